What follows belongs to an exercise in optimizing a design on an open flow for small area and few clock cycles; a production flow would make more cautious choices. Only simulation tests tie the RTL to the original design; equivalence was not proved. The runs stand in the order in which they began. Some may have run side by side, so a run need not build on the results above it, and the first need not be the original design. Not every run is shown, and edits may drop behaviour that the tests do not exercise. Power figures rest on the tool's default switching activity, not on a simulated workload.

==> design.v <==
module mb_crc_table (
    input  wire [7:0]  idx,
    output reg  [15:0] val
);
    always @(*) begin
        case (idx)
            8'h00: val = 16'h0000;
            8'h01: val = 16'hC0C1;
            8'h02: val = 16'hC181;
            8'h03: val = 16'h0140;
            8'h04: val = 16'hC301;
            8'h05: val = 16'h03C0;
            8'h06: val = 16'h0280;
            8'h07: val = 16'hC241;
            8'h08: val = 16'hC601;
            8'h09: val = 16'h06C0;
            8'h0A: val = 16'h0780;
            8'h0B: val = 16'hC741;
            8'h0C: val = 16'h0500;
            8'h0D: val = 16'hC5C1;
            8'h0E: val = 16'hC481;
            8'h0F: val = 16'h0440;
            8'h10: val = 16'hCC01;
            8'h11: val = 16'h0CC0;
            8'h12: val = 16'h0D80;
            8'h13: val = 16'hCD41;
            8'h14: val = 16'h0F00;
            8'h15: val = 16'hCFC1;
            8'h16: val = 16'hCE81;
            8'h17: val = 16'h0E40;
            8'h18: val = 16'h0A00;
            8'h19: val = 16'hCAC1;
            8'h1A: val = 16'hCB81;
            8'h1B: val = 16'h0B40;
            8'h1C: val = 16'hC901;
            8'h1D: val = 16'h09C0;
            8'h1E: val = 16'h0880;
            8'h1F: val = 16'hC841;
            8'h20: val = 16'hD801;
            8'h21: val = 16'h18C0;
            8'h22: val = 16'h1980;
            8'h23: val = 16'hD941;
            8'h24: val = 16'h1B00;
            8'h25: val = 16'hDBC1;
            8'h26: val = 16'hDA81;
            8'h27: val = 16'h1A40;
            8'h28: val = 16'h1E00;
            8'h29: val = 16'hDEC1;
            8'h2A: val = 16'hDF81;
            8'h2B: val = 16'h1F40;
            8'h2C: val = 16'hDD01;
            8'h2D: val = 16'h1DC0;
            8'h2E: val = 16'h1C80;
            8'h2F: val = 16'hDC41;
            8'h30: val = 16'h1400;
            8'h31: val = 16'hD4C1;
            8'h32: val = 16'hD581;
            8'h33: val = 16'h1540;
            8'h34: val = 16'hD701;
            8'h35: val = 16'h17C0;
            8'h36: val = 16'h1680;
            8'h37: val = 16'hD641;
            8'h38: val = 16'hD201;
            8'h39: val = 16'h12C0;
            8'h3A: val = 16'h1380;
            8'h3B: val = 16'hD341;
            8'h3C: val = 16'h1100;
            8'h3D: val = 16'hD1C1;
            8'h3E: val = 16'hD081;
            8'h3F: val = 16'h1040;
            8'h40: val = 16'hF001;
            8'h41: val = 16'h30C0;
            8'h42: val = 16'h3180;
            8'h43: val = 16'hF141;
            8'h44: val = 16'h3300;
            8'h45: val = 16'hF3C1;
            8'h46: val = 16'hF281;
            8'h47: val = 16'h3240;
            8'h48: val = 16'h3600;
            8'h49: val = 16'hF6C1;
            8'h4A: val = 16'hF781;
            8'h4B: val = 16'h3740;
            8'h4C: val = 16'hF501;
            8'h4D: val = 16'h35C0;
            8'h4E: val = 16'h3480;
            8'h4F: val = 16'hF441;
            8'h50: val = 16'h3C00;
            8'h51: val = 16'hFCC1;
            8'h52: val = 16'hFD81;
            8'h53: val = 16'h3D40;
            8'h54: val = 16'hFF01;
            8'h55: val = 16'h3FC0;
            8'h56: val = 16'h3E80;
            8'h57: val = 16'hFE41;
            8'h58: val = 16'hFA01;
            8'h59: val = 16'h3AC0;
            8'h5A: val = 16'h3B80;
            8'h5B: val = 16'hFB41;
            8'h5C: val = 16'h3900;
            8'h5D: val = 16'hF9C1;
            8'h5E: val = 16'hF881;
            8'h5F: val = 16'h3840;
            8'h60: val = 16'h2800;
            8'h61: val = 16'hE8C1;
            8'h62: val = 16'hE981;
            8'h63: val = 16'h2940;
            8'h64: val = 16'hEB01;
            8'h65: val = 16'h2BC0;
            8'h66: val = 16'h2A80;
            8'h67: val = 16'hEA41;
            8'h68: val = 16'hEE01;
            8'h69: val = 16'h2EC0;
            8'h6A: val = 16'h2F80;
            8'h6B: val = 16'hEF41;
            8'h6C: val = 16'h2D00;
            8'h6D: val = 16'hEDC1;
            8'h6E: val = 16'hEC81;
            8'h6F: val = 16'h2C40;
            8'h70: val = 16'hE401;
            8'h71: val = 16'h24C0;
            8'h72: val = 16'h2580;
            8'h73: val = 16'hE541;
            8'h74: val = 16'h2700;
            8'h75: val = 16'hE7C1;
            8'h76: val = 16'hE681;
            8'h77: val = 16'h2640;
            8'h78: val = 16'h2200;
            8'h79: val = 16'hE2C1;
            8'h7A: val = 16'hE381;
            8'h7B: val = 16'h2340;
            8'h7C: val = 16'hE101;
            8'h7D: val = 16'h21C0;
            8'h7E: val = 16'h2080;
            8'h7F: val = 16'hE041;
            8'h80: val = 16'hA001;
            8'h81: val = 16'h60C0;
            8'h82: val = 16'h6180;
            8'h83: val = 16'hA141;
            8'h84: val = 16'h6300;
            8'h85: val = 16'hA3C1;
            8'h86: val = 16'hA281;
            8'h87: val = 16'h6240;
            8'h88: val = 16'h6600;
            8'h89: val = 16'hA6C1;
            8'h8A: val = 16'hA781;
            8'h8B: val = 16'h6740;
            8'h8C: val = 16'hA501;
            8'h8D: val = 16'h65C0;
            8'h8E: val = 16'h6480;
            8'h8F: val = 16'hA441;
            8'h90: val = 16'h6C00;
            8'h91: val = 16'hACC1;
            8'h92: val = 16'hAD81;
            8'h93: val = 16'h6D40;
            8'h94: val = 16'hAF01;
            8'h95: val = 16'h6FC0;
            8'h96: val = 16'h6E80;
            8'h97: val = 16'hAE41;
            8'h98: val = 16'hAA01;
            8'h99: val = 16'h6AC0;
            8'h9A: val = 16'h6B80;
            8'h9B: val = 16'hAB41;
            8'h9C: val = 16'h6900;
            8'h9D: val = 16'hA9C1;
            8'h9E: val = 16'hA881;
            8'h9F: val = 16'h6840;
            8'hA0: val = 16'h7800;
            8'hA1: val = 16'hB8C1;
            8'hA2: val = 16'hB981;
            8'hA3: val = 16'h7940;
            8'hA4: val = 16'hBB01;
            8'hA5: val = 16'h7BC0;
            8'hA6: val = 16'h7A80;
            8'hA7: val = 16'hBA41;
            8'hA8: val = 16'hBE01;
            8'hA9: val = 16'h7EC0;
            8'hAA: val = 16'h7F80;
            8'hAB: val = 16'hBF41;
            8'hAC: val = 16'h7D00;
            8'hAD: val = 16'hBDC1;
            8'hAE: val = 16'hBC81;
            8'hAF: val = 16'h7C40;
            8'hB0: val = 16'hB401;
            8'hB1: val = 16'h74C0;
            8'hB2: val = 16'h7580;
            8'hB3: val = 16'hB541;
            8'hB4: val = 16'h7700;
            8'hB5: val = 16'hB7C1;
            8'hB6: val = 16'hB681;
            8'hB7: val = 16'h7640;
            8'hB8: val = 16'h7200;
            8'hB9: val = 16'hB2C1;
            8'hBA: val = 16'hB381;
            8'hBB: val = 16'h7340;
            8'hBC: val = 16'hB101;
            8'hBD: val = 16'h71C0;
            8'hBE: val = 16'h7080;
            8'hBF: val = 16'hB041;
            8'hC0: val = 16'h5000;
            8'hC1: val = 16'h90C1;
            8'hC2: val = 16'h9181;
            8'hC3: val = 16'h5140;
            8'hC4: val = 16'h9301;
            8'hC5: val = 16'h53C0;
            8'hC6: val = 16'h5280;
            8'hC7: val = 16'h9241;
            8'hC8: val = 16'h9601;
            8'hC9: val = 16'h56C0;
            8'hCA: val = 16'h5780;
            8'hCB: val = 16'h9741;
            8'hCC: val = 16'h5500;
            8'hCD: val = 16'h95C1;
            8'hCE: val = 16'h9481;
            8'hCF: val = 16'h5440;
            8'hD0: val = 16'h9C01;
            8'hD1: val = 16'h5CC0;
            8'hD2: val = 16'h5D80;
            8'hD3: val = 16'h9D41;
            8'hD4: val = 16'h5F00;
            8'hD5: val = 16'h9FC1;
            8'hD6: val = 16'h9E81;
            8'hD7: val = 16'h5E40;
            8'hD8: val = 16'h5A00;
            8'hD9: val = 16'h9AC1;
            8'hDA: val = 16'h9B81;
            8'hDB: val = 16'h5B40;
            8'hDC: val = 16'h9901;
            8'hDD: val = 16'h59C0;
            8'hDE: val = 16'h5880;
            8'hDF: val = 16'h9841;
            8'hE0: val = 16'h8801;
            8'hE1: val = 16'h48C0;
            8'hE2: val = 16'h4980;
            8'hE3: val = 16'h8941;
            8'hE4: val = 16'h4B00;
            8'hE5: val = 16'h8BC1;
            8'hE6: val = 16'h8A81;
            8'hE7: val = 16'h4A40;
            8'hE8: val = 16'h4E00;
            8'hE9: val = 16'h8EC1;
            8'hEA: val = 16'h8F81;
            8'hEB: val = 16'h4F40;
            8'hEC: val = 16'h8D01;
            8'hED: val = 16'h4DC0;
            8'hEE: val = 16'h4C80;
            8'hEF: val = 16'h8C41;
            8'hF0: val = 16'h4400;
            8'hF1: val = 16'h84C1;
            8'hF2: val = 16'h8581;
            8'hF3: val = 16'h4540;
            8'hF4: val = 16'h8701;
            8'hF5: val = 16'h47C0;
            8'hF6: val = 16'h4680;
            8'hF7: val = 16'h8641;
            8'hF8: val = 16'h8201;
            8'hF9: val = 16'h42C0;
            8'hFA: val = 16'h4380;
            8'hFB: val = 16'h8341;
            8'hFC: val = 16'h4100;
            8'hFD: val = 16'h81C1;
            8'hFE: val = 16'h8081;
            8'hFF: val = 16'h4040;
            default: val = 16'h0000;
        endcase
    end
endmodule
module modbus_engine (
    input  wire        clk,
    input  wire        rst,           
    input  wire        start,         
    input  wire [31:0] timeout,       
    input  wire [31:0] now,           
    output wire        busy,
    output reg         done,          
    output reg         ok,
    output reg  [2:0]  cause,
    input  wire        rx_valid,
    input  wire [7:0]  rx_data,
    output wire        rx_ready,
    output wire        tx_valid,
    output reg  [7:0]  tx_data,
    input  wire        tx_ready,
    input  wire        host_we,
    input  wire [15:0] host_addr,
    input  wire [15:0] host_wdata,
    output wire [15:0] host_rdata
);
    localparam STORE_N   = 50;
    localparam RXBUF_CAP = 109;       
    localparam [7:0] FC_RHR = 8'h03;
    localparam [7:0] FC_WSR = 8'h06;
    localparam [7:0] FC_WMR = 8'h10;
    localparam [2:0] C_OK      = 3'd0;
    localparam [2:0] C_TIMEOUT = 3'd1;
    localparam [2:0] C_CRC     = 3'd2;
    localparam [2:0] C_UNSUP   = 3'd3;
    localparam [2:0] C_PRECOND = 3'd5;
    localparam [2:0] ST_IDLE  = 3'd0;   
    localparam [2:0] ST_HDR   = 3'd1;   
    localparam [2:0] ST_DEC   = 3'd2;   
    localparam [2:0] ST_TAIL  = 3'd3;   
    localparam [2:0] ST_CRC   = 3'd4;   
    localparam [2:0] ST_CHECK = 3'd5;   
    localparam [2:0] ST_EXEC  = 3'd6;   
    localparam [2:0] ST_TX    = 3'd7;   
    reg  [2:0]  st;
    reg  [31:0] to_r;                   
    reg  [31:0] t0;                     
    reg  [7:0]  rxbuf [0:RXBUF_CAP-1];
    reg  [6:0]  rx_cnt;                 
    reg  [6:0]  frame_len;
    reg  [6:0]  idx;                    
    reg  [15:0] crc;
    reg  [8:0]  tx_idx;
    reg  [8:0]  tx_len;
    reg  [15:0] store [0:STORE_N-1];
    integer i;
    wire [7:0]  fc        = rxbuf[1];
    wire [15:0] f_start   = {rxbuf[2], rxbuf[3]};
    wire [15:0] f_count   = {rxbuf[4], rxbuf[5]};
    wire [7:0]  byte_cnt  = rxbuf[6];
    wire [15:0] crc_rcv   = {rxbuf[frame_len - 7'd1], rxbuf[frame_len - 7'd2]};
    wire [31:0] elapsed   = now - t0;
    wire        expired   = (elapsed >= to_r);
    wire [7:0]  crc_byte  = (st == ST_TX) ? tx_data : rxbuf[idx];
    wire [15:0] tbl_val;
    wire [15:0] crc_next  = {8'h00, crc[15:8]} ^ tbl_val;
    mb_crc_table u_tbl (
        .idx (crc[7:0] ^ crc_byte),
        .val (tbl_val)
    );
    assign host_rdata = (host_addr < STORE_N) ? store[host_addr] : 16'h0000;
    wire [8:0]  rd_off    = tx_idx - 9'd3;              
    wire [15:0] rd_addr   = f_start + {8'h00, rd_off[8:1]};
    wire [15:0] rd_val    = (rd_addr < STORE_N) ? store[rd_addr] : 16'h0000;
    wire [15:0] wr_addr   = (fc == FC_WSR) ? f_start : f_start + {9'h000, idx};
    wire [15:0] wr_val    = (fc == FC_WSR) ? {rxbuf[4], rxbuf[5]}
                                           : {rxbuf[7 + 2*idx], rxbuf[8 + 2*idx]};
    always @(*) begin
        tx_data = 8'h00;
        if (fc == FC_WSR) begin
            tx_data = rxbuf[tx_idx];
        end else if (fc == FC_WMR) begin
            if (tx_idx < 9'd6)       tx_data = rxbuf[tx_idx];
            else if (tx_idx == 9'd6) tx_data = crc[7:0];
            else                     tx_data = crc[15:8];
        end else begin
            if (tx_idx == 9'd0)                tx_data = rxbuf[0];
            else if (tx_idx == 9'd1)           tx_data = FC_RHR;
            else if (tx_idx == 9'd2)           tx_data = {f_count[6:0], 1'b0};
            else if (tx_idx == tx_len - 9'd2)  tx_data = crc[7:0];
            else if (tx_idx == tx_len - 9'd1)  tx_data = crc[15:8];
            else if (rd_off[0] == 1'b0)        tx_data = rd_val[15:8];
            else                               tx_data = rd_val[7:0];
        end
    end
    assign busy     = (st != ST_IDLE);
    assign rx_ready = ((st == ST_HDR) || (st == ST_TAIL)) && !expired;
    assign tx_valid = (st == ST_TX);
    wire rx_take = rx_valid && rx_ready;
    wire tx_take = tx_valid && tx_ready;
    always @(posedge clk) begin
        if (rst) begin
            st        <= ST_IDLE;
            done      <= 1'b0;
            ok        <= 1'b0;
            cause     <= C_OK;
            to_r      <= 32'd0;
            t0        <= 32'd0;
            rx_cnt    <= 7'd0;
            frame_len <= 7'd0;
            idx       <= 7'd0;
            crc       <= 16'hFFFF;
            tx_idx    <= 9'd0;
            tx_len    <= 9'd0;
            for (i = 0; i < STORE_N; i = i + 1)
                store[i] <= 16'h0000;
        end else begin
            done <= 1'b0;
            case (st)
                ST_IDLE: begin
                    if (start) begin
                        to_r   <= timeout;
                        t0     <= now;
                        rx_cnt <= 7'd0;
                        st     <= ST_HDR;
                    end else if (host_we && host_addr < STORE_N) begin
                        store[host_addr] <= host_wdata;
                    end
                end
                ST_HDR: begin
                    if (expired) begin
                        done  <= 1'b1;
                        ok    <= 1'b0;
                        cause <= C_TIMEOUT;
                        st    <= ST_IDLE;
                    end else if (rx_take) begin
                        rxbuf[rx_cnt] <= rx_data;
                        rx_cnt        <= rx_cnt + 7'd1;
                        if (rx_cnt == 7'd5)
                            st <= ST_DEC;
                    end
                end
                ST_DEC: begin
                    if (fc == FC_RHR || fc == FC_WSR) begin
                        frame_len <= 7'd8;
                        t0        <= now;
                        st        <= ST_TAIL;
                    end else if (fc == FC_WMR) begin
                        if (f_count > (RXBUF_CAP - 9) / 2) begin
                            done  <= 1'b1;
                            ok    <= 1'b0;
                            cause <= C_PRECOND;
                            st    <= ST_IDLE;
                        end else begin
                            frame_len <= 7'd9 + {f_count[5:0], 1'b0};
                            t0        <= now;
                            st        <= ST_TAIL;
                        end
                    end else begin
                        done  <= 1'b1;
                        ok    <= 1'b0;
                        cause <= C_UNSUP;
                        st    <= ST_IDLE;
                    end
                end
                ST_TAIL: begin
                    if (expired) begin
                        done  <= 1'b1;
                        ok    <= 1'b0;
                        cause <= C_TIMEOUT;
                        st    <= ST_IDLE;
                    end else if (rx_take) begin
                        rxbuf[rx_cnt] <= rx_data;
                        rx_cnt        <= rx_cnt + 7'd1;
                        if (rx_cnt == frame_len - 7'd1) begin
                            idx <= 7'd0;
                            crc <= 16'hFFFF;
                            st  <= ST_CRC;
                        end
                    end
                end
                ST_CRC: begin
                    crc <= crc_next;
                    idx <= idx + 7'd1;
                    if (idx == frame_len - 7'd3)
                        st <= ST_CHECK;
                end
                ST_CHECK: begin
                    idx <= 7'd0;
                    if (fc == FC_WMR && {8'h00, byte_cnt} != {f_count[14:0], 1'b0}) begin
                        done  <= 1'b1;
                        ok    <= 1'b0;
                        cause <= C_PRECOND;
                        st    <= ST_IDLE;
                    end else if (crc != crc_rcv) begin
                        done  <= 1'b1;
                        ok    <= 1'b0;
                        cause <= C_CRC;
                        st    <= ST_IDLE;
                    end else if (fc == FC_RHR) begin
                        if (f_count > 16'd127) begin
                            done  <= 1'b1;
                            ok    <= 1'b0;
                            cause <= C_PRECOND;
                            st    <= ST_IDLE;
                        end else begin
                            tx_idx <= 9'd0;
                            tx_len <= 9'd5 + {1'b0, f_count[6:0], 1'b0};
                            crc    <= 16'hFFFF;
                            st     <= ST_TX;
                        end
                    end else begin
                        st <= ST_EXEC;
                    end
                end
                ST_EXEC: begin
                    if (fc == FC_WSR || idx == f_count[6:0]) begin
                        if (fc == FC_WSR && wr_addr < STORE_N)
                            store[wr_addr] <= wr_val;
                        tx_idx <= 9'd0;
                        tx_len <= 9'd8;
                        crc    <= 16'hFFFF;
                        st     <= ST_TX;
                    end else begin
                        if (wr_addr < STORE_N)
                            store[wr_addr] <= wr_val;
                        idx <= idx + 7'd1;
                    end
                end
                ST_TX: begin
                    if (tx_take) begin
                        if (tx_idx < tx_len - 9'd2)
                            crc <= crc_next;
                        tx_idx <= tx_idx + 9'd1;
                        if (tx_idx == tx_len - 9'd1) begin
                            done  <= 1'b1;
                            ok    <= 1'b1;
                            cause <= C_OK;
                            st    <= ST_IDLE;
                        end
                    end
                end
                default: st <= ST_IDLE;
            endcase
        end
    end
endmodule
==> run.sh <==
#!/bin/bash
# synth_recipe.tcl (not shown) runs the flow's synth.tcl, then flattens the netlist and writes it again
# the make line also repeats each setting of config.mk as NAME=value (left out here)
make -C /OpenROAD-flow-scripts/flow DESIGN_CONFIG=/design/flow/config.mk WORK_HOME=/design/flow/orfs CLKGATE_MAP_FILE= SYNTH_SCRIPT=/design/flow/synth_recipe.tcl finish
==> config.mk <==
export PLATFORM = sky130hd
export DESIGN_NAME = modbus_engine
export DESIGN_NICKNAME = modbus_engine
export VERILOG_FILES = /design/flow/design.v
export SDC_FILE = /design/flow/constraint.sdc
export NUM_CORES = 4
export LEC_CHECK = 0
export CAP_MARGIN = 20
export CORE_MARGIN = 2
export CORE_UTILIZATION = 30
export SLEW_MARGIN = 20
==> constraint.sdc <==
create_clock -name core_clock -period 12.0 [get_ports {clk}]
set_input_delay 2.4000 -clock core_clock [delete_from_list [all_inputs] [get_ports {clk}]]
set_output_delay 2.4000 -clock core_clock [all_outputs]
set_load 0.01 [all_outputs]
==> results of run 1 <==
## stage by stage
| step | setup TNS [ns] | utilization | cell area, µm² | hold WS [ns] |
|---|---|---|---|---|
| floorplan | 0 | - | 127000 | 0.436 |
| global placement | -0.183 | 0.324 | 135000 | 0.444 |
| detailed placement | 0 | 0.325 | 135000 | 0.446 |
| CTS | 0 | 0.342 | 143000 | 0.455 |
| global route | 0 | 0.343 | 143000 | 0.473 |
| finish | 0 | 0.343 | 143000 | 0.453 |
## state kept, by name, summed over array words and instances, names as in the netlist, named ones only
name	cells
st	3
done	1
crc	16
tx_idx	9
store	1024
idx	7
t0	32
rx_cnt	7
frame_len	7
tx_len	9
rxbuf	896
to_r	32
cause	3
ok	1
## layout by cell type (no fill, tap or decap), drive strengths merged, types with 141 or more instances in the layout
| cell type | n |
|---|---|
| edfxtp | 1920 |
| mux4 | 1707 |
| nor2 | 1237 |
| nand2 | 473 |
| mux2i | 383 |
| buf | 357 |
| a21oi | 301 |
| clkbuf | 253 |
| conb | 224 |
| o21ai | 213 |
| inv | 150 |
| dfxtp | 141 |
## per-layer routing
layer / routed length, µm / global-route usage
met5: 187 / 0.000905
met2: 231000 / 0.361
met1: 180000 / 0.295
met3: 72000 / 0.0821
met4: 34000 / 0.126
## final cells by class
| type | instances | share of cell area |
|---|---|---|
| Antenna cell | 12 | 0.000210 |
| Clock buffer | 252 | 0.0401 |
| Clock inverter | 165 | 0.0122 |
| Inverter | 140 | 0.00368 |
| Multi-Input combinational cell | 5829 | 0.441 |
| Sequential cell | 2061 | 0.423 |
| Tap cell | 5497 | 0.0481 |
| Timing Repair Buffer | 485 | 0.0313 |
## report_power, final
part | total [mW] | leakage (nW) | switching (mW) | internal (mW)
clock network | 7.18 | 3.63 | 3.15 | 4.03
logic | 1.09 | 22.1 | 0.695 | 0.399
registers | 8.13 | 19.5 | 0.0924 | 8.03
## worst paths after layout
path / end / slack (ns) / from
max: rx_ready / 0.69 / now[0]
min: to_r[5]$_SDFFE_PP0P_ / 0.45 / to_r[5]$_SDFFE_PP0P_
max reg2reg: crc[0]$_SDFFE_PP1P_ / 2.93 / tx_idx[0]$_SDFFE_PP0P_
min reg2reg: to_r[5]$_SDFFE_PP0P_ / 0.45 / to_r[5]$_SDFFE_PP0P_
## logic make-up after synthesis
group	after synthesis	synth area share
xor gates and xnor gates	145	0.0105
buffers and inverters	926	0.0301
muxes	2156	0.342
DFF	2061	0.480
adders and majority gates	115	0.0116
and+or+nand+nor	2141	0.0719
other	1	0.0000298
AOI/OAI and AO/OA	1048	0.0540
## worst max-delay path, delay by kind of cell
| family | cells | cell delay (ns) |
|---|---|---|
| AO/OA/AOI/OAI | 18 | 4.12 |
| buffers and inverters | 6 | 1.19 |
| adder cells (fa/ha/maj) | 3 | 0.84 |
| AND/OR/NAND/NOR | 4 | 0.38 |
==> results.txt, run 1 <==
VDD IR max -> 0.000114 V
Maximum clock rate -> 88.5 MHz
Cell mode on critical path -> o21ai_0
1st-iter DRT viols -> 15800
CP max-delay cell -> a2111oi_1
First-pass GRT wire length -> 715000 µm
Die height -> 652 µm
Critical path data arrival time -> 8.91 ns
Mean area per synthesized cell -> 14.7 µm²
Starting Density -> 0.302
Port bufs -> 141
Final min period -> 11.31 ns
Hold_buf cts -> 0
Final Power -> 16.4 mW
Top_reg_cell synth -> edfxtp_1
Multi-input logic area -> 63100 µm²
Reg2reg path depth -> 21
Asr flop ratio synth -> 0
Placed insts -> 14000
Commonest cells post-synth -> edfxtp_1, mux4_2, nor2_1, clkbuf_1, nand2_1
Vias in the first global route -> 88000
Total Nets Final -> 8965
PD cells -> 115 nW/µm²
Fraction of layout cells with a size suffix above 1 -> 0.293
Post-CTS setup buffers -> 0
Final WS setup -> 0.694 ns
Post-cts repair resize count -> 0
Overall global routing resource usage -> 0.236
Fin. max-slew vios -> 0
WL per Instance -> 35.8 µm
Mapped Area -> 126000 µm²
Hold WC Path Type -> reg -> reg
Class of the most critical setup path -> in -> out
Skew-Pair Late Insertion Delay -> 0.99 ns
Share of the synthesized area in the top cell type -> 0.458
EDFF count, synth -> 1920
CTS tree -> built
Maximum root-to-sink buffer count -> 4
Tcrit/Tclk final -> 0.942
Worst-path clk slew -> 0.06 ns
DRT Pass-1 Iters -> 6
Initial antenna violation count -> 25
Grt ovf -> 0
Worst Skew -> 0.102 ns
Synth Warn # -> 2
Status -> finished clean
Pin count of the biggest net entering global routing -> 117
Hpwl dp -> 352000 µm
Worst-Margin Slew -> 1.23 ns
Critical Path Max Stage Delay -> 0.48 ns
DRC Markers -> 0
CORE AREA -> 417000 µm²
Final WL -> 518000 µm
H-tree depth -> 4
Via/cell ratio -> 6.38
Placement row count -> 237
Clock sink count -> 2061
Root buf cell -> clkbuf_16
FF/Latch Area -> 60500 µm²
CP endpoint kind -> primary output
Dpl ws -> 0.343 ns
Layout area overhead -> 13.5%
GPL Wtd Cong -> 1.01
Syn Inst Count -> 8593
CP Launch Type -> primary input
Post-synth top area cell -> edfxtp_1
Worst-path fanout max -> 3
Die width -> 652 µm
Slew headroom -> 0.160
CTS buffer count -> 224
Count leader, synth -> edfxtp_1
Hold depth -> 2
Unique masters post-synth -> 92
I/O Pins -> 142
Final setup viols -> 0
Final Hold Fails -> 0
Synth area leaders -> edfxtp_1, mux4_2, nor2_1
RSZ-0062 raised after global routing -> no
Total of fill cells in the finished design -> 39600
Pleak -> 45.3 nW
Routed Antenna Nets -> 0
Die area -> 425000 µm²
#FFs+latches synth -> 2061
Max-cap violation count -> 0
Post-synthesis sequential area ratio -> 0.480
Via count of the routed design -> 92200
Critical path required time -> 9.60 ns
Fin cells -> 14400
Testbench counts, summed over its fixed seeds: cycles 58,658.
==> inputs of run 2 (changes only) <==
==> design.v (replaced) <==
module mb_crc_table (
    input  wire [15:0] crc,
    input  wire [7:0]  data,
    output reg  [15:0] nxt
);
    integer k;
    always @(*) begin
        nxt = crc ^ {8'h00, data};
        for (k = 0; k < 8; k = k + 1)
            nxt = nxt[0] ? ((nxt >> 1) ^ 16'hA001) : (nxt >> 1);
    end
endmodule
module modbus_engine (
    input  wire        clk,
    input  wire        rst,           
    input  wire        start,         
    input  wire [31:0] timeout,       
    input  wire [31:0] now,           
    output wire        busy,
    output reg         done,          
    output wire        ok,
    output reg  [2:0]  cause,
    input  wire        rx_valid,
    input  wire [7:0]  rx_data,
    output wire        rx_ready,
    output wire        tx_valid,
    output wire [7:0]  tx_data,
    input  wire        tx_ready,
    input  wire        host_we,
    input  wire [15:0] host_addr,
    input  wire [15:0] host_wdata,
    output wire [15:0] host_rdata
);
    localparam N = 50;
    localparam [2:0] C_OK      = 3'd0;
    localparam [2:0] C_TIMEOUT = 3'd1;
    localparam [2:0] C_CRC     = 3'd2;
    localparam [2:0] C_UNSUP   = 3'd3;
    localparam [2:0] C_PRECOND = 3'd5;
    localparam [1:0] F3  = 2'd0;
    localparam [1:0] F6  = 2'd1;
    localparam [1:0] F16 = 2'd2;
    localparam [1:0] FX  = 2'd3;
    localparam [1:0] P_H = 2'd0;        
    localparam [1:0] P_B = 2'd1;        
    localparam [1:0] P_D = 2'd2;        
    localparam [1:0] P_T = 2'd3;        
    reg         act;                    
    reg         txs;                    
    reg  [1:0]  ph;
    reg  [31:0] to_r;                   
    reg  [31:0] rem;                    
    reg         pn0;                    
    reg  [2:0]  cnt;                    
    reg  [6:0]  ri;                     
    reg  [15:0] crc;
    reg  [7:0]  h0;                     
    reg  [1:0]  ft;                     
    reg  [15:0] fstart;                 
    reg  [15:0] fcount;                 
    reg  [7:0]  hb;                     
    reg         bc_bad;                 
    reg  [15:0] bank_a [0:N-1];
    reg  [15:0] bank_b [0:N-1];
    reg  [N-1:0] sel;                   
    reg  [N-1:0] pv;                    
    wire f3  = (ft == F3);
    wire f6  = (ft == F6);
    wire f16 = (ft == F16);
    assign busy = act;
    assign ok   = (cause == C_OK);
    wire rxs = act & ~txs;
    wire        tick = now[0] ^ pn0;
    wire        rem0 = (rem == 32'd0);
    wire        rem1 = (rem == 32'd1);
    wire        expired = rem0 | (rem1 & tick);
    wire [31:0] rem_dec;
    mb_dec32 u_rdec (.a(rem), .y(rem_dec));
    assign rx_ready = rxs & ~expired;
    assign tx_valid = act & txs;
    wire rx_take = rx_valid & rx_ready;
    wire tx_take = tx_ready & tx_valid;
    wire take    = rx_take | tx_take;
    wire start_take = ~act & start;
    wire ph_h = (ph == P_H);
    wire ph_b = (ph == P_B);
    wire ph_d = (ph == P_D);
    wire ph_t = (ph == P_T);
    wire [6:0] ri_inc;
    mb_inc7 u_inc (.a(ri), .y(ri_inc));
    wire       c_zero  = (fcount[6:0] == 7'd0);
    wire       ri_end  = (ri_inc == fcount[6:0]);
    wire       hdr_end = txs ? (f3 ? cnt == 3'd2 : cnt == 3'd5) : (cnt == 3'd5);
    wire       wr_rx   = rx_take & ((ph_h & f6 & cnt == 3'd5) | (ph_d & cnt[0]));
    wire [15:0] raddr;
    mb_add16 u_add (.a(fstart), .b(ri), .y(raddr));
    wire [7:0] rown, coln;                
    mb_predec u_dec (.addr(act ? raddr : host_addr), .rown(rown), .coln(coln));
    wire [N-1:0] dsa, dsb, en_a, en_b, en_s, sel_d, pv_n;
    wire [16*N-1:0] fa, fb;
    genvar g;
    generate
        for (g = 0; g < N; g = g + 1) begin : g_flat
            assign fa[16*g +: 16] = bank_a[g];
            assign fb[16*g +: 16] = bank_b[g];
        end
    endgenerate
    wire [15:0] rdata;
    mb_rmux u_rmux (.dsa(dsa), .dsb(dsb), .a(fa), .b(fb), .rdata(rdata));
    assign host_rdata = rdata;
    wire        hw   = ~act & host_we;
    wire        we   = hw | wr_rx;
    wire [15:0] wbus = {16{~rst}} & (act ? {hb, rx_data} : host_wdata);
    wire [15:0] crc_nxt;
    mb_crc_table u_crc (
        .crc  (crc),
        .data (tx_data),
        .nxt  (crc_nxt)
    );
    wire rx_last = ph_t & cnt[0];
    wire good    = (crc_nxt == 16'h0000);
    wire commit  = rx_take & rx_last & good & ~(f16 & bc_bad) & ~(f3 & (fcount[15:7] != 9'd0));
    generate
        for (g = 0; g < N; g = g + 1) begin : g_store
            mb_regctl u_ctl (
                .rst(rst), .start(start_take), .rown(rown[g / 8]), .coln(coln[g % 8]),
                .sel(sel[g]), .pv(pv[g]),
                .we(we), .hw(hw), .wr_rx(wr_rx), .commit(commit),
                .dsa(dsa[g]), .dsb(dsb[g]), .en_a(en_a[g]), .en_b(en_b[g]),
                .en_s(en_s[g]), .sel_d(sel_d[g]), .pv_n(pv_n[g])
            );
            always @(posedge clk) begin
                if (en_a[g]) bank_a[g] <= wbus;
                if (en_b[g]) bank_b[g] <= wbus;
                if (en_s[g]) sel[g] <= sel_d[g];
                pv[g] <= pv_n[g];
            end
        end
    endgenerate
    wire        hdr = txs & ph_h;
    wire [11:0] bsel = {
        ~txs,                           
        txs & ph_t &  cnt[0],           
        txs & ph_t & ~cnt[0],           
        txs & ph_d &  cnt[0],           
        txs & ph_d & ~cnt[0],           
        hdr & cnt == 3'd5,              
        hdr & cnt == 3'd4,              
        hdr & cnt == 3'd3,              
        hdr & cnt == 3'd2 & ~f3,        
        hdr & cnt == 3'd2 &  f3,        
        hdr & cnt == 3'd1,              
        hdr & cnt == 3'd0               
    };
    mb_txmux u_txmux (
        .bsel(bsel), .f3(f3), .f6(f6), .f16(f16),
        .h0(h0), .fstart(fstart), .fcount(fcount), .crc(crc), .rdata(rdata),
        .rx_data(rx_data), .tx_data(tx_data)
    );
    always @(posedge clk)
        pn0 <= now[0];
    always @(posedge clk) begin
        if (rst) begin
            act   <= 1'b0;
            done  <= 1'b0;
            cause <= C_OK;
        end else begin
            done <= 1'b0;
            if (start_take) begin
                to_r <= timeout;
                rem  <= timeout;
                act  <= 1'b1;
                txs  <= 1'b0;
                ph   <= P_H;
                cnt  <= 3'd0;
                ri   <= 7'd0;
                crc  <= 16'hFFFF;
            end
            if (~start_take & tick & ~rem0)
                rem <= rem_dec;
            if (rxs & expired) begin
                done  <= 1'b1;
                cause <= C_TIMEOUT;
                act   <= 1'b0;
            end
            if (rx_take) begin
                hb  <= rx_data;
                if (ph_h) begin
                    case (cnt)
                        3'd0: h0 <= rx_data;
                        3'd1: ft <= (rx_data == 8'h03) ? F3 :
                                    (rx_data == 8'h06) ? F6 :
                                    (rx_data == 8'h10) ? F16 : FX;
                        3'd2: fstart[15:8] <= rx_data;
                        3'd3: fstart[7:0]  <= rx_data;
                        3'd4: fcount[15:8] <= rx_data;
                        default: fcount[7:0] <= rx_data;
                    endcase
                    if (cnt == 3'd5) begin
                        rem <= to_r;
                        if (ft == FX) begin
                            done  <= 1'b1;
                            cause <= C_UNSUP;
                            act   <= 1'b0;
                        end else if (f16 && {fcount[15:8], rx_data} > 16'd50) begin
                            done  <= 1'b1;
                            cause <= C_PRECOND;
                            act   <= 1'b0;
                        end
                    end
                end
                if (ph_b)
                    bc_bad <= (rx_data != {fcount[6:0], 1'b0});
                if (rx_last) begin
                    if (commit) begin
                        txs <= 1'b1;
                    end else begin
                        done  <= 1'b1;
                        cause <= (f16 & bc_bad) ? C_PRECOND :
                                 ~good          ? C_CRC : C_PRECOND;
                        act   <= 1'b0;
                    end
                end
            end
            if (take) begin
                cnt <= cnt + 3'd1;
                if (ph_t & cnt[0])
                    crc <= 16'hFFFF;
                else if (~(txs & ph_t))
                    crc <= crc_nxt;
                if (ph_d & cnt[0])
                    ri <= ri_inc;
                if (ph_h & hdr_end) begin
                    cnt <= 3'd0;
                    ph  <= (f16 & ~txs) ? P_B : (f3 & txs & ~c_zero) ? P_D : P_T;
                end
                if (ph_b) begin
                    cnt <= 3'd0;
                    ph  <= c_zero ? P_T : P_D;
                end
                if (ph_d & cnt[0] & ri_end) begin
                    cnt <= 3'd0;
                    ph  <= P_T;
                end
                if (ph_t & cnt[0]) begin
                    cnt <= 3'd0;
                    ri  <= 7'd0;
                    ph  <= P_H;
                end
            end
            if (tx_take & ph_t & cnt[0]) begin
                act   <= 1'b0;
                done  <= 1'b1;
                cause <= C_OK;
            end
        end
    end
endmodule
module mb_dec32 (
    input  wire [31:0] a,
    output wire [31:0] y
);
    wire [32:0] b;                      
    assign b[0] = 1'b1;
    genvar i;
    generate
        for (i = 0; i < 32; i = i + 1) begin : g_d
            assign y[i]     = a[i] ^ b[i];
            assign b[i + 1] = b[i] & ~a[i];
        end
    endgenerate
endmodule
module mb_inc7 (
    input  wire [6:0] a,
    output wire [6:0] y
);
    wire [7:0] c;
    assign c[0] = 1'b1;
    genvar i;
    generate
        for (i = 0; i < 7; i = i + 1) begin : g_i
            assign y[i]     = a[i] ^ c[i];
            assign c[i + 1] = a[i] & c[i];
        end
    endgenerate
endmodule
module mb_add16 (
    input  wire [15:0] a,
    input  wire [6:0]  b,
    output wire [15:0] y
);
    wire [7:0] c;
    assign c[0] = 1'b0;
    genvar i;
    generate
        for (i = 0; i < 7; i = i + 1) begin : g_a
            assign y[i]     = a[i] ^ b[i] ^ c[i];
            assign c[i + 1] = (a[i] & b[i]) | ((a[i] ^ b[i]) & c[i]);
        end
    endgenerate
    wire [9:0] p;                       
    assign p[0] = 1'b1;
    generate
        for (i = 0; i < 9; i = i + 1) begin : g_h
            assign p[i + 1]  = p[i] & a[7 + i];
            assign y[7 + i]  = a[7 + i] ^ (c[7] & p[i]);
        end
    endgenerate
endmodule
module mb_predec (
    input  wire [15:0] addr,
    output wire [7:0]  rown,
    output wire [7:0]  coln
);
    wire hi0 = ~|addr[15:6];
    genvar g;
    generate
        for (g = 0; g < 8; g = g + 1) begin : g_p
            assign rown[g] = ~(hi0 & (addr[5:3] == g));
            assign coln[g] = ~(addr[2:0] == g);
        end
    endgenerate
endmodule
module mb_regctl (
    input  wire rst,
    input  wire start,
    input  wire rown,
    input  wire coln,
    input  wire sel,
    input  wire pv,
    input  wire we,
    input  wire hw,
    input  wire wr_rx,
    input  wire commit,
    output wire dsa,
    output wire dsb,
    output wire en_a,
    output wire en_b,
    output wire en_s,
    output wire sel_d,
    output wire pv_n
);
    wire dec = ~(rown | coln);
    assign dsa   = ~(rown | coln | sel);
    assign dsb   = dec & sel;
    assign en_a  = rst | (we & dsb);
    assign en_b  = we & dsa;
    assign en_s  = rst | (hw & dec) | (commit & pv);
    assign sel_d = ~(rst | sel);
    assign pv_n  = ~(start | ~(pv | (wr_rx & dec)));
endmodule
module mb_rmux (
    input  wire [49:0]  dsa,
    input  wire [49:0]  dsb,
    input  wire [799:0] a,
    input  wire [799:0] b,
    output wire [15:0]  rdata
);
    genvar i, k;
    generate
        for (i = 0; i < 16; i = i + 1) begin : g_bit
            wire [99:0] d, s;
            for (k = 0; k < 50; k = k + 1) begin : g_k
                assign d[2*k]     = a[16*k + i];
                assign d[2*k + 1] = b[16*k + i];
                assign s[2*k]     = dsa[k];
                assign s[2*k + 1] = dsb[k];
            end
            wire [33:0] p;
            for (k = 0; k < 33; k = k + 1) begin : g_p
                mb_aoi3 u_aoi (.d(d[3*k +: 3]), .s(s[3*k +: 3]), .y(p[k]));
            end
            mb_aoi2 u_aoi2 (.d(d[99]), .s(s[99]), .y(p[33]));
            mb_nand34 u_nand (.p(p), .y(rdata[i]));
        end
    endgenerate
endmodule
module mb_aoi3 (
    input  wire [2:0] d,
    input  wire [2:0] s,
    output wire       y
);
    assign y = ~((d[0] & s[0]) | (d[1] & s[1]) | (d[2] & s[2]));
endmodule
module mb_aoi2 (
    input  wire d,
    input  wire s,
    output wire y
);
    assign y = ~(d & s);
endmodule
module mb_nand34 (
    input  wire [33:0] p,
    output wire        y
);
    assign y = ~&p;
endmodule
module mb_txmux (
    input  wire [11:0] bsel,
    input  wire        f3,
    input  wire        f6,
    input  wire        f16,
    input  wire [7:0]  h0,
    input  wire [15:0] fstart,
    input  wire [15:0] fcount,
    input  wire [15:0] crc,
    input  wire [15:0] rdata,
    input  wire [7:0]  rx_data,
    output wire [7:0]  tx_data
);
    wire [7:0] fcode = {3'b000, f16, 1'b0, f6, f3 | f6, f3};
    assign tx_data = ({8{bsel[0]}}  & h0)
                   | ({8{bsel[1]}}  & fcode)
                   | ({8{bsel[2]}}  & {fcount[6:0], 1'b0})
                   | ({8{bsel[3]}}  & fstart[15:8])
                   | ({8{bsel[4]}}  & fstart[7:0])
                   | ({8{bsel[5]}}  & fcount[15:8])
                   | ({8{bsel[6]}}  & fcount[7:0])
                   | ({8{bsel[7]}}  & rdata[15:8])
                   | ({8{bsel[8]}}  & rdata[7:0])
                   | ({8{bsel[9]}}  & crc[7:0])
                   | ({8{bsel[10]}} & crc[15:8])
                   | ({8{bsel[11]}} & rx_data);
endmodule
--- a/config.mk
+++ b/config.mk
@@ -7,5 +7,6 @@
 export LEC_CHECK = 0
 export CAP_MARGIN = 20
 export CORE_MARGIN = 2
-export CORE_UTILIZATION = 30
+export CORE_UTILIZATION = 45
 export SLEW_MARGIN = 20
+export SYNTH_HIERARCHICAL = 1
==> run 2 against run 1 <==
Net effect: still clean on timing, DRC and antenna; first-iteration DRC count decreased by 63%; sequential power shrank 8.1%; clock-buffer cell count decreased by 32; combinational power shrank 44%; via count fell by 55%; wire length decreased by 63%; maximum frequency down 3.7%; die area fell by 63%; clock skew down 0.020 ns; worst hold slack worse by 0.0055 ns; critical path depth shrank 6; synthesized cell count fell by 55%.
==> results.txt, run 2 <==
Die width -> 398 µm (was 652 µm)
1st-iter DRT viols -> 5912 (was 15800)
Routed Antenna Nets -> 0 (unchanged)
Layout area overhead -> 15.7% (was 13.5%)
Post-CTS setup buffers -> 0 (unchanged)
Total Nets Final -> 4412 (was 8965)
Critical path required time -> 9.60 ns (about the same)
Critical path data arrival time -> 9.34 ns (was 8.91 ns)
Post-Place Cell Area -> 74900 µm² (was 135000 µm²)
FF/Latch Area -> 55000 µm² (was 60500 µm²)
DRC Markers -> 0 (unchanged)
Pleak -> 26.7 nW (was 45.3 nW)
Status -> finished clean (unchanged)
Post-route cell area -> 80900 µm² (was 143000 µm²)
Max-cap violation count -> 0 (unchanged)
Final min period -> 11.74 ns (was 11.31 ns)
RSZ-0062 raised after global routing -> no (unchanged)
PD cells -> 170 nW/µm² (was 115 nW/µm²)
Total of fill cells in the finished design -> 12400 (was 39600)
Tcrit/Tclk final -> 0.978 (was 0.942)
Worst-path clk slew -> 0.06 ns (about the same)
Synth Warn # -> 10 (was 2)
R2R Setup Slk -> 0.60 ns (was 2.93 ns)
Skew-Pair Late Insertion Delay -> 0.84 ns (was 0.99 ns)
Hpwl dp -> 117000 µm (was 352000 µm)
I/O Pins -> 142 (unchanged)
Hold depth -> 2 (unchanged)
H-tree depth -> 4 (unchanged)
Mean area per synthesized cell -> 18.1 µm² (was 14.7 µm²)
Root buf cell -> clkbuf_16 (unchanged)
Final setup viols -> 0 (unchanged)
CP Launch Type -> flip-flop (was primary input)
Final setup TNS -> 0 ns (unchanged)
Fin. max-slew vios -> 0 (unchanged)
Final WL -> 191000 µm (was 518000 µm)
Vias in the first global route -> 38900 (was 88000)
CTS buffer count -> 183 (was 224)
Via count of the routed design -> 41300 (was 92200)
Fraction of layout cells with a size suffix above 1 -> 0.132 (was 0.293)
Worst-path fanout max -> 24 (was 3)
Worst R2R End -> sel[26]$_DFFE_PP_ (was crc[0]$_SDFFE_PP1P_)
Leading cell type in the layout, fill and taps excluded -> edfxtp_1 (unchanged)
Hold_ws -> 0.448 ns (was 0.453 ns)
Multi-input logic area -> 14600 µm² (was 63100 µm²)
Top flop regs -> bank_a (800), bank_b (800) (was store (1024), rxbuf (896))
Worst Skew -> 0.0823 ns (was 0.102 ns)
Worst-Margin Slew -> 1.17 ns (was 1.23 ns)
Grt ovf -> 0 (unchanged)
Commonest cells after routing, fill and taps aside -> edfxtp_1, a222oi_1, nor2_1 (was edfxtp_1, mux4_2, nor2_1)
Pin count of the biggest net entering global routing -> 101 (was 117)
Initial antenna violation count -> 3 (was 25)
Maximum clock rate -> 85.2 MHz (was 88.5 MHz)
Overall global routing resource usage -> 0.235 (was 0.236)
GPL Wtd Cong -> 0.855 (was 1.01)
Starting Density -> 0.453 (was 0.302)
Worst r2r src -> ri[0]$_DFFE_PN_ (was tx_idx[0]$_SDFFE_PP0P_)
Die height -> 398 µm (was 652 µm)
DRT Pass-1 Iters -> 13 (was 6)
Slew headroom -> 0.218 (was 0.160)
Clock sink count -> 1850 (was 2061)
VDD IR max -> 0.000145 V (was 0.000114 V)
Final Hold Fails -> 0 (unchanged)
Syn Inst Count -> 3870 (was 8593)
Port bufs -> 110 (was 141)
Class of the most critical setup path -> reg -> out (was in -> out)
CP endpoint kind -> primary output (unchanged)
Mapped Area -> 69900 µm² (was 126000 µm²)
CTS tree -> built (unchanged)
Maximum root-to-sink buffer count -> 3 (was 4)
WL per Instance -> 29.5 µm (was 35.8 µm)
Min-delay src -> pv[30]$_DFF_P_ (was to_r[5]$_SDFFE_PP0P_)
Reg2reg path depth -> 33 (was 21)
Hold WC Path Type -> reg -> reg (unchanged)
WHS Endpoint -> pv[30]$_DFF_P_ (was to_r[5]$_SDFFE_PP0P_)
Die area -> 159000 µm² (was 425000 µm²)
CORE AREA -> 154000 µm² (was 417000 µm²)
Final Power -> 13.8 mW (was 16.4 mW)
Via/cell ratio -> 6.40 (was 6.38)
Placement row count -> 144 (was 237)
First-pass GRT wire length -> 272000 µm (was 715000 µm)
## run 2: worst max-delay path: stages, from the launching register on
cell,delay (ns)
edfxtp_1,0.44
ha_1,0.23
fa_1,0.39
fa_1,0.43
fa_1,0.41
fa_1,0.39
fa_1,0.37
inv_1,0.12
fa_1,0.20
and4b_1,0.28
nand4_1,0.15
xnor2_1,0.13
mux2_2,0.17
nor2_1,0.12
nand4_1,0.10
buf_4,0.33
nor2_1,0.12
and2_1,0.44
a222oi_1,0.61
nand4_1,0.40
nor4_1,1.00
nand3_1,0.30
a22o_1,0.29
a221oi_1,0.30
nand3_1,0.20
clkdlybuf4s50_1,0.54
## run 2: repair_timing
| action | CTS | global route |
|---|---|---|
| endpoints found under the hold margin | 0 | 0 |
| resized for setup | 0 | 2 |
| setup endpoints to repair | 0 | 2 |
| hold buffers | 0 | 0 |
## run 2: routing by layer
metal	share of wire	global-route usage	vias up
met4	0.031	0.0747	4
met1	0.41	0.331	21400
met5	0.00014	0	-
met3	0.080	0.0404	267
li1	-	-	17800
met2	0.48	0.372	1897
## run 2: how the worst max path moves through the flow
stage                               start                end  slack (ns)  cells after the start
after CTS                 ri[0]$_DFFE_PN_         tx_data[1]        0.16                     24
after global placement    ri[0]$_DFFE_PN_  sel[26]$_DFFE_PP_        0.82                     32
after floorplan           ri[0]$_DFFE_PN_   sel[0]$_DFFE_PP_        1.04                     31
after global routing      ri[0]$_DFFE_PN_         tx_data[7]        0.05                     24
final                     ri[0]$_DFFE_PN_         tx_data[2]        0.26                     25
after detailed placement  ri[0]$_DFFE_PN_   sel[5]$_DFFE_PP_        0.71                     32
## run 2: through the flow
stage | worst slack, ns | utilization | instances
after floorplan | 1.04 | - | 3870
after global placement | 0.822 | 0.485 | 6108
after detailed placement | 0.715 | 0.485 | 6111
after CTS | 0.161 | 0.524 | 6451
after global routing | 0.0476 | 0.525 | 6453
final | 0.264 | 0.525 | 6455
## run 2: layout make-up
class	count	share of cell area
Tap cell	2044	0.0316
Clock buffer	220	0.0590
Multi-Input combinational cell	1836	0.180
Clock inverter	120	0.0154
Sequential cell	1850	0.679
Inverter	125	0.00581
Timing Repair Buffer	258	0.0282
Antenna cell	2	0.0000618
## run 2: report_power, final
group | total (mW) | switching, mW | internal (mW)
logic | 0.612 | 0.434 | 0.178
clock network | 5.69 | 2.48 | 3.21
registers | 7.47 | 0.0899 | 7.38
total | 13.8 | 3.00 | 10.8
Testbench counts for the RTL of run 2, summed over its fixed seeds: cycles 37,574.
==> inputs of run 3 (changes only) <==
--- a/config.mk
+++ b/config.mk
@@ -8,5 +8,7 @@
 export CAP_MARGIN = 20
 export CORE_MARGIN = 2
 export CORE_UTILIZATION = 45
+export CTS_CLUSTER_DIAMETER = 80
+export CTS_CLUSTER_SIZE = 20
 export SLEW_MARGIN = 20
 export SYNTH_HIERARCHICAL = 1
==> run 3 against run 2 <==
Net effect: via count shrank 1.3%; cell count is 2.2% lower; flip-flop and latch count is the same; cell area is 3.5% lower; synthesized cell count is the same; clock power decreased by 33%; worst hold slack better by 0.0026 ns; clock-buffer cell count decreased by 40; sequential power about the same; largest power group unchanged.
==> results.txt, run 3 <==
CTS buffer count -> 106 (was 183)
CORE AREA -> 154000 µm² (unchanged)
Synth Warn # -> 10 (unchanged)
Skew-Pair Late Insertion Delay -> 0.77 ns (was 0.84 ns)
Final WL -> 189000 µm (was 191000 µm)
Critical path data arrival time -> 9.36 ns (was 9.34 ns)
Worst-path clk slew -> 0.09 ns (was 0.06 ns)
Final min period -> 11.76 ns (was 11.74 ns)
Pin count of the biggest net entering global routing -> 101 (unchanged)
Total Nets Final -> 4335 (was 4412)
Pleak -> 25.3 nW (was 26.7 nW)
Diode count -> 0 (was 2)
Clock sink count -> 1850 (unchanged)
CP endpoint kind -> primary output (unchanged)
Die area -> 159000 µm² (unchanged)
Mean area per synthesized cell -> 18.1 µm² (unchanged)
Hold_ws -> 0.451 ns (was 0.448 ns)
CP Launch Type -> flip-flop (unchanged)
Die width -> 398 µm (unchanged)
Reg power frac -> 0.628 (was 0.542)
Via count of the routed design -> 40800 (was 41300)
H-tree depth -> 3 (was 4)
RSZ-0062 raised after global routing -> no (unchanged)
P_int -> 9.27 mW (was 10.8 mW)
Die height -> 398 µm (unchanged)
Worst Skew -> 0.0583 ns (was 0.0823 ns)
Clock Power Share -> 0.321 (was 0.413)
Max-cap violation count -> 0 (unchanged)
Leading cell type in the layout, fill and taps excluded -> edfxtp_1 (unchanged)
Overall global routing resource usage -> 0.231 (was 0.235)
Grt ovf -> 0 (unchanged)
Mapped Area -> 69900 µm² (unchanged)
GPL Wtd Cong -> 0.855 (unchanged)
Initial antenna violation count -> 3 (unchanged)
Class of the most critical setup path -> reg -> out (unchanged)
Maximum root-to-sink buffer count -> 3 (unchanged)
DRC Markers -> 0 (unchanged)
Slew headroom -> 0.214 (was 0.218)
VDD IR max -> 0.000129 V (was 0.000145 V)
Final setup TNS -> 0 ns (unchanged)
Final setup viols -> 0 (unchanged)
Routed Antenna Nets -> 0 (unchanged)
Top flop regs -> bank_a (800), bank_b (800) (unchanged)
Fin. max-slew vios -> 0 (unchanged)
Maximum clock rate -> 85.0 MHz (was 85.2 MHz)
Hpwl dp -> 117000 µm (unchanged)
Worst-path fanout max -> 24 (unchanged)
Fraction of layout cells with a size suffix above 1 -> 0.104 (was 0.132)
Critical path required time -> 9.60 ns (about the same)
DRT Pass-1 Iters -> 14 (was 13)
Tcrit/Tclk final -> 0.980 (was 0.978)
CTS tree -> built (unchanged)
Port bufs -> 110 (unchanged)
Status -> finished clean (unchanged)
Root buf cell -> clkbuf_16 (unchanged)
Placement row count -> 144 (unchanged)
Hold_buf cts -> 0 (unchanged)
Via/cell ratio -> 6.46 (was 6.40)
I/O Pins -> 142 (unchanged)
Logic pwr share -> 0.052 (was 0.044)
Net Sw Power -> 2.60 mW (was 3.00 mW)
1st-iter DRT viols -> 6176 (was 5912)
Final Hold Fails -> 0 (unchanged)
First-pass GRT wire length -> 269000 µm (was 272000 µm)
Vias in the first global route -> 38200 (was 38900)
Worst-Margin Slew -> 1.18 ns (was 1.17 ns)
PD cells -> 152 nW/µm² (was 170 nW/µm²)
Syn Inst Count -> 3870 (unchanged)
Total of fill cells in the finished design -> 12600 (was 12400)
Hold WC Path Type -> reg -> reg (unchanged)
Sw Share -> 0.219 (was 0.218)
WL per Instance -> 29.9 µm (was 29.5 µm)
Layout area overhead -> 11.7% (was 15.7%)
Commonest cells after routing, fill and taps aside -> edfxtp_1, a222oi_1, nor2_1 (unchanged)
Starting Density -> 0.453 (unchanged)
Final Power -> 11.9 mW (was 13.8 mW)
==> run 3: worst max-delay path, cell delays in order (launching register included) <==
cell and delay, ns:
edfxtp_1 0.45, ha_1 0.22, fa_1 0.38, fa_1 0.42, fa_1 0.41, fa_1 0.39
fa_1 0.36, inv_1 0.12, fa_1 0.19, and4b_1 0.28, nand4_1 0.15, xnor2_1 0.14
mux2_2 0.17, nor2_1 0.12, nand4_1 0.11, buf_4 0.34, nor2_1 0.12, and2_1 0.46
a222oi_1 0.63, nand4_1 0.48, nor4_1 0.89, nand3_1 0.36, a222oi_1 0.53, nand3_1 0.26
clkdlybuf4s50_1 0.55
==> run 3: repair_timing <==
action,4_1_cts,5_1_grt
setup buffers,0,0
resized for setup,0,1
endpoints found under the setup margin,0,1
==> run 3: power by group through the flow <==
stage / combinational [mW] / clock, mW / sequential [mW]
2_1_floorplan: 0.339 / 0 / 7.58
3_3_place_gp: 0.594 / 0 / 7.59
3_5_place_dp: 0.607 / 0 / 7.60
4_1_cts: 0.610 / 3.87 / 7.45
5_1_grt: 0.656 / 4.09 / 7.48
6_report: 0.611 / 3.81 / 7.45
==> run 3: routing by layer <==
| metal | global-route usage | vias up | part of all wire |
|---|---|---|---|
| li1 | - | 17500 | - |
| met1 | 0.333 | 21100 | 0.41 |
| met2 | 0.367 | 1891 | 0.48 |
| met3 | 0.0332 | 250 | 0.082 |
| met4 | 0.0693 | 2 | 0.032 |
| met5 | 0 | - | 0.000069 |
==> run 3: worst paths after layout <==
| kind | from | endpoint | slack, ns | cells after the start |
|---|---|---|---|---|
| hold / removal | pv[31]$_DFF_P_ | pv[31]$_DFF_P_ | 0.45 | 2 |
| hold reg to reg | pv[31]$_DFF_P_ | pv[31]$_DFF_P_ | 0.45 | 2 |
| setup / recovery | ri[0]$_DFFE_PN_ | tx_data[1] | 0.24 | 24 |
| setup reg to reg | ri[0]$_DFFE_PN_ | sel[26]$_DFFE_PP_ | 0.56 | 32 |
==> run 3: layout make-up <==
class	instances	area [µm²]	area share
flip-flops and latches	1850	55000	0.704
multi-input cells	1836	14600	0.187
clock buffers	180	2980	0.0382
well taps	2044	2560	0.0327
repair buffers	258	2280	0.0292
inverters	125	470	0.00602
clock inverters	17	218	0.00279
==> run 3: per-stage QoR <==
| step | utilization | cell area, µm² | worst slack [ns] | std cells |
|---|---|---|---|---|
| floorplan | - | 69900 | 1.04 | 3870 |
| global placement | 0.485 | 74800 | 0.822 | 6108 |
| detailed placement | 0.485 | 74900 | 0.715 | 6111 |
| CTS | 0.506 | 78100 | 0.241 | 6308 |
| global route | 0.506 | 78100 | 0.0158 | 6310 |
| finish | 0.506 | 78100 | 0.239 | 6310 |
==> inputs of run 4 (changes only) <==
--- a/config.mk
+++ b/config.mk
@@ -8,7 +8,7 @@
 export CAP_MARGIN = 20
 export CORE_MARGIN = 2
 export CORE_UTILIZATION = 45
-export CTS_CLUSTER_DIAMETER = 80
-export CTS_CLUSTER_SIZE = 20
+export CTS_CLUSTER_DIAMETER = 100
+export CTS_CLUSTER_SIZE = 30
 export SLEW_MARGIN = 20
 export SYNTH_HIERARCHICAL = 1
==> run 4 against run 3 <==
Net effect: still clean on timing, DRC and antenna; combinational power is essentially flat; global-route usage decreased by 0.19 points; first-iteration DRC count fell by 2.8%; synthesized cell count is the same; utilization down 0.64 points; register-to-register slack got worse by 0.08 ns.
==> results.txt, run 4 <==
WL per Instance -> 30.0 µm (was 29.9 µm)
Root buf cell -> clkbuf_16 (unchanged)
Maximum root-to-sink buffer count -> 3 (unchanged)
Met1 usage -> 0.332 (was 0.333)
DRC Markers -> 0 (unchanged)
Final Hold Fails -> 0 (unchanged)
CORE AREA -> 154000 µm² (unchanged)
Mapped Area -> 69900 µm² (unchanged)
Worst-Margin Slew -> 1.17 ns (was 1.18 ns)
Die width -> 398 µm (unchanged)
M3 GR Usage -> 0.0294 (was 0.0332)
Vias in the first global route -> 37600 (was 38200)
Overall global routing resource usage -> 0.229 (was 0.231)
Final min period -> 11.84 ns (was 11.76 ns)
Final setup viols -> 0 (unchanged)
Fin. max-slew vios -> 0 (unchanged)
CP Launch Type -> flip-flop (unchanged)
Syn Inst Count -> 3870 (unchanged)
DRT Pass-1 Iters -> 13 (was 14)
Fin cells -> 6247 (was 6310)
Commonest cells after routing, fill and taps aside -> edfxtp_1, a222oi_1, nor2_1 (unchanged)
H-tree depth -> 3 (unchanged)
Busiest layer in global routing -> met2 (unchanged)
VDD IR max -> 0.000109 V (was 0.000129 V)
Clock sink count -> 1850 (unchanged)
Hpwl dp -> 117000 µm (unchanged)
Via count of the routed design -> 40500 (was 40800)
Worst Skew -> 0.0404 ns (was 0.0583 ns)
Skew-Pair Late Insertion Delay -> 0.74 ns (was 0.77 ns)
I/O Pins -> 142 (unchanged)
Hold WC Path Type -> reg -> reg (unchanged)
Final WS setup -> 0.163 ns (was 0.239 ns)
Fraction of layout cells with a size suffix above 1 -> 0.0964 (was 0.104)
CTS tree -> built (unchanged)
Critical path data arrival time -> 9.44 ns (was 9.36 ns)
Critical path required time -> 9.60 ns (about the same)
Starting Density -> 0.453 (unchanged)
Pin count of the biggest net entering global routing -> 101 (unchanged)
Port bufs -> 110 (unchanged)
Final Core Density -> 0.500 (was 0.506)
Synth Warn # -> 10 (unchanged)
Die area -> 159000 µm² (unchanged)
CTS buffer count -> 73 (was 106)
CP endpoint kind -> primary output (unchanged)
Tcrit/Tclk final -> 0.986 (was 0.980)
Pleak -> 24.8 nW (was 25.3 nW)
Slew headroom -> 0.221 (was 0.214)
Via/cell ratio -> 6.49 (was 6.46)
Worst-path clk slew -> 0.12 ns (was 0.09 ns)
Initial antenna violation count -> 3 (unchanged)
Hold_ws -> 0.455 ns (was 0.451 ns)
GPL Wtd Cong -> 0.855 (unchanged)
Placement row count -> 144 (unchanged)
Total of fill cells in the finished design -> 12700 (was 12600)
Layout area overhead -> 10.3% (was 11.7%)
Routed Antenna Nets -> 0 (unchanged)
Class of the most critical setup path -> reg -> out (unchanged)
Met2 GRT Util -> 0.367 (about the same)
Worst-path fanout max -> 24 (unchanged)
Final setup TNS -> 0 ns (unchanged)
Dpl ws -> 0.715 ns (unchanged)
Grt ovf -> 0 (unchanged)
Max-cap violation count -> 0 (unchanged)
First-pass GRT wire length -> 267000 µm (was 269000 µm)
Mean area per synthesized cell -> 18.1 µm² (unchanged)
Leading cell type in the layout, fill and taps excluded -> edfxtp_1 (unchanged)
Top flop regs -> bank_a (800), bank_b (800) (unchanged)
Total Nets Final -> 4302 (was 4335)
1st-iter DRT viols -> 6002 (was 6176)
Status -> finished clean (unchanged)
Die height -> 398 µm (unchanged)
Placed insts -> 6111 (unchanged)
Final WL -> 188000 µm (was 189000 µm)
PD cells -> 145 nW/µm² (was 152 nW/µm²)
RSZ-0062 raised after global routing -> no (unchanged)
Maximum clock rate -> 84.5 MHz (was 85.0 MHz)
## run 4: changes by cell type in the layout (fill, tap and decap cells not counted), moves of 2 or more
| cell | delta |
|---|---|
| clkbuf_16 | -32 |
| clkinv_1 | -2 |
| diode_2 | +2 |
| clkbuf_8 | -3 |
| clkbuf_1 | -25 |
## run 4: cell type report
cell class / count / area, µm² / area share
Timing Repair Buffer: 258 / 2280 / 0.0296
Multi-Input combinational cell: 1836 / 14600 / 0.189
Antenna cell: 2 / 5.00 / 0.0000649
Tap cell: 2044 / 2560 / 0.0332
Inverter: 125 / 470 / 0.00610
Clock inverter: 12 / 155 / 0.00201
Clock buffer: 120 / 2050 / 0.0265
Sequential cell: 1850 / 55000 / 0.713
## run 4: metal layers
metal,up-vias,wire [µm]
li1,17400,-
met1,21100,77300
met2,1791,90500
met3,223,14400
met4,0,5390
met5,-,0
## run 4: what timing repair did
item / in CTS / in global routing
hold buffers: 0 / 0
endpoints found under the hold margin: 0 / 0
setup endpoints to repair: 0 / 1
gates resized for setup: 0 / 1
setup buffers: 0 / 0
## run 4: power breakdown
part | internal [mW] | switching (mW)
clock | 1.22 | 1.93
sequential | 7.36 | 0.0892
combinational | 0.178 | 0.432
total | 8.76 | 2.45
## run 4: path summary, 6_finish.rpt
check | start | to | slack, ns | cells past startpoint
min | pv[32]$_DFF_P_ | pv[32]$_DFF_P_ | 0.45 | 2
max | ri[0]$_DFFE_PN_ | tx_data[1] | 0.16 | 24
max reg2reg | ri[0]$_DFFE_PN_ | sel[26]$_DFFE_PP_ | 0.48 | 32
min reg2reg | pv[32]$_DFF_P_ | pv[32]$_DFF_P_ | 0.45 | 2
## run 4: critical path, stage by stage, from the launching register on
cell and delay (ns):
edfxtp_1 0.46, ha_1 0.22, fa_1 0.38, fa_1 0.42
fa_1 0.41, fa_1 0.39, fa_1 0.36, inv_1 0.12
fa_1 0.21, and4b_1 0.29, nand4_1 0.15, xnor2_1 0.13
mux2_2 0.17, nor2_1 0.12, nand4_1 0.11, buf_4 0.34
nor2_1 0.13, and2_1 0.44, a222oi_1 0.69, nand4_1 0.44
nor4_1 0.97, nand3_1 0.38, a222oi_1 0.53, nand3_1 0.26
clkdlybuf4s50_1 0.55
## run 4: through the flow
stage | cell area, µm² | power [mW]
2_1_floorplan | 69900 | 7.92
3_3_place_gp | 74800 | 8.18
3_5_place_dp | 74900 | 8.21
4_1_cts | 77100 | 11.3
5_1_grt | 77100 | 11.5
6_report | 77100 | 11.2
==> inputs of run 5 (changes only) <==
--- a/config.mk
+++ b/config.mk
@@ -9,6 +9,6 @@
 export CORE_MARGIN = 2
 export CORE_UTILIZATION = 45
 export CTS_CLUSTER_DIAMETER = 100
-export CTS_CLUSTER_SIZE = 30
+export CTS_CLUSTER_SIZE = 25
 export SLEW_MARGIN = 20
 export SYNTH_HIERARCHICAL = 1
==> run 5 against run 4 <==
Net effect: non-clock buffer count unchanged; largest power group unchanged; first-iteration DRC count increased by 9.5%; still clean on timing, DRC and antenna; maximum frequency increased by 1.3%; cell count increased by 0.38%.
==> results.txt, run 5 <==
Status -> finished clean (unchanged)
Clock sink count -> 1850 (unchanged)
Min-delay src -> pv[31]$_DFF_P_ (was pv[32]$_DFF_P_)
DRT Pass-1 Iters -> 13 (unchanged)
Hold depth -> 2 (unchanged)
Worst-path cell chain -> ha_1 > fa_1 > fa_1 > fa_1 > fa_1 > fa_1 > inv_1 > fa_1 > and4b_1 > nand4_1 > xnor2_1 > mux2_2 > nor2_1 > nand4_1 > buf_4 > nor2_1 > and2_1 > a222oi_1 > nand4_1 > nor4_1 > nand3_1 > a222oi_1 > nand3_1 > clkdlybuf4s50_1 (unchanged)
Worst r2r src -> ri[0]$_DFFE_PN_ (unchanged)
Via/cell ratio -> 6.45 (was 6.49)
I/O Pins -> 142 (unchanged)
Via count of the routed design -> 40500 (about the same)
Diode count -> 0 (was 2)
Layout area overhead -> 10.7% (was 10.3%)
VDD IR max -> 0.000155 V (was 0.000109 V)
Placement row count -> 144 (unchanged)
Hpwl dp -> 117000 µm (unchanged)
Slew headroom -> 0.219 (was 0.221)
Mapped Area -> 69900 µm² (unchanged)
Pin count of the biggest net entering global routing -> 101 (unchanged)
Final Core Density -> 0.502 (was 0.500)
H-tree depth -> 3 (unchanged)
First-pass GRT wire length -> 268000 µm (was 267000 µm)
PD cells -> 148 nW/µm² (was 145 nW/µm²)
Top flop regs -> bank_a (800), bank_b (800) (unchanged)
Starting Density -> 0.453 (unchanged)
Setup crit start -> ri[0]$_DFFE_PN_ (unchanged)
WP buf/inv -> 3 (unchanged)
CTS buffer count -> 85 (was 73)
Final WL -> 188000 µm (about the same)
Fin. max-slew vios -> 0 (unchanged)
Root buf cell -> clkbuf_16 (unchanged)
GPL Wtd Cong -> 0.855 (unchanged)
Die area -> 159000 µm² (unchanged)
Worst R2R End -> sel[26]$_DFFE_PP_ (unchanged)
Class of the most critical setup path -> reg -> out (unchanged)
Worst-path fanout max -> 24 (unchanged)
Vias in the first global route -> 37900 (was 37600)
Die width -> 398 µm (unchanged)
Grt ovf -> 0 (unchanged)
Final setup TNS -> 0 ns (unchanged)
CP Launch Type -> flip-flop (unchanged)
CORE AREA -> 154000 µm² (unchanged)
CP top delay family -> simple AND/OR/NAND/NOR gates (unchanged)
Synth Warn # -> 10 (unchanged)
CP endpoint kind -> primary output (unchanged)
Overall global routing resource usage -> 0.231 (was 0.229)
Pleak -> 25.0 nW (was 24.8 nW)
Maximum clock rate -> 85.6 MHz (was 84.5 MHz)
Critical Path Max Stage Delay -> 0.90 ns (was 0.97 ns)
Syn Inst Count -> 3870 (unchanged)
Routed Antenna Nets -> 0 (unchanged)
RSZ-0062 raised after global routing -> no (unchanged)
DRC Markers -> 0 (unchanged)
Maximum root-to-sink buffer count -> 3 (unchanged)
Worst Skew -> 0.0449 ns (was 0.0404 ns)
R2R Setup Slk -> 0.62 ns (was 0.48 ns)
CTS tree -> built (unchanged)
WL per Instance -> 30.0 µm (about the same)
Mean area per synthesized cell -> 18.1 µm² (unchanged)
Port bufs -> 110 (unchanged)
Fraction of layout cells with a size suffix above 1 -> 0.0979 (was 0.0964)
WHS Endpoint -> pv[31]$_DFF_P_ (was pv[32]$_DFF_P_)
Reg2reg path depth -> 32 (unchanged)
Final min period -> 11.68 ns (was 11.84 ns)
Initial antenna violation count -> 4 (was 3)
Post-CTS setup buffers -> 0 (unchanged)
Max-cap violation count -> 0 (unchanged)
Hold WC Path Type -> reg -> reg (unchanged)
Final setup viols -> 0 (unchanged)
Worst-Margin Slew -> 1.17 ns (about the same)
Commonest cells after routing, fill and taps aside -> edfxtp_1, a222oi_1, nor2_1 (unchanged)
Die height -> 398 µm (unchanged)
Hold_buf cts -> 0 (unchanged)
CP max-delay cell -> nor4_1 (unchanged)
Critical path data arrival time -> 9.28 ns (was 9.44 ns)
Final Hold Fails -> 0 (unchanged)
Worst-path clk slew -> 0.11 ns (was 0.12 ns)
Total Nets Final -> 4314 (was 4302)
Leading cell type in the layout, fill and taps excluded -> edfxtp_1 (unchanged)
1st-iter DRT viols -> 6572 (was 6002)
Cell mode on critical path -> fa_1 (unchanged)
Critical path required time -> 9.60 ns (about the same)
Tcrit/Tclk final -> 0.974 (was 0.986)
Stages on the worst setup path -> 24 (unchanged)
Total of fill cells in the finished design -> 12700 (about the same)
Skew-Pair Late Insertion Delay -> 0.75 ns (was 0.74 ns)
## run 5: per-stage QoR
| step | cell area, µm² | power, mW | std cells | setup WS (ns) | hold slack (ns) |
|---|---|---|---|---|---|
| final | 77500 | 11.4 | 6271 | 0.318 | 0.451 |
| after CTS | 77400 | 11.5 | 6269 | 0.257 | 0.454 |
| after floorplan | 69900 | 7.92 | 3870 | 1.04 | 0.426 |
| after global routing | 77500 | 11.8 | 6271 | 0.0571 | 0.471 |
| after detailed placement | 74900 | 8.21 | 6111 | 0.715 | 0.441 |
| after global placement | 74800 | 8.18 | 6108 | 0.822 | 0.435 |
## run 5: layout make-up
| class | count | area, µm² | area share |
|---|---|---|---|
| Timing Repair Buffer | 258 | 2280 | 0.0295 |
| Clock buffer | 148 | 2380 | 0.0308 |
| Sequential cell | 1850 | 55000 | 0.710 |
| Tap cell | 2044 | 2560 | 0.0330 |
| Clock inverter | 10 | 161 | 0.00208 |
| Inverter | 125 | 470 | 0.00607 |
| Multi-Input combinational cell | 1836 | 14600 | 0.189 |
## run 5: routing by layer
metal,vias to the layer above,track usage,wire length [µm]
met2,1770,0.370,90600
met3,226,0.0338,14900
met5,-,0,41
met1,21000,0.330,77200
met4,6,0.0647,5650
li1,17500,-,-
## run 5: repair_timing
item / CTS / global route
gates resized for setup: 0 / 1
setup endpoints to repair: 0 / 1
hold endpoints to repair: 0 / 0
## run 5: power breakdown
group	internal [mW]	switching [mW]	total, mW
clock	1.39	1.99	3.38
combinational	0.178	0.433	0.611
sequential	7.36	0.0896	7.45
total	8.93	2.51	11.4
## run 5: how the worst max path moves through the flow
stage | end | slack (ns)
global route | tx_data[7] | 0.06
finish | tx_data[1] | 0.32
CTS | tx_data[1] | 0.26
global placement | sel[26]$_DFFE_PP_ | 0.82
floorplan | sel[0]$_DFFE_PP_ | 1.04
detailed placement | sel[5]$_DFFE_PP_ | 0.71
## run 5: tightest hold or removal path: stages (launching register included)
cell and delay [ns]:
dfxtp_1 0.32, inv_1 0.05, a21oi_1 0.05

## separate check: timing with driven ports
No port has a modelled driver above. Below, the same layouts with a new extraction and two added sets of constraints.
Step 1: set_driving_cell puts a clkbuf_16 on clk and a buf_2 on each other input, an assumption about the parent block.
Step 2 adds t to the input delays and takes it off the output delays; t is the mean of the earliest and latest rising clock arrival at the registers after step 1. Input paths then give back, and output paths get back, about the clock's delay inside the block.
Slacks: no drivers / after step 1 / after step 2; pairs: no drivers / after step 1.
| run | t, ns | setup WS [ns] | worst hold slack (ns) | clock arrival spread, ns | worst data-port slew with drivers (ns) |
|---|---|---|---|---|---|
| run 1 | 1.059 | 0.694 / 0.614 / 0.670 | 0.453 / 0.453 / 0.453 | 0.113 / 0.113 | 0.11 |
| run 2 | 0.881 | 0.264 / 0.187 / 0.598 | 0.448 / 0.448 / 0.448 | 0.082 / 0.083 | 0.07 |
| run 3 | 0.814 | 0.239 / 0.162 / 0.531 | 0.451 / 0.451 / 0.451 | 0.060 / 0.060 | 0.06 |
| run 4 | 0.798 | 0.163 / 0.082 / 0.475 | 0.455 / 0.455 / 0.455 | 0.045 / 0.046 | 0.07 |
| run 5 | 0.804 | 0.318 / 0.240 / 0.574 | 0.451 / 0.451 / 0.451 | 0.047 / 0.047 | 0.06 |
After both steps every run listed still meets setup and hold. For run 1, which loses most, drivers alone change the setup slack by -0.080 ns; drivers and shift together by -0.024 ns.
